Context: an optimization exercise on an open-source flow, tuned for small area, a short achievable clock period and few clock cycles. The choices shown serve that exercise and are no tape-out recipe.
RTL that was checked went through simulation tests only; none was proved equivalent to the original.
The runs stand in the order in which they began. Some may have run side by side, so a run need not build on the results above it, and the first need not be the original design.
Not every run is shown, and edits may drop behaviour that the tests do not exercise.
Function not checked in run 2: the RTL went through the layout flow alone.
No activity file was given, so power comes from the tool's default toggle rates.

## flow/design.v

```verilog
module pcm_sinq (
    input  wire [8:0]  k,
    output reg  [16:0] q
);
    always @(*) begin
        case (k)
            9'd0: q = 17'd0;
            9'd1: q = 17'd201;
            9'd2: q = 17'd402;
            9'd3: q = 17'd603;
            9'd4: q = 17'd804;
            9'd5: q = 17'd1005;
            9'd6: q = 17'd1206;
            9'd7: q = 17'd1407;
            9'd8: q = 17'd1608;
            9'd9: q = 17'd1809;
            9'd10: q = 17'd2009;
            9'd11: q = 17'd2210;
            9'd12: q = 17'd2411;
            9'd13: q = 17'd2611;
            9'd14: q = 17'd2811;
            9'd15: q = 17'd3012;
            9'd16: q = 17'd3212;
            9'd17: q = 17'd3412;
            9'd18: q = 17'd3612;
            9'd19: q = 17'd3812;
            9'd20: q = 17'd4011;
            9'd21: q = 17'd4211;
            9'd22: q = 17'd4410;
            9'd23: q = 17'd4609;
            9'd24: q = 17'd4808;
            9'd25: q = 17'd5007;
            9'd26: q = 17'd5205;
            9'd27: q = 17'd5404;
            9'd28: q = 17'd5602;
            9'd29: q = 17'd5800;
            9'd30: q = 17'd5998;
            9'd31: q = 17'd6195;
            9'd32: q = 17'd6393;
            9'd33: q = 17'd6590;
            9'd34: q = 17'd6787;
            9'd35: q = 17'd6983;
            9'd36: q = 17'd7180;
            9'd37: q = 17'd7376;
            9'd38: q = 17'd7571;
            9'd39: q = 17'd7767;
            9'd40: q = 17'd7962;
            9'd41: q = 17'd8157;
            9'd42: q = 17'd8351;
            9'd43: q = 17'd8546;
            9'd44: q = 17'd8740;
            9'd45: q = 17'd8933;
            9'd46: q = 17'd9127;
            9'd47: q = 17'd9319;
            9'd48: q = 17'd9512;
            9'd49: q = 17'd9704;
            9'd50: q = 17'd9896;
            9'd51: q = 17'd10088;
            9'd52: q = 17'd10279;
            9'd53: q = 17'd10469;
            9'd54: q = 17'd10660;
            9'd55: q = 17'd10850;
            9'd56: q = 17'd11039;
            9'd57: q = 17'd11228;
            9'd58: q = 17'd11417;
            9'd59: q = 17'd11605;
            9'd60: q = 17'd11793;
            9'd61: q = 17'd11980;
            9'd62: q = 17'd12167;
            9'd63: q = 17'd12354;
            9'd64: q = 17'd12540;
            9'd65: q = 17'd12725;
            9'd66: q = 17'd12910;
            9'd67: q = 17'd13095;
            9'd68: q = 17'd13279;
            9'd69: q = 17'd13463;
            9'd70: q = 17'd13646;
            9'd71: q = 17'd13828;
            9'd72: q = 17'd14010;
            9'd73: q = 17'd14192;
            9'd74: q = 17'd14373;
            9'd75: q = 17'd14553;
            9'd76: q = 17'd14733;
            9'd77: q = 17'd14912;
            9'd78: q = 17'd15091;
            9'd79: q = 17'd15269;
            9'd80: q = 17'd15447;
            9'd81: q = 17'd15624;
            9'd82: q = 17'd15800;
            9'd83: q = 17'd15976;
            9'd84: q = 17'd16151;
            9'd85: q = 17'd16326;
            9'd86: q = 17'd16500;
            9'd87: q = 17'd16673;
            9'd88: q = 17'd16846;
            9'd89: q = 17'd17018;
            9'd90: q = 17'd17190;
            9'd91: q = 17'd17361;
            9'd92: q = 17'd17531;
            9'd93: q = 17'd17700;
            9'd94: q = 17'd17869;
            9'd95: q = 17'd18037;
            9'd96: q = 17'd18205;
            9'd97: q = 17'd18372;
            9'd98: q = 17'd18538;
            9'd99: q = 17'd18703;
            9'd100: q = 17'd18868;
            9'd101: q = 17'd19032;
            9'd102: q = 17'd19195;
            9'd103: q = 17'd19358;
            9'd104: q = 17'd19520;
            9'd105: q = 17'd19681;
            9'd106: q = 17'd19841;
            9'd107: q = 17'd20001;
            9'd108: q = 17'd20160;
            9'd109: q = 17'd20318;
            9'd110: q = 17'd20475;
            9'd111: q = 17'd20632;
            9'd112: q = 17'd20788;
            9'd113: q = 17'd20943;
            9'd114: q = 17'd21097;
            9'd115: q = 17'd21251;
            9'd116: q = 17'd21403;
            9'd117: q = 17'd21555;
            9'd118: q = 17'd21706;
            9'd119: q = 17'd21856;
            9'd120: q = 17'd22006;
            9'd121: q = 17'd22154;
            9'd122: q = 17'd22302;
            9'd123: q = 17'd22449;
            9'd124: q = 17'd22595;
            9'd125: q = 17'd22740;
            9'd126: q = 17'd22884;
            9'd127: q = 17'd23028;
            9'd128: q = 17'd23170;
            9'd129: q = 17'd23312;
            9'd130: q = 17'd23453;
            9'd131: q = 17'd23593;
            9'd132: q = 17'd23732;
            9'd133: q = 17'd23870;
            9'd134: q = 17'd24008;
            9'd135: q = 17'd24144;
            9'd136: q = 17'd24279;
            9'd137: q = 17'd24414;
            9'd138: q = 17'd24548;
            9'd139: q = 17'd24680;
            9'd140: q = 17'd24812;
            9'd141: q = 17'd24943;
            9'd142: q = 17'd25073;
            9'd143: q = 17'd25202;
            9'd144: q = 17'd25330;
            9'd145: q = 17'd25457;
            9'd146: q = 17'd25583;
            9'd147: q = 17'd25708;
            9'd148: q = 17'd25833;
            9'd149: q = 17'd25956;
            9'd150: q = 17'd26078;
            9'd151: q = 17'd26199;
            9'd152: q = 17'd26320;
            9'd153: q = 17'd26439;
            9'd154: q = 17'd26557;
            9'd155: q = 17'd26674;
            9'd156: q = 17'd26791;
            9'd157: q = 17'd26906;
            9'd158: q = 17'd27020;
            9'd159: q = 17'd27133;
            9'd160: q = 17'd27246;
            9'd161: q = 17'd27357;
            9'd162: q = 17'd27467;
            9'd163: q = 17'd27576;
            9'd164: q = 17'd27684;
            9'd165: q = 17'd27791;
            9'd166: q = 17'd27897;
            9'd167: q = 17'd28002;
            9'd168: q = 17'd28106;
            9'd169: q = 17'd28209;
            9'd170: q = 17'd28311;
            9'd171: q = 17'd28411;
            9'd172: q = 17'd28511;
            9'd173: q = 17'd28610;
            9'd174: q = 17'd28707;
            9'd175: q = 17'd28803;
            9'd176: q = 17'd28899;
            9'd177: q = 17'd28993;
            9'd178: q = 17'd29086;
            9'd179: q = 17'd29178;
            9'd180: q = 17'd29269;
            9'd181: q = 17'd29359;
            9'd182: q = 17'd29448;
            9'd183: q = 17'd29535;
            9'd184: q = 17'd29622;
            9'd185: q = 17'd29707;
            9'd186: q = 17'd29792;
            9'd187: q = 17'd29875;
            9'd188: q = 17'd29957;
            9'd189: q = 17'd30038;
            9'd190: q = 17'd30118;
            9'd191: q = 17'd30196;
            9'd192: q = 17'd30274;
            9'd193: q = 17'd30350;
            9'd194: q = 17'd30425;
            9'd195: q = 17'd30499;
            9'd196: q = 17'd30572;
            9'd197: q = 17'd30644;
            9'd198: q = 17'd30715;
            9'd199: q = 17'd30784;
            9'd200: q = 17'd30853;
            9'd201: q = 17'd30920;
            9'd202: q = 17'd30986;
            9'd203: q = 17'd31050;
            9'd204: q = 17'd31114;
            9'd205: q = 17'd31177;
            9'd206: q = 17'd31238;
            9'd207: q = 17'd31298;
            9'd208: q = 17'd31357;
            9'd209: q = 17'd31415;
            9'd210: q = 17'd31471;
            9'd211: q = 17'd31527;
            9'd212: q = 17'd31581;
            9'd213: q = 17'd31634;
            9'd214: q = 17'd31686;
            9'd215: q = 17'd31737;
            9'd216: q = 17'd31786;
            9'd217: q = 17'd31834;
            9'd218: q = 17'd31881;
            9'd219: q = 17'd31927;
            9'd220: q = 17'd31972;
            9'd221: q = 17'd32015;
            9'd222: q = 17'd32058;
            9'd223: q = 17'd32099;
            9'd224: q = 17'd32138;
            9'd225: q = 17'd32177;
            9'd226: q = 17'd32214;
            9'd227: q = 17'd32251;
            9'd228: q = 17'd32286;
            9'd229: q = 17'd32319;
            9'd230: q = 17'd32352;
            9'd231: q = 17'd32383;
            9'd232: q = 17'd32413;
            9'd233: q = 17'd32442;
            9'd234: q = 17'd32470;
            9'd235: q = 17'd32496;
            9'd236: q = 17'd32522;
            9'd237: q = 17'd32546;
            9'd238: q = 17'd32568;
            9'd239: q = 17'd32590;
            9'd240: q = 17'd32610;
            9'd241: q = 17'd32629;
            9'd242: q = 17'd32647;
            9'd243: q = 17'd32664;
            9'd244: q = 17'd32679;
            9'd245: q = 17'd32693;
            9'd246: q = 17'd32706;
            9'd247: q = 17'd32718;
            9'd248: q = 17'd32729;
            9'd249: q = 17'd32738;
            9'd250: q = 17'd32746;
            9'd251: q = 17'd32753;
            9'd252: q = 17'd32758;
            9'd253: q = 17'd32762;
            9'd254: q = 17'd32766;
            9'd255: q = 17'd32767;
            9'd256: q = 17'd32768;
            default: q = 17'd0;
        endcase
    end
endmodule
module pcm_muldiv (
    input  wire        clk,
    input  wire        rst,
    input  wire        start,
    input  wire [63:0] ma,
    input  wire [32:0] mb,
    input  wire [5:0]  sh,
    input  wire [31:0] dv,
    output reg         done,
    output reg  [96:0] q,
    output reg  [32:0] r
);
    localparam ST_IDLE = 2'd0, ST_MUL = 2'd1, ST_DIV = 2'd2;
    reg [1:0]  st;
    reg [6:0]  cnt;
    reg [63:0] a_q;
    reg [32:0] b_q;
    reg [5:0]  sh_q;
    reg [31:0] dv_q;
    wire [33:0] rem_sh  = {r, q[96]};
    wire [33:0] rem_sub = rem_sh - {2'b00, dv_q};
    wire        rem_ge  = ~rem_sub[33];
    always @(posedge clk) begin
        if (rst) begin
            st   <= ST_IDLE;
            done <= 1'b0;
        end else begin
            done <= 1'b0;
            case (st)
                ST_IDLE: begin
                    if (start) begin
                        a_q  <= ma;
                        b_q  <= mb;
                        sh_q <= sh;
                        dv_q <= dv;
                        q    <= 97'd0;
                        r    <= 33'd0;
                        cnt  <= 7'd0;
                        st   <= ST_MUL;
                    end
                end
                ST_MUL: begin
                    q   <= (q << 1) + (b_q[32] ? {33'd0, a_q} : 97'd0);
                    b_q <= b_q << 1;
                    if (cnt == 7'd32) begin
                        cnt <= 7'd0;
                        st  <= ST_DIV;
                    end else begin
                        cnt <= cnt + 7'd1;
                    end
                end
                ST_DIV: begin
                    if (cnt == 7'd0) begin
                        q <= q >> sh_q;
                        r <= 33'd0;
                        if (dv_q == 32'd1) begin
                            done <= 1'b1;
                            st   <= ST_IDLE;
                        end else begin
                            cnt <= 7'd1;
                        end
                    end else begin
                        q <= {q[95:0], rem_ge};
                        r <= rem_ge ? rem_sub[32:0] : rem_sh[32:0];
                        if (cnt == 7'd97) begin
                            done <= 1'b1;
                            st   <= ST_IDLE;
                        end else begin
                            cnt <= cnt + 7'd1;
                        end
                    end
                end
                default: st <= ST_IDLE;
            endcase
        end
    end
endmodule
module pcmgen #(
    parameter CAP_BYTES = 128
) (
    input  wire        clk,
    input  wire        rst,
    input  wire        sel,
    input  wire        we,
    input  wire [5:0]  addr,
    input  wire [31:0] wdata,
    output reg  [31:0] rdata
);
    localparam R_ID = 6'h00, R_CAP = 6'h01, R_STATUS = 6'h02, R_ERR = 6'h03,
               R_CMD = 6'h04, R_RATE = 6'h05, R_DEPTH = 6'h06, R_CHANNELS = 6'h07,
               R_LEN = 6'h08, R_SLEN = 6'h09, R_DUR_LO = 6'h0A, R_DUR_HI = 6'h0B,
               R_FREQ = 6'h0C, R_AMP = 6'h0D, R_PHASE = 6'h0E, R_FACTOR = 6'h0F,
               R_IDX = 6'h10, R_CHAN = 6'h11, R_VALUE = 6'h12, R_RESULT = 6'h13,
               R_SEED = 6'h14, R_BUF_ADDR = 6'h15, R_BUF_DATA = 6'h16;
    localparam C_NOP = 32'h00, C_RESET_BUF = 32'h01, C_ALLOC = 32'h02, C_SILENCE = 32'h03,
               C_WRITE_CHAN = 32'h04, C_READ_VAL = 32'h05, C_WRITE_VAL = 32'h06,
               C_GEN_SQUARE = 32'h10, C_GEN_SAW = 32'h11, C_GEN_TRI = 32'h12,
               C_GEN_SINE = 32'h13, C_GEN_NOISE = 32'h14,
               C_ENV_DECAY = 32'h20, C_ENV_FADEIN = 32'h21, C_ENV_FADEOUT = 32'h22;
    localparam E_OK = 3'd0, E_NEGDUR = 3'd1, E_OVERFLOW = 3'd2, E_BADCFG = 3'd3,
               E_ILLEGAL = 3'd4, E_FREQZERO = 3'd5, E_BUFFULL = 3'd6;
    localparam [23:0] S_MAX = 24'hFFFFFF;    
    reg        busy, done;
    reg [2:0]  err;
    reg [31:0] cmd, rate, depth, channels;
    reg [7:0]  len;           
    reg [7:0]  slen;          
    reg [17:0] pbytes;        
    reg [31:0] dur_lo, dur_hi, freq, amp, phase, factor, idx, chan, value, result;
    reg [31:0] lfsr;
    reg [31:0] buf_addr;
    reg [7:0]  mem [0:CAP_BYTES-1];
    wire        d2       = (depth == 32'd2);
    wire        cfg_ok   = (rate != 32'd0) && (depth == 32'd1 || depth == 32'd2) &&
                           (channels != 32'd0) && (channels <= 32'd65535);
    wire [17:0] dc       = d2 ? {channels[16:0], 1'b0} : {1'b0, channels[16:0]};
    wire [7:0]  zero_b   = d2 ? 8'h00 : 8'h80;
    wire [63:0] dd       = {rate, 32'd0};           
    wire [31:0] max_amp  = d2 ? 32'd32767 : 32'd127;
    wire        dur_neg  = dur_hi[31];
    wire [7:0] buf_byte = (buf_addr < {24'd0, len}) ? mem[buf_addr[6:0]] : 8'h00;
    always @(*) begin
        case (addr)
            R_ID:       rdata = 32'h50434D31;
            R_CAP:      rdata = CAP_BYTES;
            R_STATUS:   rdata = busy ? 32'h1 : {28'd0, (len != 8'd0), (err != 3'd0), done, 1'b0};
            R_ERR:      rdata = {29'd0, err};
            R_CMD:      rdata = cmd;
            R_RATE:     rdata = rate;
            R_DEPTH:    rdata = depth;
            R_CHANNELS: rdata = channels;
            R_LEN:      rdata = {24'd0, len};
            R_SLEN:     rdata = cfg_ok ? {24'd0, slen} : 32'd0;
            R_DUR_LO:   rdata = dur_lo;
            R_DUR_HI:   rdata = dur_hi;
            R_FREQ:     rdata = freq;
            R_AMP:      rdata = amp;
            R_PHASE:    rdata = phase;
            R_FACTOR:   rdata = factor;
            R_IDX:      rdata = idx;
            R_CHAN:     rdata = chan;
            R_VALUE:    rdata = value;
            R_RESULT:   rdata = result;
            R_SEED:     rdata = lfsr;
            R_BUF_ADDR: rdata = buf_addr;
            R_BUF_DATA: rdata = {24'd0, buf_byte};
            default:    rdata = 32'd0;
        endcase
    end
    function [39:0] lfsr_byte;
        input [31:0] s;
        integer k;
        reg [31:0] t;
        reg [7:0]  b;
        begin
            t = s;
            for (k = 0; k < 8; k = k + 1) begin
                b[k] = t[0];
                t    = t >> 1;
                if (b[k]) t = t ^ 32'h80200003;
            end
            lfsr_byte = {t, b};
        end
    endfunction
    wire [39:0] lfsr_next = lfsr_byte(lfsr);
    reg  [9:0]  sidx;
    wire [1:0]  squad = sidx[9:8];
    wire [8:0]  sk    = squad[0] ? (9'd256 - {1'b0, sidx[7:0]}) : {1'b0, sidx[7:0]};
    wire [16:0] sinq;
    pcm_sinq u_sinq (.k(sk), .q(sinq));
    reg         md_start;
    reg  [63:0] md_a;
    reg  [32:0] md_b;
    reg  [5:0]  md_sh;
    reg  [31:0] md_dv;
    wire        md_done;
    wire [96:0] md_q;
    wire [32:0] md_r;
    pcm_muldiv u_md (
        .clk(clk), .rst(rst), .start(md_start),
        .ma(md_a), .mb(md_b), .sh(md_sh), .dv(md_dv),
        .done(md_done), .q(md_q), .r(md_r)
    );
    localparam [4:0]
        Q_IDLE    = 5'd0,
        Q_DEC     = 5'd1,
        Q_DUR     = 5'd2,    
        Q_CHK     = 5'd3,    
        Q_SIL     = 5'd4,    
        Q_NFILL   = 5'd5,    
        Q_NRD     = 5'd6,    
        Q_NWAIT   = 5'd7,
        Q_GIA     = 5'd8,    
        Q_GSTEP   = 5'd9,    
        Q_GN0     = 5'd10,   
        Q_GSAMP   = 5'd11,   
        Q_GIDX    = 5'd12,   
        Q_GOUT    = 5'd13,   
        Q_GWR     = 5'd14,   
        Q_ESAMP   = 5'd15,   
        Q_ESCALE  = 5'd16,   
        Q_ECHAN   = 5'd17,   
        Q_EWAIT   = 5'd18,
        Q_GSIN    = 5'd19,   
        Q_FIN     = 5'd20,
        Q_WCH     = 5'd21,
        Q_RV      = 5'd22,
        Q_WV      = 5'd23;
    reg [4:0]  qs;
    reg [2:0]  fin_err;
    reg [23:0] scnt;         
    reg [17:0] bcnt;         
    reg [17:0] p;            
    reg [23:0] n;            
    reg [16:0] c;            
    reg [31:0] ia;           
    reg [63:0] step;         
    reg [64:0] nacc;         
    reg [31:0] outv;         
    reg [32:0] scale;        
    reg        nsign;        
    wire is_nop   = (cmd == C_NOP);
    wire is_rbuf  = (cmd == C_RESET_BUF);
    wire is_alloc = (cmd == C_ALLOC);
    wire is_sil   = (cmd == C_SILENCE);
    wire is_wch   = (cmd == C_WRITE_CHAN);
    wire is_rv    = (cmd == C_READ_VAL);
    wire is_wv    = (cmd == C_WRITE_VAL);
    wire is_sq    = (cmd == C_GEN_SQUARE);
    wire is_saw   = (cmd == C_GEN_SAW);
    wire is_tri   = (cmd == C_GEN_TRI);
    wire is_sine  = (cmd == C_GEN_SINE);
    wire is_noise = (cmd == C_GEN_NOISE);
    wire is_dec   = (cmd == C_ENV_DECAY);
    wire is_fin   = (cmd == C_ENV_FADEIN);
    wire is_fout  = (cmd == C_ENV_FADEOUT);
    wire is_gen   = is_sq | is_saw | is_tri | is_sine;
    wire is_env   = is_dec | is_fin | is_fout;
    wire legal    = is_nop | is_rbuf | is_alloc | is_sil | is_wch | is_rv | is_wv |
                    is_gen | is_noise | is_env;
    wire        rv_in   = ~idx[31] && (idx < {24'd0, slen}) && (chan < channels);
    wire [17:0] rv_off  = idx[7:0] * dc[7:0] + (d2 ? {chan[16:0], 1'b0} : {1'b0, chan[16:0]});
    wire [7:0]  b0      = mem[p[6:0]];
    wire [7:0]  b1      = mem[p[6:0] + 7'd1];
    wire [31:0] rdv     = d2 ? {{16{b1[7]}}, b1, b0} : {24'd0, b0};
    wire [31:0] devv    = rdv - {24'd0, zero_b};              
    wire [31:0] dev_abs = devv[31] ? -devv : devv;
    wire [25:0] bytes_s = scnt[7:0] * dc;
    wire        ovf     = (scnt > 24'd255) || (bytes_s > CAP_BYTES);
    wire [64:0] r_sgn   = ({nacc[63:0], 1'b0} <= {1'b0, dd}) ? nacc : (nacc - {1'b0, dd});
    wire        r_neg   = r_sgn[64];
    wire        r_pos   = ~r_neg && (r_sgn != 65'd0);
    wire [64:0] r_abs   = r_neg ? -r_sgn : r_sgn;
    wire [66:0] r4      = {r_sgn[64], r_sgn, 1'b0} << 1;     
    wire [66:0] tri_t   = r_neg ? (-r4 - {3'd0, dd}) : (r4 - {3'd0, dd});
    wire [66:0] tri_abs = tri_t[66] ? -tri_t : tri_t;
    wire [31:0] ia_abs  = ia[31] ? -ia : ia;
    wire [64:0] n_next  = nacc + {1'b0, step};
    wire [7:0]  lsl     = slen;
    wire        e_act   = is_dec ? (n >= scnt) :
                          is_fin ? (n < scnt) :
                                   ({1'b0, n} + {1'b0, scnt} >= {17'd0, lsl});
    wire [32:0] e_num   = is_fin ? {9'd0, n} : {25'd0, lsl} - {9'd0, n};
    wire [31:0] rslt    = nsign ? -md_q[31:0] : md_q[31:0];
    wire [31:0] new_v   = {24'd0, zero_b} + rslt;
    integer i;
    always @(posedge clk) begin
        if (rst) begin
            busy     <= 1'b0;
            done     <= 1'b0;
            err      <= 3'd0;
            cmd      <= 32'd0;
            rate     <= 32'd0;
            depth    <= 32'd0;
            channels <= 32'd0;
            len      <= 8'd0;
            slen     <= 8'd0;
            pbytes   <= 18'd0;
            dur_lo   <= 32'd0;
            dur_hi   <= 32'd0;
            freq     <= 32'd0;
            amp      <= 32'd0;
            phase    <= 32'd0;
            factor   <= 32'd0;
            idx      <= 32'd0;
            chan     <= 32'd0;
            value    <= 32'd0;
            result   <= 32'd0;
            lfsr     <= 32'd1;
            buf_addr <= 32'd0;
            qs       <= Q_IDLE;
            md_start <= 1'b0;
        end else begin
            md_start <= 1'b0;
            if (sel && we && !busy) begin
                case (addr)
                    R_CMD: begin
                        cmd  <= wdata;
                        busy <= 1'b1;
                        done <= 1'b0;
                        qs   <= Q_DEC;
                    end
                    R_RATE:     if (len == 8'd0) rate     <= wdata;
                    R_DEPTH:    if (len == 8'd0) depth    <= wdata;
                    R_CHANNELS: if (len == 8'd0) channels <= wdata;
                    R_DUR_LO:   dur_lo   <= wdata;
                    R_DUR_HI:   dur_hi   <= wdata;
                    R_FREQ:     freq     <= wdata;
                    R_AMP:      amp      <= wdata;
                    R_PHASE:    phase    <= wdata;
                    R_FACTOR:   factor   <= wdata;
                    R_IDX:      idx      <= wdata;
                    R_CHAN:     chan     <= wdata;
                    R_VALUE:    value    <= wdata;
                    R_SEED:     lfsr     <= wdata;
                    R_BUF_ADDR: buf_addr <= wdata;
                    default: ;
                endcase
            end
            case (qs)
                Q_IDLE: ;
                Q_DEC: begin
                    if (!legal) begin
                        fin_err <= E_ILLEGAL;
                        qs      <= Q_FIN;
                    end else if (is_nop) begin
                        fin_err <= E_OK;
                        qs      <= Q_FIN;
                    end else if (is_rbuf) begin
                        len     <= 8'd0;
                        slen    <= 8'd0;
                        pbytes  <= 18'd0;
                        fin_err <= E_OK;
                        qs      <= Q_FIN;
                    end else if (!cfg_ok) begin
                        fin_err <= E_BADCFG;
                        qs      <= Q_FIN;
                    end else if (is_wch) begin
                        if ({24'd0, len} + depth > CAP_BYTES) begin
                            fin_err <= E_BUFFULL;
                            qs      <= Q_FIN;
                        end else begin
                            p  <= {10'd0, len};
                            qs <= Q_WCH;
                        end
                    end else if (is_rv || is_wv) begin
                        fin_err <= E_OK;
                        if (rv_in) begin
                            p  <= rv_off;
                            qs <= is_rv ? Q_RV : Q_WV;
                        end else begin
                            if (is_rv) result <= 32'd0;
                            qs <= Q_FIN;
                        end
                    end else if (dur_neg) begin
                        fin_err <= E_NEGDUR;
                        qs      <= Q_FIN;
                    end else if (is_gen && freq == 32'd0) begin
                        fin_err <= E_FREQZERO;
                        qs      <= Q_FIN;
                    end else begin
                        md_a     <= {1'b0, dur_hi[30:0], dur_lo};
                        md_b     <= {1'b0, rate};
                        md_sh    <= 6'd0;
                        md_dv    <= 32'd1000000000;
                        md_start <= 1'b1;
                        qs       <= Q_DUR;
                    end
                end
                Q_DUR: begin
                    if (md_done) begin
                        scnt <= (md_q > {73'd0, S_MAX}) ? S_MAX : md_q[23:0];
                        qs   <= Q_CHK;
                    end
                end
                Q_CHK: begin
                    p <= 18'd0;
                    n <= 24'd0;
                    c <= 17'd0;
                    if (is_env) begin
                        scale <= 33'h1_0000_0000;
                        qs    <= Q_ESAMP;
                    end else if (ovf) begin
                        fin_err <= E_OVERFLOW;
                        qs      <= Q_FIN;
                    end else if (is_alloc) begin
                        len     <= 8'd0;
                        slen    <= 8'd0;
                        pbytes  <= 18'd0;
                        fin_err <= E_OK;
                        qs      <= Q_FIN;
                    end else begin
                        bcnt   <= bytes_s[17:0];
                        pbytes <= 18'd0;
                        if (is_sil) begin
                            len  <= bytes_s[7:0];
                            slen <= scnt[7:0];
                            qs   <= Q_SIL;
                        end else if (is_noise) begin
                            len  <= bytes_s[7:0];
                            slen <= scnt[7:0];
                            qs   <= Q_NFILL;
                        end else begin
                            len  <= 8'd0;
                            slen <= 8'd0;
                            md_a     <= {32'd0, amp[31] ? -amp : amp};
                            md_b     <= {1'b0, max_amp};
                            md_sh    <= 6'd16;
                            md_dv    <= 32'd1;
                            md_start <= 1'b1;
                            qs       <= Q_GIA;
                        end
                    end
                end
                Q_SIL: begin
                    if (p == bcnt) begin
                        fin_err <= E_OK;
                        qs      <= Q_FIN;
                    end else begin
                        mem[p[6:0]] <= zero_b;
                        p <= p + 18'd1;
                    end
                end
                Q_NFILL: begin
                    if (p == bcnt) begin
                        p  <= 18'd0;
                        qs <= Q_NRD;
                    end else begin
                        mem[p[6:0]] <= lfsr_next[7:0];
                        lfsr <= lfsr_next[39:8];
                        p <= p + 18'd1;
                    end
                end
                Q_NRD: begin
                    if (p == bcnt) begin
                        fin_err <= E_OK;
                        qs      <= Q_FIN;
                    end else begin
                        md_a     <= {32'd0, dev_abs};
                        md_b     <= {1'b0, amp[31] ? -amp : amp};
                        md_sh    <= 6'd16;
                        md_dv    <= 32'd1;
                        md_start <= 1'b1;
                        nsign    <= devv[31] ^ amp[31];
                        qs       <= Q_NWAIT;
                    end
                end
                Q_NWAIT: begin
                    if (md_done) begin
                        mem[p[6:0]] <= new_v[7:0];
                        if (d2) mem[p[6:0] + 7'd1] <= new_v[15:8];
                        p  <= p + {16'd0, depth[1:0]};
                        qs <= Q_NRD;
                    end
                end
                Q_GIA: begin
                    if (md_done) begin
                        ia <= amp[31] ? -md_q[31:0] : md_q[31:0];
                        md_a     <= {48'd0, freq[31:16]};
                        md_b     <= 33'd1;
                        md_sh    <= 6'd0;
                        md_dv    <= rate;
                        md_start <= 1'b1;
                        qs       <= Q_GSTEP;
                    end
                end
                Q_GSTEP: begin
                    if (md_done) begin
                        step     <= {md_r[31:0], freq[15:0], 16'd0};
                        md_a     <= {32'd0, phase};
                        md_b     <= {1'b0, rate};
                        md_sh    <= 6'd0;
                        md_dv    <= 32'd1;
                        md_start <= 1'b1;
                        qs       <= Q_GN0;
                    end
                end
                Q_GN0: begin
                    if (md_done) begin
                        if (is_tri) begin
                            if ({1'b0, md_q[63:0]} + {3'd0, rate, 30'd0} >= {1'b0, dd})
                                nacc <= {1'b0, md_q[63:0]} + {3'd0, rate, 30'd0} - {1'b0, dd};
                            else
                                nacc <= {1'b0, md_q[63:0]} + {3'd0, rate, 30'd0};
                        end else begin
                            nacc <= {1'b0, md_q[63:0]};
                        end
                        qs <= Q_GSAMP;
                    end
                end
                Q_GSAMP: begin
                    c <= 17'd0;
                    if (n == scnt) begin
                        len     <= bcnt[7:0];
                        slen    <= scnt[7:0];
                        fin_err <= E_OK;
                        qs      <= Q_FIN;
                    end else if (is_sq) begin
                        outv <= r_pos ? ia : -ia;
                        qs   <= Q_GWR;
                    end else if (is_saw) begin
                        md_a     <= r_abs[63:0];
                        md_b     <= {1'b0, ia_abs};
                        md_sh    <= 6'd31;
                        md_dv    <= rate;
                        md_start <= 1'b1;
                        nsign    <= ia[31] ^ r_neg;
                        qs       <= Q_GOUT;
                    end else if (is_tri) begin
                        md_a     <= tri_abs[63:0];
                        md_b     <= {1'b0, ia_abs};
                        md_sh    <= 6'd32;
                        md_dv    <= rate;
                        md_start <= 1'b1;
                        nsign    <= ia[31] ^ tri_t[66];
                        qs       <= Q_GOUT;
                    end else begin
                        md_a     <= nacc[63:0];
                        md_b     <= 33'd1;
                        md_sh    <= 6'd22;
                        md_dv    <= rate;
                        md_start <= 1'b1;
                        qs       <= Q_GIDX;
                    end
                end
                Q_GIDX: begin
                    if (md_done) begin
                        sidx <= md_q[9:0];
                        qs   <= Q_GSIN;
                    end
                end
                Q_GSIN: begin
                    md_a     <= {32'd0, ia_abs};
                    md_b     <= {16'd0, sinq};
                    md_sh    <= 6'd15;
                    md_dv    <= 32'd1;
                    md_start <= 1'b1;
                    nsign    <= ia[31] ^ sidx[9];
                    qs       <= Q_GOUT;
                end
                Q_GOUT: begin
                    if (md_done) begin
                        outv <= rslt;
                        qs   <= Q_GWR;
                    end
                end
                Q_GWR: begin
                    mem[p[6:0]] <= outv[7:0];
                    if (d2) mem[p[6:0] + 7'd1] <= outv[15:8];
                    p <= p + {16'd0, depth[1:0]};
                    if (c + 17'd1 == channels[16:0]) begin
                        n <= n + 24'd1;
                        nacc <= (n_next >= {1'b0, dd}) ? (n_next - {1'b0, dd}) : n_next;
                        qs <= Q_GSAMP;
                    end else begin
                        c <= c + 17'd1;
                    end
                end
                Q_ESAMP: begin
                    c <= 17'd0;
                    if (n >= {16'd0, lsl}) begin
                        fin_err <= E_OK;
                        qs      <= Q_FIN;
                    end else if (!e_act) begin
                        p <= p + dc;
                        n <= n + 24'd1;
                    end else if (is_dec) begin
                        md_a     <= {32'd0, factor};
                        md_b     <= scale;
                        md_sh    <= 6'd32;
                        md_dv    <= 32'd1;
                        md_start <= 1'b1;
                        qs       <= Q_ESCALE;
                    end else begin
                        qs <= Q_ECHAN;
                    end
                end
                Q_ESCALE: begin
                    if (md_done) begin
                        scale <= md_q[32:0];
                        qs    <= Q_ECHAN;
                    end
                end
                Q_ECHAN: begin
                    md_a     <= {32'd0, dev_abs};
                    md_b     <= is_dec ? scale : e_num;
                    md_sh    <= is_dec ? 6'd32 : 6'd0;
                    md_dv    <= is_dec ? 32'd1 : {8'd0, scnt};
                    md_start <= 1'b1;
                    nsign    <= devv[31];
                    qs       <= Q_EWAIT;
                end
                Q_EWAIT: begin
                    if (md_done) begin
                        mem[p[6:0]] <= new_v[7:0];
                        if (d2) mem[p[6:0] + 7'd1] <= new_v[15:8];
                        p <= p + {16'd0, depth[1:0]};
                        if (c + 17'd1 == channels[16:0]) begin
                            n  <= n + 24'd1;
                            qs <= Q_ESAMP;
                        end else begin
                            c  <= c + 17'd1;
                            qs <= Q_ECHAN;
                        end
                    end
                end
                Q_WCH: begin
                    mem[p[6:0]] <= value[7:0];
                    if (d2) mem[p[6:0] + 7'd1] <= value[15:8];
                    len <= len + depth[7:0];
                    if (pbytes + {16'd0, depth[1:0]} == dc) begin
                        pbytes <= 18'd0;
                        slen   <= slen + 8'd1;
                    end else begin
                        pbytes <= pbytes + {16'd0, depth[1:0]};
                    end
                    fin_err <= E_OK;
                    qs      <= Q_FIN;
                end
                Q_RV: begin
                    result <= rdv;
                    qs     <= Q_FIN;
                end
                Q_WV: begin
                    mem[p[6:0]] <= value[7:0];
                    if (d2) mem[p[6:0] + 7'd1] <= value[15:8];
                    qs <= Q_FIN;
                end
                Q_FIN: begin
                    err  <= fin_err;
                    busy <= 1'b0;
                    done <= 1'b1;
                    qs   <= Q_IDLE;
                end
                default: qs <= Q_IDLE;
            endcase
        end
    end
endmodule
```

## flow/config.mk

```make
export PLATFORM = sky130hd
export DESIGN_NAME = pcmgen
export DESIGN_NICKNAME = pcmgen
export VERILOG_FILES = /design/flow/design.v
export SDC_FILE = /design/flow/constraint.sdc
export NUM_CORES = 8
export LEC_CHECK = 0
export CAP_MARGIN = 20
export CORE_MARGIN = 2
export CORE_UTILIZATION = 35
export SLEW_MARGIN = 20
export SYNTH_MEMORY_MAX_BITS = 16384
```

## flow/constraint.sdc

```tcl
create_clock -name core_clock -period 15.0 [get_ports {clk}]
set_input_delay 3.0000 -clock core_clock [delete_from_list [all_inputs] [get_ports {clk}]]
set_output_delay 3.0000 -clock core_clock [all_outputs]
set_load 0.01 [all_outputs]
```

## flow/run.sh

```bash
#!/bin/bash
# synth_recipe.tcl (not shown) runs the flow's synth.tcl, then flattens the netlist and writes it again
# the make line also repeats each setting of config.mk as NAME=value (left out here)
make -C /OpenROAD-flow-scripts/flow DESIGN_CONFIG=/design/flow/config.mk WORK_HOME=/design/flow/orfs CLKGATE_MAP_FILE= SYNTH_SCRIPT=/design/flow/synth_recipe.tcl finish
```

==> results.txt, run 1 <==
# TYPE chip_impl_metric gauge
chip_impl_info{name="critPathMostFrequentCell",value="sky130_fd_sc_hd__fa_1"} 1
chip_impl_metric{name="initial_antenna_violation_count",unit=""} 107
chip_impl_metric{name="grt.total_usage",unit="%"} 33.9
chip_impl_info{name="worstSetupEndpointType",value="flop"} 1
chip_impl_metric{name="drv_slew",unit=""} 0
chip_impl_metric{name="met1_usage",unit="%"} 41.8
chip_impl_metric{name="core.rowCount",unit=""} 261
chip_impl_info{name="synth_area_leader_cell",value="sky130_fd_sc_hd__edfxtp_1"} 1
chip_impl_metric{name="final_min_period_over_clock_period",unit="%"} 79.0
chip_impl_metric{name="vias",unit=""} 171544
chip_impl_metric{name="hold_buffers",unit=""} 0
chip_impl_metric{name="grt_start_max_net_pins",unit=""} 154
chip_impl_info{name="crit_type",value="flop to flop"} 1
chip_impl_info{name="crit-reg2reg-launch",value="depth[31]"} 1
chip_impl_info{name="outcome",value="no timing/DRC/antenna violations"} 1
chip_impl_metric{name="final-setup-viol-count",unit=""} 0
chip_impl_metric{name="htree_levels",unit=""} 5
chip_impl_metric{name="drt_iter0_drc",unit=""} 29345
chip_impl_metric{name="clock_buffer_depth",unit=""} 4
chip_impl_info{name="launch_point_of_the_worst_path",value="depth[31]"} 1
chip_impl_metric{name="timing_worst_slew_pin_value",unit="ns"} 1.40
chip_impl_metric{name="setup_tns",unit="ns"} 0
chip_impl_metric{name="drt-vias-per-instance",unit=""} 6.66
chip_impl_metric{name="initial_utilization",unit="%"} 35.1
chip_impl_metric{name="first_global_vias",unit=""} 154589
chip_impl_metric{name="min_delay_path_depth",unit=""} 0
chip_impl_metric{name="post_cts_resize_count",unit=""} 0
chip_impl_metric{name="max_cap_viol_count",unit=""} 0
chip_impl_metric{name="worst-endpoint-required",unit="ns"} 15.60
chip_impl_metric{name="antenna_left",unit=""} 0
chip_impl_metric{name="critical-path-max-stage-delay",unit="ns"} 0.91
chip_impl_info{name="timing.rr.end",value="md_dv[28]"} 1
chip_impl_info{name="clock_tree_root",value="sky130_fd_sc_hd__clkbuf_16"} 1
chip_impl_metric{name="detail_route.first_pass.iterations",unit=""} 9
chip_impl_metric{name="synth-async-reset-ratio",unit="%"} 0
chip_impl_metric{name="placeableCoreArea",unit="µm²"} 505000
chip_impl_metric{name="worst-r2r-cell-count",unit=""} 31
chip_impl_metric{name="grt_pass1_wl",unit="µm"} 1240000
chip_impl_metric{name="cts-buffers-inserted",unit=""} 282
chip_impl_metric{name="achievable-frequency",unit="GHz"} 0.0844
chip_impl_metric{name="finalHoldViolCount",unit=""} 0
chip_impl_metric{name="maxSlewHeadroom",unit="%"} 6.32
chip_impl_info{name="synth_flop_cell",value="sky130_fd_sc_hd__edfxtp_1"} 1
chip_impl_metric{name="total_die_area",unit="µm²"} 511000
chip_impl_metric{name="cp_max_fo",unit=""} 129
chip_impl_metric{name="clkLatencyLatePin",unit="ns"} 1.07
chip_impl_metric{name="place.port_buffers",unit=""} 73
chip_impl_metric{name="route.detailed.wl_per_inst",unit="µm"} 35.0
chip_impl_info{name="critical_path.slowest_cell",value="sky130_fd_sc_hd__nor4_1"} 1
chip_impl_metric{name="syn2layout_area_growth",unit="%"} 10.3
chip_impl_metric{name="drive_gt1_share",unit="%"} 12.1
chip_impl_metric{name="synth_nets",unit=""} 20296
chip_impl_metric{name="globalRoute.totalOverflow",unit=""} 0
chip_impl_info{name="critical_path.startpoint_type",value="flop"} 1
chip_impl_info{name="grt_setup_unrepaired",value="false"} 1
chip_impl_metric{name="grt_util_met2",unit="%"} 47.3
chip_impl_metric{name="cts.sinks",unit=""} 2294
chip_impl_metric{name="post_cts.repair.setup_buffers",unit=""} 0
chip_impl_metric{name="detail_route.drc_violations",unit=""} 0
chip_impl_metric{name="post_synth_inst_count",unit=""} 19371
chip_impl_metric{name="num-nets-final",unit=""} 19671
chip_impl_metric{name="yosys_warnings",unit=""} 3
chip_impl_info{name="global_route.peak_usage_layer",value="met2"} 1
chip_impl_metric{name="synth.ff_latch_count",unit=""} 2294
chip_impl_metric{name="grt_util_met3",unit="%"} 12.8
chip_impl_info{name="synthTopCellsByCount",value="sky130_fd_sc_hd__nand2_1 (2,558), sky130_fd_sc_hd__a21oi_1 (2,296), sky130_fd_sc_hd__nor2_1 (1,850)"} 1
chip_impl_metric{name="seq_total_area_yosys",unit="%"} 35.8
chip_impl_info{name="cts_tree",value="done"} 1
chip_impl_metric{name="synthesis.area",unit="µm²"} 177000
chip_impl_metric{name="finalWorstPathRequiredPeriod",unit="ns"} 11.84
chip_impl_info{name="worst_setup_endpoint",value="md_dv[28]"} 1
chip_impl_metric{name="finClkSkew",unit="ns"} 0.0830
chip_impl_metric{name="post-synth-top-area-fraction",unit="%"} 29.4
chip_impl_metric{name="post_synth_num_cell_types",unit=""} 116
chip_impl_metric{name="syn-mean-instance-area",unit="µm²"} 9.14
chip_impl_metric{name="globalplace.congestion",unit=""} 1.07
chip_impl_info{name="synthMostInstantiatedCell",value="sky130_fd_sc_hd__nand2_1"} 1
chip_impl_metric{name="setup.reg_to_reg.worst_slack",unit="ns"} 3.16
chip_impl_metric{name="place.detailed.hpwl",unit="µm"} 645000
chip_impl_info{name="min_path_type",value="flop to flop"} 1
chip_impl_metric{name="cp_data_arrival_time",unit="ns"} 12.45
chip_impl_metric{name="totalWireLength",unit="µm"} 902000
chip_impl_metric{name="floorplan.die.height",unit="µm"} 715
chip_impl_metric{name="io-pin-count",unit=""} 74
chip_impl_metric{name="synth_enable_flop_cells",unit=""} 1736
chip_impl_metric{name="die_width",unit="µm"} 715
chip_impl_info{name="synth_top_cells_by_area",value="sky130_fd_sc_hd__edfxtp_1 (29%), sky130_fd_sc_hd__mux4_2 (10%), sky130_fd_sc_hd__a21oi_1 (6.5%)"} 1
chip_impl_metric{name="clk_pin_slew_worst_paths",unit="ns"} 0.07
==> logic make-up after synthesis <==
family,synth area share (%)
buf+inv,4.92
xor+xnor,3.91
compound gates,19.3
flops,35.8
fa+ha+maj,6.92
simple gates,16.1
mux,13.2
==> stage by stage <==
| step | area, µm² | instances | utilization, % | setup WS (ns) | hold slack [ns] |
|---|---|---|---|---|---|
| floorplan | 177000 | 19371 | - | 2.32 | 0.400 |
| CTS | 195000 | 25661 | 38.6 | 3.47 | 0.418 |
| detailed placement | 185000 | 25154 | 36.8 | 3.55 | 0.405 |
| finish | 195000 | 25763 | 38.7 | 3.16 | 0.419 |
| global route | 195000 | 25690 | 38.7 | 3.08 | 0.425 |
| global placement | 185000 | 25140 | 36.7 | 3.46 | 0.403 |
==> how the worst min path moves through the flow <==
| stage | start | endpoint | slack (ns) |
|---|---|---|---|
| 3_3_place_gp | md_dv[21] | u_md.dv_q[21] | 0.40 |
| 6_report | md_dv[19] | u_md.dv_q[19] | 0.42 |
| 3_5_place_dp | md_dv[12] | u_md.dv_q[12] | 0.41 |
| 4_1_cts | md_dv[20] | u_md.dv_q[20] | 0.42 |
| 5_1_grt | md_dv[31] | u_md.dv_q[31] | 0.42 |
| 2_1_floorplan | md_a[0] | u_md.a_q[0] | 0.40 |
==> area by class of cell <==
class,instances,area [µm²]
inverter,610,2290
sequential,2294,63300
tap,6706,8390
clock inverter,132,1390
multi-input combinational,14884,106000
clock buffer,375,7750
antenna,88,220
fill,50323,309000
timing repair buffer,674,5560
==> registers in the layout, summed over array words and instances (netlist names), 33 cells and up, named ones only <==
| signal | cells |
|---|---|
| md_a | 64 |
| md_b | 33 |
| step | 48 |
| u_md.r | 33 |
| u_md.a_q | 64 |
| nacc | 65 |
| scale | 33 |
| u_md.b_q | 33 |
| mem | 1024 |
| u_md.q | 97 |
==> metal layers <==
metal  vias up  wire length, µm
li1      70707                -
met1     83080           319000
met2     14282           362000
met3      3397           131000
met4        78            87900
met5         -             1020
==> critical path: cells and delay by family, from the launching register on <==
family / cells / cell delay [ns]
compound gates: 5 / 1.26
flops: 1 / 0.36
xor+xnor: 1 / 0.20
buf+inv: 7 / 2.14
simple gates: 12 / 3.92
fa+ha+maj: 5 / 2.49
mux: 1 / 0.69
==> cell usage in the layout, fill, tap and decap left out, types with 68 or more instances in the layout <==
master,Yosys,layout
sky130_fd_sc_hd__nor3_1,264,248
sky130_fd_sc_hd__nand2_1,2558,2540
sky130_fd_sc_hd__clkbuf_1,1216,68
sky130_fd_sc_hd__o21ai_1,35,97
sky130_fd_sc_hd__o211ai_1,120,120
sky130_fd_sc_hd__dfxtp_1,558,548
sky130_fd_sc_hd__mux4_2,816,816
sky130_fd_sc_hd__a211oi_1,144,141
sky130_fd_sc_hd__buf_4,44,567
sky130_fd_sc_hd__o22ai_1,158,157
sky130_fd_sc_hd__mux2i_1,359,354
sky130_fd_sc_hd__a31oi_1,130,126
sky130_fd_sc_hd__diode_2,0,88
sky130_fd_sc_hd__fa_1,159,159
sky130_fd_sc_hd__edfxtp_1,1736,1736
sky130_fd_sc_hd__o221ai_1,77,77
sky130_fd_sc_hd__nor4_1,153,136
sky130_fd_sc_hd__o31ai_1,86,84
sky130_fd_sc_hd__and2_1,153,146
sky130_fd_sc_hd__ha_1,724,721
sky130_fd_sc_hd__a221oi_1,179,177
sky130_fd_sc_hd__o21ai_0,1075,987
sky130_fd_sc_hd__a21o_1,266,263
sky130_fd_sc_hd__xor2_1,308,302
sky130_fd_sc_hd__clkbuf_16,0,291
sky130_fd_sc_hd__inv_1,601,599
sky130_fd_sc_hd__and3_1,195,195
sky130_fd_sc_hd__a21oi_1,2296,2285
sky130_fd_sc_hd__o21a_1,88,79
sky130_fd_sc_hd__mux2_2,116,115
sky130_fd_sc_hd__nor2b_1,170,167
sky130_fd_sc_hd__or3_1,98,97
sky130_fd_sc_hd__xnor2_1,481,474
sky130_fd_sc_hd__nor2_1,1850,1809
sky130_fd_sc_hd__nand2b_1,143,140
sky130_fd_sc_hd__nand3_1,378,376
sky130_fd_sc_hd__o21bai_1,82,82
sky130_fd_sc_hd__nand4_1,184,184
sky130_fd_sc_hd__a22oi_1,175,173
sky130_fd_sc_hd__a22o_1,108,108
Testbench counts, summed over its fixed seeds: cycles 1,087,222.
Power of run 1 is not shown: the default activity estimate is doubtful for this run.
## Run 2: large edit since run 1, in outline
flow/design.v: 906 -> 2152 lines; modules unchanged: 1
  pcm_mul: new, 887 lines, shown in part
  pcmgen: edited, 562 -> 998 lines, not shown
  removed: pcm_muldiv
==> module pcm_mul as of run 2, first 29 of 887 lines <==
module pcm_mul (input wire [15:0] x, input wire [32:0] y, output wire [47:0] p);
    wire b0_one = x[0] ^ 1'b0;
    wire b0_two = (x[1] & ~x[0] & ~1'b0) | (~x[1] & x[0] & 1'b0);
    wire b0_neg = x[1] & ~(x[0] & 1'b0);
    wire w1 = ((b0_one & y[0]) | (b0_two & 1'b0)) ^ b0_neg;
    wire w2 = ((b0_one & y[1]) | (b0_two & y[0])) ^ b0_neg;
    wire w3 = ((b0_one & y[2]) | (b0_two & y[1])) ^ b0_neg;
    wire w4 = ((b0_one & y[3]) | (b0_two & y[2])) ^ b0_neg;
    wire w5 = ((b0_one & y[4]) | (b0_two & y[3])) ^ b0_neg;
    wire w6 = ((b0_one & y[5]) | (b0_two & y[4])) ^ b0_neg;
    wire w7 = ((b0_one & y[6]) | (b0_two & y[5])) ^ b0_neg;
    wire w8 = ((b0_one & y[7]) | (b0_two & y[6])) ^ b0_neg;
    wire w9 = ((b0_one & y[8]) | (b0_two & y[7])) ^ b0_neg;
    wire w10 = ((b0_one & y[9]) | (b0_two & y[8])) ^ b0_neg;
    wire w11 = ((b0_one & y[10]) | (b0_two & y[9])) ^ b0_neg;
    wire w12 = ((b0_one & y[11]) | (b0_two & y[10])) ^ b0_neg;
    wire w13 = ((b0_one & y[12]) | (b0_two & y[11])) ^ b0_neg;
    wire w14 = ((b0_one & y[13]) | (b0_two & y[12])) ^ b0_neg;
    wire w15 = ((b0_one & y[14]) | (b0_two & y[13])) ^ b0_neg;
    wire w16 = ((b0_one & y[15]) | (b0_two & y[14])) ^ b0_neg;
    wire w17 = ((b0_one & y[16]) | (b0_two & y[15])) ^ b0_neg;
    wire w18 = ((b0_one & y[17]) | (b0_two & y[16])) ^ b0_neg;
    wire w19 = ((b0_one & y[18]) | (b0_two & y[17])) ^ b0_neg;
    wire w20 = ((b0_one & y[19]) | (b0_two & y[18])) ^ b0_neg;
    wire w21 = ((b0_one & y[20]) | (b0_two & y[19])) ^ b0_neg;
    wire w22 = ((b0_one & y[21]) | (b0_two & y[20])) ^ b0_neg;
    wire w23 = ((b0_one & y[22]) | (b0_two & y[21])) ^ b0_neg;
    wire w24 = ((b0_one & y[23]) | (b0_two & y[22])) ^ b0_neg;
    wire w25 = ((b0_one & y[24]) | (b0_two & y[23])) ^ b0_neg;
removed: flow/run.sh
==> flow/flow/run.sh (new file) <==
#!/bin/bash
# The standard flow (standard.sh: ORFS synthesis to final layout, unchanged
# scripts and constraints), with a larger setup margin for ORFS's timing repair so
# that it keeps improving paths below the 15 ns clock period.
set -euo pipefail
bash standard.sh SETUP_SLACK_MARGIN=7 finish > standard.log 2>&1
==> flow/standard.sh (new file) <==
#!/bin/bash
# synth_recipe.tcl (not shown) runs the flow's synth.tcl, then flattens the netlist and writes it again
# the make line also repeats each setting of config.mk as NAME=value (left out here)
make -C /OpenROAD-flow-scripts/flow DESIGN_CONFIG=/design/flow/config.mk WORK_HOME=/design/flow/orfs CLKGATE_MAP_FILE= SYNTH_SCRIPT=/design/flow/synth_recipe.tcl "${@:-finish}"
--- a/flow/config.mk
+++ b/flow/config.mk
@@ -6,4 +6,5 @@
 export NUM_CORES = 8
 export LEC_CHECK = 0
+export ABC_CLOCK_PERIOD_IN_PS = 8000
 export CAP_MARGIN = 20
 export CORE_MARGIN = 2
==> run 2 against run 1 <==
Net effect:
- routed wire length decreased by 6.8%
- clock-buffer cell count decreased by 5
- maximum frequency increased by 46%
- sequential share of layout area increased by 1.6 points
- non-clock buffer count increased by 267
- synthesized cell count decreased by 6.8%
- final cell count decreased by 5.7%
==> results.txt, run 2 <==
# TYPE chip_impl_metric gauge
chip_impl_info{name="clock_tree_root",value="sky130_fd_sc_hd__clkbuf_16"} 1
chip_impl_info{name="synth_area_leader_cell",value="sky130_fd_sc_hd__edfxtp_1"} 1
chip_impl_info{name="launch_point_of_the_worst_path",value="addr[1]"} 1
chip_impl_metric{name="finalWorstPathRequiredPeriod",unit="ns"} 8.11
chip_impl_metric{name="synth.ff_latch_count",unit=""} 2339
chip_impl_metric{name="n_fill_cell",unit=""} 46142
chip_impl_metric{name="clock_buffer_depth",unit=""} 4
chip_impl_metric{name="cts-buffers-inserted",unit=""} 285
chip_impl_metric{name="hold_buffers",unit=""} 0
chip_impl_metric{name="setup.reg_to_reg.worst_slack",unit="ns"} 7.23
chip_impl_metric{name="cts.sinks",unit=""} 2339
chip_impl_info{name="critPathTopFamily",value="simple AND/OR/NAND/NOR gates"} 1
chip_impl_info{name="synthTopCellsByCount",value="sky130_fd_sc_hd__nand2_1 (2,058), sky130_fd_sc_hd__edfxtp_1 (1,691), sky130_fd_sc_hd__a21oi_1 (1,666)"} 1
chip_impl_metric{name="vias",unit=""} 158416
chip_impl_metric{name="power.density_cell_area",unit="nW/µm²"} 149
chip_impl_info{name="hold_path.startpoint",value="v1_p[3]"} 1
chip_impl_metric{name="cp_data_arrival_time",unit="ns"} 5.11
chip_impl_metric{name="finalPower",unit="µW"} 27900
chip_impl_metric{name="route.detailed.wl_per_inst",unit="µm"} 34.6
chip_impl_metric{name="final_min_period_over_clock_period",unit="%"} 54.1
chip_impl_metric{name="clkLatencyLatePin",unit="ns"} 1.03
chip_impl_metric{name="totalWireLength",unit="µm"} 840000
chip_impl_info{name="outcome",value="no timing/DRC/antenna violations"} 1
chip_impl_metric{name="grt_start_max_net_pins",unit=""} 125
chip_impl_metric{name="syn-mean-instance-area",unit="µm²"} 9.12
chip_impl_metric{name="drv_slew",unit=""} 0
chip_impl_metric{name="post_synth_num_cell_types",unit=""} 102
chip_impl_metric{name="largest_register_ffs",unit=""} 1024
chip_impl_metric{name="critical-path-max-stage-delay",unit="ns"} 0.45
chip_impl_metric{name="place.port_buffers",unit=""} 73
chip_impl_metric{name="final-setup-viol-count",unit=""} 0
chip_impl_metric{name="worst-endpoint-required",unit="ns"} 12.00
chip_impl_metric{name="place.detailed.hpwl",unit="µm"} 582000
chip_impl_metric{name="grt.total_usage",unit="%"} 33.8
chip_impl_metric{name="post_synth_inst_count",unit=""} 18052
chip_impl_info{name="cts_tree",value="done"} 1
chip_impl_metric{name="drt_iter0_drc",unit=""} 23552
chip_impl_metric{name="synth_nets",unit=""} 19059
chip_impl_metric{name="initial_antenna_violation_count",unit=""} 75
chip_impl_info{name="grt_setup_unrepaired",value="true"} 1
chip_impl_info{name="min_path_type",value="flop to flop"} 1
chip_impl_metric{name="first_global_vias",unit=""} 145035
chip_impl_metric{name="p_leak",unit="µW"} 0.0661
chip_impl_metric{name="drive_gt1_share",unit="%"} 10.8
chip_impl_info{name="worstSetupEndpointType",value="output port"} 1
chip_impl_info{name="layout.cells.most_common_list",value="sky130_fd_sc_hd__nand2_1 (2,023), sky130_fd_sc_hd__edfxtp_1 (1,691), sky130_fd_sc_hd__a21oi_1 (1,646)"} 1
chip_impl_metric{name="antenna_left",unit=""} 0
chip_impl_metric{name="maxSlewHeadroom",unit="%"} 8.52
chip_impl_metric{name="globalplace.congestion",unit=""} 1.04
chip_impl_info{name="critical_path.slowest_cell",value="sky130_fd_sc_hd__or3_4"} 1
chip_impl_metric{name="timing_worst_slew_pin_value",unit="ns"} 1.36
chip_impl_metric{name="seq_total_area_yosys",unit="%"} 38.7
chip_impl_info{name="crit_type",value="input port to output port"} 1
chip_impl_metric{name="cp_max_fo",unit=""} 17
chip_impl_metric{name="drt-vias-per-instance",unit=""} 6.52
chip_impl_metric{name="clk_pin_slew_worst_paths",unit="ns"} 0.05
chip_impl_metric{name="detail_route.drc_violations",unit=""} 0
chip_impl_metric{name="syn2layout_area_growth",unit="%"} 13.9
chip_impl_metric{name="synthesis.area",unit="µm²"} 165000
chip_impl_metric{name="htree_levels",unit=""} 5
chip_impl_metric{name="io-pin-count",unit=""} 74
chip_impl_metric{name="core.rowCount",unit=""} 251
chip_impl_metric{name="cp_num_buf_inv",unit=""} 3
chip_impl_metric{name="initial_utilization",unit="%"} 35.2
chip_impl_metric{name="post-synth-top-area-fraction",unit="%"} 30.8
chip_impl_metric{name="ir_worst_vdd",unit="µV"} 225
chip_impl_info{name="critical_path.startpoint_type",value="input port"} 1
chip_impl_metric{name="max_cap_viol_count",unit=""} 0
chip_impl_info{name="mostFrequentLayoutCell",value="sky130_fd_sc_hd__nand2_1"} 1
chip_impl_metric{name="placeableCoreArea",unit="µm²"} 468000
chip_impl_metric{name="total_die_area",unit="µm²"} 476000
chip_impl_metric{name="grt_pass1_wl",unit="µm"} 1160000
chip_impl_metric{name="finalHoldViolCount",unit=""} 0
chip_impl_info{name="critical_path_cell_by_cell",value="buf_12 > nand2_1 > or3_4 > nor2_4 > bufbuf_16 > a222oi_1 > and4_1 > nand4_1 > buf_2"} 1
chip_impl_metric{name="num-nets-final",unit=""} 18839
chip_impl_metric{name="synth_enable_flop_cells",unit=""} 1691
chip_impl_metric{name="finClkSkew",unit="ns"} 0.0846
chip_impl_info{name="crit-reg2reg-launch",value="dv_op"} 1
chip_impl_info{name="synth_flop_cell",value="sky130_fd_sc_hd__edfxtp_1"} 1
chip_impl_metric{name="achievable-frequency",unit="GHz"} 0.123
chip_impl_metric{name="die_width",unit="µm"} 690
chip_impl_info{name="synthMostInstantiatedCell",value="sky130_fd_sc_hd__nand2_1"} 1
chip_impl_metric{name="setup_tns",unit="ns"} 0
chip_impl_metric{name="yosys_warnings",unit=""} 2
chip_impl_metric{name="synth-async-reset-ratio",unit="%"} 0
chip_impl_info{name="synth_top_cells_by_area",value="sky130_fd_sc_hd__edfxtp_1 (31%), sky130_fd_sc_hd__dfxtp_1 (7.9%), sky130_fd_sc_hd__a21oi_1 (5.1%)"} 1
chip_impl_metric{name="globalRoute.totalOverflow",unit=""} 0
chip_impl_metric{name="detail_route.first_pass.iterations",unit=""} 10
chip_impl_metric{name="floorplan.die.height",unit="µm"} 690
==> run 2: changes by cell type after synthesis, moves of 242 or more <==
cell,delta
sky130_fd_sc_hd__nor2_1,-787
sky130_fd_sc_hd__mux4_2,-768
sky130_fd_sc_hd__a211oi_1,+649
sky130_fd_sc_hd__a21oi_1,-630
sky130_fd_sc_hd__nand2_1,-500
sky130_fd_sc_hd__a22oi_1,+283
sky130_fd_sc_hd__inv_1,+242
==> run 2: per-stage QoR <==
step / setup WS (ns) / cells / hold slack (ns) / util [%] / cell area [µm²]
2_1_floorplan: 5.60 / 18052 / 0.400 / - / 165000
3_3_place_gp: 4.91 / 23553 / 0.402 / 37.1 / 174000
3_5_place_dp: 4.91 / 23554 / 0.407 / 37.1 / 174000
4_1_cts: 6.88 / 24207 / 0.420 / 39.8 / 186000
5_1_grt: 6.88 / 24267 / 0.429 / 40.1 / 187000
6_report: 6.89 / 24301 / 0.421 / 40.1 / 188000
==> run 2: timing repair <==
action	in CTS	in global routing
setup endpoints to repair	113	91
setup buffers	104	47
resized for setup	488	115
pin swaps	69	54
endpoints found under the hold margin	0	0
cloned	26	10
==> run 2: worst paths after layout <==
kind	end	depth (start not counted)
setup / recovery	rdata[25]	9
hold / removal	v2_p[3]	0
setup reg to reg	dv_r[4]	28
hold reg to reg	v2_p[3]	0
==> run 2: cell families after synthesis <==
| kind of cell | Yosys count | share of synthesized area [%] |
|---|---|---|
| and+or+nand+nor | 4714 | 13.0 |
| AOI/OAI and AO/OA | 6413 | 26.3 |
| DFF | 2339 | 38.7 |
| muxes | 402 | 2.90 |
| xor gates and xnor gates | 898 | 4.81 |
| buffers and inverters | 2320 | 5.48 |
| adders and majority gates | 966 | 8.86 |
==> run 2: power breakdown <==
group | total [µW] | switching (µW) | leakage [µW] | internal, µW
Clock | 7220 | 3130 | 0.00457 | 4080
Sequential | 7890 | 434 | 0.0213 | 7460
Combinational | 12800 | 8350 | 0.0402 | 4440
==> run 2: worst reg2reg max path: cells and delay by family, from the launching register on <==
kind            cells  cell delay [ns]
buf+inv             4             0.84
simple gates        5             0.92
mux                 3             0.76
flops               1             0.45
fa+ha+maj           2             0.62
compound gates     14             3.90
==> run 2: area by class of cell <==
| cell class | count | area, µm² | share of cell area (%) |
|---|---|---|---|
| multi-input cells | 13396 | 94000 | 50.1 |
| well taps | 6198 | 7750 | 4.14 |
| clock inverters | 153 | 1550 | 0.825 |
| repair buffers | 941 | 9140 | 4.87 |
| diodes | 35 | 87.6 | 0.0467 |
| flip-flops and latches | 2339 | 63800 | 34.0 |
| clock buffers | 370 | 7840 | 4.18 |
| repair inverters | 3 | 26.3 | 0.0140 |
| inverters | 866 | 3370 | 1.80 |
==> run 2: metal layers <==
layer	up-vias	GRT usage [%]	part of all wire, %
met5	-	0	0.024
met4	34	23.7	8.6
met3	2558	8.26	11
met2	10647	50.3	42
met1	77939	43.0	38
li1	67238	-	-
--- run 3: outline of the changes from run 2 ---
flow/design.v: 2152 -> 2121 lines; modules unchanged: 1
  pcm_mul: edited, 887 -> 864 lines, shown in part
  pcmgen: edited, 998 -> 990 lines
==> module pcm_mul as of run 3, first 29 of 864 lines <==
module pcm_mul (input wire [15:0] x, input wire [31:0] y, output wire [47:0] p);
    wire b0_one = x[0] ^ 1'b0;
    wire b0_two = (x[1] & ~x[0] & ~1'b0) | (~x[1] & x[0] & 1'b0);
    wire b0_neg = x[1] & ~(x[0] & 1'b0);
    wire w1 = ((b0_one & y[0]) | (b0_two & 1'b0)) ^ b0_neg;
    wire w2 = ((b0_one & y[1]) | (b0_two & y[0])) ^ b0_neg;
    wire w3 = ((b0_one & y[2]) | (b0_two & y[1])) ^ b0_neg;
    wire w4 = ((b0_one & y[3]) | (b0_two & y[2])) ^ b0_neg;
    wire w5 = ((b0_one & y[4]) | (b0_two & y[3])) ^ b0_neg;
    wire w6 = ((b0_one & y[5]) | (b0_two & y[4])) ^ b0_neg;
    wire w7 = ((b0_one & y[6]) | (b0_two & y[5])) ^ b0_neg;
    wire w8 = ((b0_one & y[7]) | (b0_two & y[6])) ^ b0_neg;
    wire w9 = ((b0_one & y[8]) | (b0_two & y[7])) ^ b0_neg;
    wire w10 = ((b0_one & y[9]) | (b0_two & y[8])) ^ b0_neg;
    wire w11 = ((b0_one & y[10]) | (b0_two & y[9])) ^ b0_neg;
    wire w12 = ((b0_one & y[11]) | (b0_two & y[10])) ^ b0_neg;
    wire w13 = ((b0_one & y[12]) | (b0_two & y[11])) ^ b0_neg;
    wire w14 = ((b0_one & y[13]) | (b0_two & y[12])) ^ b0_neg;
    wire w15 = ((b0_one & y[14]) | (b0_two & y[13])) ^ b0_neg;
    wire w16 = ((b0_one & y[15]) | (b0_two & y[14])) ^ b0_neg;
    wire w17 = ((b0_one & y[16]) | (b0_two & y[15])) ^ b0_neg;
    wire w18 = ((b0_one & y[17]) | (b0_two & y[16])) ^ b0_neg;
    wire w19 = ((b0_one & y[18]) | (b0_two & y[17])) ^ b0_neg;
    wire w20 = ((b0_one & y[19]) | (b0_two & y[18])) ^ b0_neg;
    wire w21 = ((b0_one & y[20]) | (b0_two & y[19])) ^ b0_neg;
    wire w22 = ((b0_one & y[21]) | (b0_two & y[20])) ^ b0_neg;
    wire w23 = ((b0_one & y[22]) | (b0_two & y[21])) ^ b0_neg;
    wire w24 = ((b0_one & y[23]) | (b0_two & y[22])) ^ b0_neg;
    wire w25 = ((b0_one & y[24]) | (b0_two & y[23])) ^ b0_neg;
==> module pcmgen, changes in run 3 <==
@@ -50,9 +50,9 @@
     reg [7:0]  pr;           
     reg        back;         
-    reg [32:0] gs;           
+    reg [31:0] gs;           
     reg [4:0]  fl;           
     reg [47:0] acc;
     reg  [15:0] nx, mx;
-    reg  [32:0] ny, my;
+    reg  [31:0] ny, my;
     wire [47:0] mul_p;
     reg  [47:0] mp;
@@ -64,5 +64,5 @@
     reg [3:0]  dv_n;
     reg        st_pend, st_valid, m_valid;
-    wire [47:0] ad_a  = m_fade ? {15'd0, gs} : mp;
+    wire [47:0] ad_a  = m_fade ? {16'd0, gs} : mp;
     wire [47:0] ad_b  = m_fade ? {24'd0, dv_q} : {16'd0, acc[47:16]};
     wire [47:0] accr  = ad_a + ad_b + {47'd0, m_fade};
@@ -71,12 +71,10 @@
     reg [3:0]  se;
     reg [53:0] sx;           
-    reg [24:0] sq;           
-    reg [15:0] st_lo;        
     reg [23:0] s_val;
     wire       s_ready = !s_busy;
     wire [7:0] s8 = s_val[7:0];
     wire       dhi_nz = (dur_hi[30:0] != 31'd0);
-    wire [31:0] s_diff = sx[31:0] - {accr[15:0], st_lo};
-    wire [25:0] s_q    = {1'b0, sq} + {25'd0, s_cor};
+    wire [31:0] s_diff = sx[31:0] - {accr[15:0], acc[15:0]};
+    wire [24:0] s_q    = {1'b0, s_val} + {24'd0, s_cor};
     wire [37:0] dv_d  = dv_op ? {14'd0, s_val} : {rate, 6'd0};
     wire [38:0] dv_t1 = {dv_r, dv_x[23]};
@@ -371,6 +369,6 @@
                         (st == ST_FADE)  ? (k_rem != 8'd0) :
                         (st == ST_DECAY) ? dc_iss : 1'b0;
-    wire [32:0] l_y   = (st == ST_NLOOP) ? {1'b0, amp_abs} :
-                        (st == ST_DECAY && ph == 3'd3) ? {1'b0, accr[47:16]} : gs;
+    wire [31:0] l_y   = (st == ST_NLOOP) ? amp_abs :
+                        (st == ST_DECAY && ph == 3'd3) ? accr[47:16] : gs;
     wire       l_last = (c_cnt + 8'd1 == ch8);
     wire [24:0] fsh   = mp[47:23] >> fl;
@@ -431,24 +429,24 @@
     always @(*) begin
         nx = 16'd0;
-        ny = 33'd0;
+        ny = 32'd0;
         iss_rv = 1'b0;
         if (s_busy) begin
             case (se)
-                4'd0:  begin nx = dur_lo[15:0];          ny = {1'b0, rate}; end
-                4'd1:  begin nx = dur_lo[31:16];         ny = {1'b0, rate}; end
-                4'd2:  begin nx = dur_hi[15:0];          ny = {1'b0, rate}; end
+                4'd0:  begin nx = dur_lo[15:0];          ny = rate; end
+                4'd1:  begin nx = dur_lo[31:16];         ny = rate; end
+                4'd2:  begin nx = dur_hi[15:0];          ny = rate; end
                 4'd3:  begin
                     nx = dhi_nz ? {1'b0, dur_hi[30:16]} : accr[21:6];
-                    ny = dhi_nz ? {1'b0, rate} : {1'b0, RECIP_1E9};
+                    ny = dhi_nz ? rate : RECIP_1E9;
                 end
-                4'd6:  begin nx = sx[37:22];             ny = {1'b0, RECIP_1E9}; end
-                4'd7, 4'd8: begin nx = sx[53:38];        ny = {1'b0, RECIP_1E9}; end
-                4'd11: begin nx = 16'hCA00;              ny = {8'd0, sq}; end
-                4'd12: begin nx = 16'h3B9A;              ny = {8'd0, sq}; end
+                4'd6:  begin nx = sx[37:22];             ny = RECIP_1E9; end
+                4'd7, 4'd8: begin nx = sx[53:38];        ny = RECIP_1E9; end
+                4'd11: begin nx = 16'hCA00;              ny = {8'd0, s_val}; end
+                4'd12: begin nx = 16'h3B9A;              ny = {8'd0, s_val}; end
                 default: ;
             endcase
         end else if (st == ST_GLOOP) begin
             nx = v_gen;
-            ny = {3'd0, ia_abs};
+            ny = {2'd0, ia_abs};
         end else if (l_iss) begin
             nx = sdev_abs;
@@ -458,16 +456,16 @@
                 ST_GSET: begin
                     case (ss)
-                        4'd0: begin nx = d2 ? 16'd32767 : 16'd127; ny = {1'b0, amp_abs}; end
-                        4'd1: begin nx = phase[15:0];          ny = {1'b0, rate}; end
-                        4'd2: begin nx = {10'd0, phase[21:16]}; ny = {1'b0, rate}; end
-                        4'd3: begin nx = pp[15:0];             ny = {3'd0, ia_abs}; end
-                        4'd4: begin nx = pp[31:16];            ny = {3'd0, ia_abs}; end
-                        4'd5: begin nx = 16'd768;              ny = {3'd0, ia_abs}; end
-                        4'd7: begin nx = acc[15:0];            ny = {1'b0, rate}; end
-                        4'd8: begin nx = {10'd0, acc[21:16]};  ny = {1'b0, rate}; end
+                        4'd0: begin nx = d2 ? 16'd32767 : 16'd127; ny = amp_abs; end
+                        4'd1: begin nx = phase[15:0];          ny = rate; end
+                        4'd2: begin nx = {10'd0, phase[21:16]}; ny = rate; end
+                        4'd3: begin nx = pp[15:0];             ny = {2'd0, ia_abs}; end
+                        4'd4: begin nx = pp[31:16];            ny = {2'd0, ia_abs}; end
+                        4'd5: begin nx = 16'd768;              ny = {2'd0, ia_abs}; end
+                        4'd7: begin nx = acc[15:0];            ny = rate; end
+                        4'd8: begin nx = {10'd0, acc[21:16]};  ny = rate; end
                         default: ;
                     endcase
                 end
-                ST_ESET:  begin nx = s_val[15:0]; ny = {15'd0, dc}; end
+                ST_ESET:  begin nx = s_val[15:0]; ny = {14'd0, dc}; end
                 ST_DECAY: begin
                     nx = (ph == 3'd0) ? factor[15:0] : factor[31:16];
@@ -476,5 +474,5 @@
                 default: begin
                     nx = idx[15:0];
-                    ny = {15'd0, dc};
+                    ny = {14'd0, dc};
                     iss_rv = 1'b1;
                 end
@@ -578,17 +576,11 @@
                     end
                     4'd10: begin
-                        sq <= accr[47:23];
-                        if (accr[22:16] != 7'h7F) begin
-                            s_val  <= accr[47] ? 24'hFFFFFF : accr[46:23];
-                            s_busy <= 1'b0;
-                        end
-                    end
-                    4'd13: begin
-                        acc   <= mp;
-                        st_lo <= mp[15:0];
+                        s_val <= accr[47] ? 24'hFFFFFF : accr[46:23];
+                        if (accr[22:16] != 7'h7F || accr[47]) s_busy <= 1'b0;
                     end
+                    4'd13: acc <= mp;
                     4'd14: s_cor <= (s_diff >= 32'd1000000000);
                     4'd15: begin
-                        s_val  <= (s_q[25:24] != 2'd0) ? 24'hFFFFFF : s_q[23:0];
+                        s_val  <= s_q[24] ? 24'hFFFFFF : s_q[23:0];
                         s_busy <= 1'b0;
                     end
@@ -911,5 +903,5 @@
                                 end else begin
                                     k_rem <= slen - s8;
-                                    gs    <= 33'h1_0000_0000;
+                                    gs    <= factor;     
                                     m_dec <= 1'b1;
                                     ss    <= 4'd2;
@@ -938,8 +930,8 @@
                             m_fade <= 1'b1;
                             if (c_fout) begin
-                                gs <= {8'd0, dv_q} + 33'd1;
+                                gs <= {8'd0, dv_q} + 32'd1;
                                 pr <= len - pbytes - {6'd0, dep2};
                             end else begin
-                                gs <= 33'd0;
+                                gs <= 32'd0;
                                 pr <= 8'd0;
                             end
@@ -949,5 +941,5 @@
                         4'd3: begin
                             pr <= mp[7:0];
-                            ph <= 3'd0;
+                            ph <= 3'd4;
                             st <= ST_DECAY;
                         end
@@ -959,5 +951,5 @@
                         if (l_last) begin
                             k_rem <= k_rem - 8'd1;
-                            gs    <= accr[32:0];         
+                            gs    <= accr[31:0];         
                         end
                     end else if (!v1_valid) begin
@@ -983,5 +975,5 @@
                         end
                         default: begin
-                            if (ph == 3'd3) gs <= {1'b0, accr[47:16]};
+                            if (ph == 3'd3) gs <= accr[47:16];
                             ph <= 3'd4;
                             if (l_last) begin
==> flow/flow/run.sh (replaced) <==
#!/bin/bash
# The standard flow (standard.sh: ORFS from synthesis to the final layout,
# unchanged scripts and constraints), with a larger setup margin for ORFS's
# timing repair so that it keeps improving paths below the 15 ns clock period.
set -euo pipefail
bash standard.sh SETUP_SLACK_MARGIN=7 finish > standard.log 2>&1
--- a/flow/config.mk
+++ b/flow/config.mk
@@ -6,8 +6,7 @@
 export NUM_CORES = 8
 export LEC_CHECK = 0
-export ABC_CLOCK_PERIOD_IN_PS = 8000
 export CAP_MARGIN = 20
 export CORE_MARGIN = 2
-export CORE_UTILIZATION = 35
+export CORE_UTILIZATION = 50
 export SLEW_MARGIN = 20
 export SYNTH_MEMORY_MAX_BITS = 16384
==> run 3 against run 2 <==
Net effect:
- the layout now fails its checks (capacitance limit, slew limit)
- final cell count decreased by 7.6%
- clock power shrank 3.0%
- sequential power decreased by 1%
- via count grew 2.8%
- maximum frequency fell by 0.59%
- first-iteration DRC count up 26%
- non-clock buffer count up 66
==> results.txt, run 3 <==
# TYPE chip_impl_metric gauge
chip_impl_info{name="outcome",value="failed layout checks"} 1
chip_impl_info{name="violated_layout_checks",value="capacitance limit, slew limit"} 1
chip_impl_metric{name="ir_worst_vdd",unit="µV"} 807
chip_impl_metric{name="synth_enable_flop_cells",unit=""} 1649
chip_impl_info{name="grt_setup_unrepaired",value="true"} 1
chip_impl_metric{name="setup_tns",unit="ns"} 0
chip_impl_metric{name="drive_gt1_share",unit="%"} 11.2
chip_impl_metric{name="synth_nets",unit=""} 18824
chip_impl_metric{name="maxSlewHeadroom",unit="%"} -1.23
chip_impl_info{name="synth_top_cells_by_area",value="sky130_fd_sc_hd__edfxtp_1 (30%), sky130_fd_sc_hd__dfxtp_1 (8.0%), sky130_fd_sc_hd__nand2_1 (4.9%)"} 1
chip_impl_metric{name="globalplace.congestion",unit=""} 1.13
chip_impl_metric{name="yosys_warnings",unit=""} 2
chip_impl_metric{name="post_synth_num_cell_types",unit=""} 115
chip_impl_metric{name="synth.ff_latch_count",unit=""} 2296
chip_impl_metric{name="worst-endpoint-required",unit="ns"} 12.00
chip_impl_metric{name="placeableCoreArea",unit="µm²"} 324000
chip_impl_metric{name="vias",unit=""} 162782
chip_impl_metric{name="core.rowCount",unit=""} 209
chip_impl_metric{name="largest_register_ffs",unit=""} 1024
chip_impl_metric{name="finalHoldViolCount",unit=""} 0
chip_impl_info{name="min_path_type",value="flop to flop"} 1
chip_impl_metric{name="final_design_area_no_fill",unit="µm²"} 183000
chip_impl_info{name="mostFrequentLayoutCell",value="sky130_fd_sc_hd__nand2_1"} 1
chip_impl_metric{name="detail_route.first_pass.iterations",unit=""} 13
chip_impl_metric{name="syn-mean-instance-area",unit="µm²"} 9.13
chip_impl_metric{name="synth-async-reset-ratio",unit="%"} 0
chip_impl_metric{name="drv_slew",unit=""} 3
chip_impl_info{name="synthMostInstantiatedCell",value="sky130_fd_sc_hd__nand2_1"} 1
chip_impl_metric{name="clk_pin_slew_worst_paths",unit="ns"} 0.06
chip_impl_metric{name="worst-r2r-cell-count",unit=""} 19
chip_impl_metric{name="clkLatencyLatePin",unit="ns"} 0.99
chip_impl_metric{name="initial_antenna_violation_count",unit=""} 160
chip_impl_metric{name="achievable-frequency",unit="GHz"} 0.123
chip_impl_metric{name="cts-buffers-inserted",unit=""} 277
chip_impl_metric{name="first_global_vias",unit=""} 144062
chip_impl_metric{name="grt_start_max_net_pins",unit=""} 132
chip_impl_metric{name="cp_max_fo",unit=""} 74
chip_impl_metric{name="route.detailed.wl_per_inst",unit="µm"} 38.3
chip_impl_info{name="crit_type",value="flop to output port"} 1
chip_impl_info{name="synthTopCellsByCount",value="sky130_fd_sc_hd__nand2_1 (2,141), sky130_fd_sc_hd__edfxtp_1 (1,649), sky130_fd_sc_hd__a21oi_1 (1,548)"} 1
chip_impl_metric{name="die_width",unit="µm"} 574
chip_impl_metric{name="initial_utilization",unit="%"} 50.2
chip_impl_metric{name="timing_worst_slew_pin_value",unit="ns"} 1.52
chip_impl_metric{name="cts.sinks",unit=""} 2296
chip_impl_metric{name="hold_buffers",unit=""} 0
chip_impl_metric{name="globalRoute.totalOverflow",unit=""} 0
chip_impl_info{name="cts_tree",value="done"} 1
chip_impl_metric{name="post_synth_inst_count",unit=""} 17823
chip_impl_metric{name="post-synth-top-area-fraction",unit="%"} 30.4
chip_impl_info{name="layout.cells.most_common_list",value="sky130_fd_sc_hd__nand2_1 (2,125), sky130_fd_sc_hd__edfxtp_1 (1,649), sky130_fd_sc_hd__a21oi_1 (1,533)"} 1
chip_impl_metric{name="synthesis.area",unit="µm²"} 163000
chip_impl_metric{name="min_delay_path_depth",unit=""} 0
chip_impl_metric{name="final_min_period_over_clock_period",unit="%"} 54.4
chip_impl_metric{name="htree_levels",unit=""} 5
chip_impl_metric{name="grt.total_usage",unit="%"} 50.1
chip_impl_metric{name="final-setup-viol-count",unit=""} 0
chip_impl_metric{name="io-pin-count",unit=""} 74
chip_impl_metric{name="drt-vias-per-instance",unit=""} 7.25
chip_impl_metric{name="floorplan.die.height",unit="µm"} 574
chip_impl_info{name="critical_path.startpoint_type",value="flop"} 1
chip_impl_metric{name="total_die_area",unit="µm²"} 330000
chip_impl_info{name="clock_tree_root",value="sky130_fd_sc_hd__clkbuf_16"} 1
chip_impl_metric{name="final_core_util",unit="%"} 56.6
chip_impl_info{name="synth_area_leader_cell",value="sky130_fd_sc_hd__edfxtp_1"} 1
chip_impl_metric{name="placed_cell_area",unit="µm²"} 170000
chip_impl_metric{name="drt_iter0_drc",unit=""} 29639
chip_impl_info{name="worstSetupEndpointType",value="output port"} 1
chip_impl_metric{name="p_leak",unit="µW"} 0.0659
chip_impl_metric{name="totalWireLength",unit="µm"} 859000
chip_impl_metric{name="seq_total_area_yosys",unit="%"} 38.4
chip_impl_metric{name="whs",unit="ns"} 0.420
chip_impl_metric{name="fin_ws",unit="ns"} 6.84
chip_impl_metric{name="place.port_buffers",unit=""} 73
chip_impl_info{name="synth_flop_cell",value="sky130_fd_sc_hd__edfxtp_1"} 1
chip_impl_metric{name="grt_pass1_wl",unit="µm"} 1170000
chip_impl_metric{name="place.detailed.hpwl",unit="µm"} 601000
chip_impl_metric{name="max_cap_viol_count",unit=""} 1
chip_impl_metric{name="finClkSkew",unit="ns"} 0.102
chip_impl_metric{name="num-nets-final",unit=""} 18697
chip_impl_metric{name="syn2layout_area_growth",unit="%"} 12.8
chip_impl_metric{name="finalWorstPathRequiredPeriod",unit="ns"} 8.16
chip_impl_metric{name="antenna_left",unit=""} 0
chip_impl_metric{name="cp_data_arrival_time",unit="ns"} 5.16
chip_impl_metric{name="pre_cts_worst_setup_slack",unit="ns"} 4.93
chip_impl_metric{name="clock_buffer_depth",unit=""} 4
chip_impl_metric{name="detail_route.drc_violations",unit=""} 0
chip_impl_metric{name="power.density_cell_area",unit="nW/µm²"} 159
## run 3: area by class of cell
class                      count  area, µm²
sequential                  2296      62500
fill                       28865     141000
antenna                      209        523
multi-input combinational  13318      93500
timing repair buffer        1007       9220
clock buffer                 370       7700
clock inverter               133       1410
timing repair inverter         4       37.5
inverter                     792       3120
tap                         4325       5410
## run 3: worst paths after layout
path,end,startpoint,slack [ns]
worst max register to register,mem[584],d2,7.16
worst max-delay path,rdata[5],buf_addr[1],6.84
worst min-delay path,v2_sgn,v1_sgn,0.42
worst min register to register,v2_sgn,v1_sgn,0.42
## run 3: cell families (layout without fill, tap and decap cells)
group	count (synthesis)	count (layout)	synth area share, %
simple gates	4901	4908	13.7
other cells	0	209	0
compound gates	6100	6102	25.5
flops	2296	2296	38.4
fa+ha+maj	961	961	8.89
buf+inv	2218	2306	5.30
mux	481	481	3.52
xor+xnor	866	866	4.69
## run 3: through the flow
stage	instances	total power (µW)
after floorplan	17823	15000
after detailed placement	21549	20800
after global placement	21546	20700
after CTS	22191	27800
after global routing	22318	29700
final	22454	29200
## run 3: where the power goes
part / leakage [µW] / internal (µW) / switching [µW] / total, µW
clock: 0.00445 / 3980 / 3020 / 7000
combinational: 0.0396 / 4370 / 10000 / 14400
sequential: 0.0218 / 7300 / 486 / 7790
total: 0.0659 / 15700 / 13500 / 29200
## run 3: routing by layer
layer  wire, µm  track usage, %  up-vias  part of all wire [%]
met2     331000            66.1    13856                    39
met3     141000            23.6     2926                    16
met4      68600            32.8       78                   8.0
met1     317000            64.5    78980                    37
li1           -               -    66942                     -
met5       1220            1.48        -                  0.14
## run 3: worst max-delay path: stages, from the launching register on
cell                        delay (ns)
sky130_fd_sc_hd__dfxtp_4          0.50
sky130_fd_sc_hd__inv_16           0.13
sky130_fd_sc_hd__buf_16           0.30
sky130_fd_sc_hd__bufbuf_16        0.41
sky130_fd_sc_hd__a211oi_1         0.29
sky130_fd_sc_hd__nor2_1           0.09
sky130_fd_sc_hd__o221ai_1         0.33
sky130_fd_sc_hd__nor2_1           0.14
sky130_fd_sc_hd__or4b_2           0.83
sky130_fd_sc_hd__nand4_1          0.25
sky130_fd_sc_hd__o21ai_2          0.19
sky130_fd_sc_hd__a21o_1           0.32
sky130_fd_sc_hd__buf_6            0.16
## run 3: what timing repair did
| action | CTS | global route |
|---|---|---|
| cloned | 38 | 3 |
| setup endpoints to repair | 109 | 95 |
| gates resized for setup | 330 | 115 |
| setup buffers | 101 | 50 |
| pin swaps | 59 | 57 |
| hold endpoints to repair | 0 | 0 |
Testbench counts for the RTL of run 3, summed over its fixed seeds: cycles 52,142.
==> inputs of run 4 (changes only) <==
--- a/flow/design.v
+++ b/flow/design.v
@@ -1175,4 +1175,5 @@
     reg [2:0]  ph;           
     reg        gset_done;
+    reg        g_first;      
     reg        sil;          
     reg        m_gen;        
@@ -1190,4 +1191,5 @@
     pcm_mul u_mul (.x(mx), .y(my), .p(mul_p));
     reg        dv_busy, dv_op, dv_pa;    
+    reg        dv_sd;                    
     reg [37:0] dv_r;
     reg [23:0] dv_x;
@@ -1199,5 +1201,5 @@
     wire [47:0] accr  = ad_a + ad_b + {47'd0, m_fade};
     localparam [31:0] RECIP_1E9 = 32'd2305843009;     
-    reg        s_busy, s_sat, s_cor;
+    reg        s_busy, s_sat;
     reg [3:0]  se;
     reg [53:0] sx;           
@@ -1206,12 +1208,15 @@
     wire [7:0] s8 = s_val[7:0];
     wire       dhi_nz = (dur_hi[30:0] != 31'd0);
-    wire [31:0] s_diff = sx[31:0] - {accr[15:0], acc[15:0]};
-    wire [24:0] s_q    = {1'b0, s_val} + {24'd0, s_cor};
-    wire [37:0] dv_d  = dv_op ? {14'd0, s_val} : {rate, 6'd0};
-    wire [38:0] dv_t1 = {dv_r, dv_x[23]};
+    wire [37:0] dv_d  = dv_sd ? 38'd1000000000 : dv_op ? {14'd0, s_val} : {rate, 6'd0};
+    wire        dv_b1 = dv_sd ? sx[27] : dv_x[23];
+    wire        dv_b2 = dv_sd ? sx[26] : dv_x[22];
+    wire [23:0] dv_qn = {dv_q[21:0], dv_g1, dv_g2};
+    wire        sd_start = s_busy && (se == 4'd10) && (accr[22:16] == 7'h7F) && !accr[47] &&
+                           (accr[46:23] != 24'hFFFFFF);
+    wire [38:0] dv_t1 = {dv_r, dv_b1};
     wire [39:0] dv_s1 = {1'b0, dv_t1} - {2'd0, dv_d};
     wire        dv_g1 = !dv_s1[39];
     wire [37:0] dv_r1 = dv_g1 ? dv_s1[37:0] : dv_t1[37:0];
-    wire [38:0] dv_t2 = {dv_r1, dv_x[22]};
+    wire [38:0] dv_t2 = {dv_r1, dv_b2};
     wire [39:0] dv_s2 = {1'b0, dv_t2} - {2'd0, dv_d};
     wire        dv_g2 = !dv_s2[39];
@@ -1503,5 +1508,5 @@
                         (st == ST_DECAY && ph == 3'd3) ? accr[47:16] : gs;
     wire       l_last = (c_cnt + 8'd1 == ch8);
-    wire [24:0] fsh   = mp[47:23] >> fl;
+    wire [24:0] fsh   = (d2 ? mp[47:23] : mp[39:15]) >> fl;
     wire [15:0] q3    = m_sine ? mp[30:15] : m_noise ? mp[31:16] :
                         m_dec ? mp[47:32] : fsh[15:0];
@@ -1573,6 +1578,4 @@
                 4'd6:  begin nx = sx[37:22];             ny = RECIP_1E9; end
                 4'd7, 4'd8: begin nx = sx[53:38];        ny = RECIP_1E9; end
-                4'd11: begin nx = 16'hCA00;              ny = {8'd0, s_val}; end
-                4'd12: begin nx = 16'h3B9A;              ny = {8'd0, s_val}; end
                 default: ;
             endcase
@@ -1585,5 +1588,11 @@
         end else begin
             case (st)
-                ST_GSET: begin
+                ST_GSET: if (!c_st) begin
+                    case (ss)
+                        4'd0: begin nx = phase[15:0];          ny = rate; end
+                        4'd1: begin nx = {10'd0, phase[21:16]}; ny = rate; end
+                        default: begin nx = d2 ? 16'd32767 : 16'd127; ny = amp_abs; end
+                    endcase
+                end else begin
                     case (ss)
                         4'd0: begin nx = d2 ? 16'd32767 : 16'd127; ny = amp_abs; end
@@ -1650,4 +1659,5 @@
             se       <= 4'd0;
             dv_busy  <= 1'b0;
+            dv_sd    <= 1'b0;
             st_pend  <= 1'b1;
             st_valid <= 1'b0;
@@ -1708,22 +1718,34 @@
                     4'd10: begin
                         s_val <= accr[47] ? 24'hFFFFFF : accr[46:23];
-                        if (accr[22:16] != 7'h7F || accr[47]) s_busy <= 1'b0;
+                        if (!sd_start) s_busy <= 1'b0;
+                        else           se     <= 4'd11;
                     end
-                    4'd13: acc <= mp;
-                    4'd14: s_cor <= (s_diff >= 32'd1000000000);
-                    4'd15: begin
-                        s_val  <= s_q[24] ? 24'hFFFFFF : s_q[23:0];
-                        s_busy <= 1'b0;
+                    4'd11: begin
+                        se <= 4'd11;             
+                        sx <= {sx[53:28], sx[25:0], 2'b00};
                     end
                     default: ;
                 endcase
             end
-            if (dv_busy) begin
+            if (sd_start) begin
+                dv_busy  <= 1'b1;
+                dv_sd    <= 1'b1;
+                dv_r     <= {12'd0, sx[53:28]};
+                dv_q     <= 24'd0;
+                dv_n     <= 4'd14;
+                st_pend  <= 1'b1;    
+                st_valid <= 1'b0;
+            end else if (dv_busy) begin
                 dv_r <= dv_rn;
-                dv_q <= {dv_q[21:0], dv_g1, dv_g2};
+                dv_q <= dv_qn;
                 dv_x <= {dv_x[21:0], 2'b00};
                 dv_n <= dv_n - 4'd1;
                 if (dv_n == 4'd1) begin
-                    if (dv_op) begin
+                    if (dv_sd) begin
+                        dv_busy <= 1'b0;
+                        dv_sd   <= 1'b0;
+                        s_val   <= dv_qn;
+                        s_busy  <= 1'b0;
+                    end else if (dv_op) begin
                         dv_busy <= 1'b0;
                         m_valid <= 1'b1;
@@ -1739,5 +1761,5 @@
                 end
             end
-            if (st_pend && (!dv_busy || !dv_op) && !(busy && c_env)) begin
+            if (st_pend && (!dv_busy || (!dv_op && !dv_sd)) && !(busy && c_env) && !sd_start) begin
                 st_pend  <= 1'b0;
                 st_valid <= 1'b0;
@@ -1809,4 +1831,5 @@
                         s_busy   <= 1'b1;
                         se       <= 4'd0;
+                        if (dv_sd) begin dv_busy <= 1'b0; dv_sd <= 1'b0; end
                         st_pend  <= 1'b1;
                         st_valid <= 1'b0;
@@ -1825,4 +1848,5 @@
                         s_busy <= 1'b1;
                         se     <= 4'd0;
+                        if (dv_sd) begin dv_busy <= 1'b0; dv_sd <= 1'b0; end
                     end
                     R_DUR_HI: begin
@@ -1831,4 +1855,5 @@
                             s_busy <= 1'b1;
                             se     <= 4'd0;
+                            if (dv_sd) begin dv_busy <= 1'b0; dv_sd <= 1'b0; end
                         end
                     end
@@ -1862,4 +1887,5 @@
                     ss        <= 4'd0;
                     gset_done <= 1'b0;
+                    g_first   <= 1'b0;
                     sil       <= 1'b0;
                     m_gen     <= 1'b0;
@@ -1949,5 +1975,18 @@
                 end
                 ST_GSET: begin
-                    if (s_ready && !gset_done) begin
+                    if (s_ready && !gset_done && !c_st) begin
+                        ss <= ss + 4'd1;
+                        case (ss)
+                            4'd2: acc <= mp;
+                            4'd3: begin
+                                nI        <= pp[31:22];
+                                nJ        <= accr[37:0];
+                                e0nz      <= (acc[15:0] != 16'd0);
+                                gset_done <= 1'b1;
+                            end
+                            default: ;
+                        endcase
+                    end
+                    if (s_ready && !gset_done && c_st) begin
                         ss <= ss + 4'd1;
                         case (ss)
@@ -1958,5 +1997,4 @@
                                 nJ   <= accr[37:0];
                                 e0nz <= (acc[15:0] != 16'd0);
-                                if (!c_st) gset_done <= 1'b1;
                             end
                             4'd5: acc <= mp;
@@ -1982,15 +2020,19 @@
                         hst <= (ia_abs == 30'd0) ? 2'd3 : 2'd2;
                     end
-                    if (gset_done && st_valid && (!c_st || hst == 2'd3)) begin
+                    if ((gset_done || (!c_st && s_ready && ss == 4'd3)) && st_valid &&
+                        (!c_st || hst == 2'd3)) begin
                         if (ovf) begin
                             err <= E_OVERFLOW; busy <= 1'b0; done <= 1'b1; st <= ST_IDLE;
                         end else begin
-                            m_gen  <= 1'b1;
-                            m_sine <= c_sine;
-                            st     <= ST_GLOOP;
+                            m_gen   <= 1'b1;
+                            m_sine  <= c_sine;
+                            g_first <= !c_st;    
+                            st      <= ST_GLOOP;
                         end
                     end
                 end
                 ST_GLOOP: begin
+                    g_first <= 1'b0;
+                    if (g_first) ia_abs <= mp[45:16];
                     if (n_cnt != s8) begin
                         a_valid <= 1'b1;
@@ -2050,5 +2092,5 @@
                                     dv_x     <= 24'hFFFFFF;
                                     dv_q     <= 24'd0;
-                                    dv_n     <= 4'd12;
+                                    dv_n     <= d2 ? 4'd12 : 4'd8;
                                     m_valid  <= 1'b0;
                                     fl       <= c_len;
==> flow/flow/run.sh (replaced) <==
#!/bin/bash
# The standard flow (standard.sh: ORFS from synthesis to the final layout,
# unchanged scripts and constraints) with these changes to how the layout is made:
#  * a larger setup margin for ORFS's timing repair, so that it keeps improving
#    paths below the 15 ns clock period;
#  * clock tree synthesis with larger sink clusters (at most 20 sinks within
#    80 um) on clkbuf_16 and without dummy loads.
set -euo pipefail
bash standard.sh SETUP_SLACK_MARGIN=7 \
  "CTS_ARGS=-sink_clustering_enable -repair_clock_nets -dont_use_dummy_load -sink_clustering_size 20 -sink_clustering_max_diameter 80 -buf_list sky130_fd_sc_hd__clkbuf_16" \
  finish > standard.log 2>&1
--- a/flow/config.mk
+++ b/flow/config.mk
@@ -6,7 +6,8 @@
 export NUM_CORES = 8
 export LEC_CHECK = 0
-export CAP_MARGIN = 20
+export ABC_AREA = 1
+export CAP_MARGIN = 30
 export CORE_MARGIN = 2
-export CORE_UTILIZATION = 50
-export SLEW_MARGIN = 20
+export CORE_UTILIZATION = 45
+export SLEW_MARGIN = 30
 export SYNTH_MEMORY_MAX_BITS = 16384
==> run 4 against run 3 <==
Net effect:
- largest power group unchanged
- global-route usage fell by 2.7 points
- maximum frequency fell by 0.50%
- sequential power rose by 3.1%
- the run now finishes clean
- critical path type is now flop to flop
- flip-flop and latch count rose by 1
- area after synthesis fell by 3.5%
- highest routed layer unchanged
- cell area fell by 5.8%
- clock-buffer cell count fell by 192
- clock skew rose by 0.044 ns
- die area rose by 7.2%
- power fell by 1.5%
==> results.txt, run 4 <==
# TYPE chip_impl_metric gauge
chip_impl_metric{name="initial_utilization",unit="%"} 45.3
chip_impl_metric{name="detail_route.first_pass.iterations",unit=""} 10
chip_impl_metric{name="placed_cell_area",unit="µm²"} 165000
chip_impl_metric{name="syn2layout_area_growth",unit="%"} 10.0
chip_impl_metric{name="cts.sinks",unit=""} 2297
chip_impl_metric{name="synthesis.area",unit="µm²"} 157000
chip_impl_info{name="outcome",value="no timing/DRC/antenna violations"} 1
chip_impl_metric{name="stdcell_count",unit=""} 24110
chip_impl_info{name="min_path_type",value="flop to flop"} 1
chip_impl_metric{name="clock_buffer_depth",unit=""} 4
chip_impl_metric{name="synth_nets",unit=""} 20473
chip_impl_metric{name="totalWireLength",unit="µm"} 871000
chip_impl_metric{name="synth_enable_flop_cells",unit=""} 1649
chip_impl_metric{name="finalHoldViolCount",unit=""} 0
chip_impl_metric{name="synth-async-reset-ratio",unit="%"} 0
chip_impl_info{name="synthTopCellsByCount",value="sky130_fd_sc_hd__nand2_1 (3,219), sky130_fd_sc_hd__inv_1 (2,397), sky130_fd_sc_hd__o21ai_0 (1,963)"} 1
chip_impl_metric{name="clk_pin_slew_worst_paths",unit="ns"} 0.07
chip_impl_info{name="mostFrequentLayoutCell",value="sky130_fd_sc_hd__nand2_1"} 1
chip_impl_info{name="critical_path.startpoint_type",value="flop"} 1
chip_impl_info{name="cts_tree",value="done"} 1
chip_impl_metric{name="largest_register_ffs",unit=""} 1024
chip_impl_metric{name="final_min_period_over_clock_period",unit="%"} 54.7
chip_impl_metric{name="post_synth_inst_count",unit=""} 19510
chip_impl_metric{name="antenna_left",unit=""} 0
chip_impl_metric{name="total_die_area",unit="µm²"} 354000
chip_impl_metric{name="route.detailed.wl_per_inst",unit="µm"} 36.1
chip_impl_metric{name="grt_start_max_net_pins",unit=""} 134
chip_impl_metric{name="clkLatencyLatePin",unit="ns"} 1.00
chip_impl_metric{name="cp_max_fo",unit=""} 41
chip_impl_metric{name="seq_total_area_yosys",unit="%"} 39.8
chip_impl_metric{name="fin_ws",unit="ns"} 6.80
chip_impl_metric{name="place.port_buffers",unit=""} 73
chip_impl_info{name="synth_top_cells_by_area",value="sky130_fd_sc_hd__edfxtp_1 (32%), sky130_fd_sc_hd__dfxtp_1 (8.3%), sky130_fd_sc_hd__nand2_1 (7.7%)"} 1
chip_impl_metric{name="drt-vias-per-instance",unit=""} 6.66
chip_impl_info{name="synth_area_leader_cell",value="sky130_fd_sc_hd__edfxtp_1"} 1
chip_impl_metric{name="ir_worst_vdd",unit="µV"} 299
chip_impl_metric{name="detail_route.drc_violations",unit=""} 0
chip_impl_metric{name="floorplan.die.height",unit="µm"} 595
chip_impl_metric{name="drive_gt1_share",unit="%"} 7.94
chip_impl_metric{name="cp_data_arrival_time",unit="ns"} 8.89
chip_impl_metric{name="cts-buffers-inserted",unit=""} 178
chip_impl_metric{name="timing_worst_slew_pin_value",unit="ns"} 1.23
chip_impl_metric{name="grt_pass1_wl",unit="µm"} 1170000
chip_impl_metric{name="yosys_warnings",unit=""} 2
chip_impl_info{name="crit_type",value="flop to flop"} 1
chip_impl_metric{name="htree_levels",unit=""} 4
chip_impl_metric{name="core.rowCount",unit=""} 216
chip_impl_metric{name="first_global_vias",unit=""} 141953
chip_impl_metric{name="pre_cts_worst_setup_slack",unit="ns"} 4.90
chip_impl_metric{name="drt_iter0_drc",unit=""} 27327
chip_impl_metric{name="setup_tns",unit="ns"} 0
chip_impl_metric{name="achievable-frequency",unit="GHz"} 0.122
chip_impl_metric{name="vias",unit=""} 160556
chip_impl_metric{name="hold_buffers",unit=""} 0
chip_impl_metric{name="post-synth-top-area-fraction",unit="%"} 31.6
chip_impl_metric{name="globalplace.congestion",unit=""} 1.13
chip_impl_metric{name="maxSlewHeadroom",unit="%"} 17.1
chip_impl_metric{name="whs",unit="ns"} 0.419
chip_impl_metric{name="syn-mean-instance-area",unit="µm²"} 8.04
chip_impl_metric{name="grt.total_usage",unit="%"} 47.4
chip_impl_metric{name="worst-endpoint-required",unit="ns"} 15.69
chip_impl_info{name="clock_tree_root",value="sky130_fd_sc_hd__clkbuf_16"} 1
chip_impl_info{name="grt_setup_unrepaired",value="true"} 1
chip_impl_info{name="worstSetupEndpointType",value="flop"} 1
chip_impl_metric{name="drv_slew",unit=""} 0
chip_impl_metric{name="finClkSkew",unit="ns"} 0.147
chip_impl_metric{name="synth.ff_latch_count",unit=""} 2297
chip_impl_metric{name="max_cap_viol_count",unit=""} 0
chip_impl_metric{name="io-pin-count",unit=""} 74
chip_impl_metric{name="num-nets-final",unit=""} 20372
chip_impl_metric{name="final-setup-viol-count",unit=""} 0
chip_impl_info{name="synth_flop_cell",value="sky130_fd_sc_hd__edfxtp_1"} 1
chip_impl_metric{name="globalRoute.totalOverflow",unit=""} 0
chip_impl_metric{name="p_leak",unit="µW"} 0.0663
chip_impl_info{name="layout.cells.most_common_list",value="sky130_fd_sc_hd__nand2_1 (3,196), sky130_fd_sc_hd__inv_1 (2,358), sky130_fd_sc_hd__o21ai_0 (1,905)"} 1
chip_impl_metric{name="place.detailed.instances",unit=""} 23688
chip_impl_metric{name="power.density_cell_area",unit="nW/µm²"} 166
chip_impl_info{name="synthMostInstantiatedCell",value="sky130_fd_sc_hd__nand2_1"} 1
chip_impl_metric{name="placeableCoreArea",unit="µm²"} 347000
chip_impl_metric{name="die_width",unit="µm"} 595
chip_impl_metric{name="post_synth_num_cell_types",unit=""} 95
chip_impl_metric{name="finalWorstPathRequiredPeriod",unit="ns"} 8.20
chip_impl_metric{name="place.detailed.hpwl",unit="µm"} 651000
chip_impl_metric{name="final_design_area_no_fill",unit="µm²"} 173000
chip_impl_metric{name="initial_antenna_violation_count",unit=""} 140
## run 4: what timing repair did
| action | 4_1_cts | 5_1_grt |
|---|---|---|
| endpoints found under the setup margin | 46 | 71 |
| gates resized for setup | 430 | 120 |
| cloned | 15 | 3 |
| setup buffers | 74 | 17 |
| pin swaps | 66 | 41 |
## run 4: final timing paths
kind	start	end	slack, ns	depth (start not counted)
max	mp[3]	dv_r[29]	6.80	26
min	v1_p[1]	v2_p[1]	0.42	0
max reg2reg	mp[3]	dv_r[29]	6.80	26
min reg2reg	v1_p[1]	v2_p[1]	0.42	0
## run 4: logic make-up (layout without fill, tap and decap cells)
logic type	Yosys count	in the layout	synth area share, %
AO/OA/AOI/OAI	5648	5648	21.5
XOR/XNOR	728	728	4.15
adder cells (fa/ha/maj)	921	921	8.90
buffers and inverters	3574	3469	8.72
flip-flops	2297	2297	39.8
multiplexers	27	27	0.174
other	0	125	0
AND/OR/NAND/NOR	6315	6317	16.8
## run 4: cell type report
type | count | area, µm²
fill | 33770 | 174000
multi-input combinational | 13641 | 83100
sequential | 2297 | 62500
inverter | 2488 | 9460
timing repair buffer | 803 | 7130
tap | 4578 | 5730
clock buffer | 178 | 4450
antenna | 125 | 313
## run 4: power by group
group	switching [µW]	total, µW	internal [µW]
clock	2440	4530	2090
combinational	11500	16200	4660
sequential	658	8030	7370
total	14600	28700	14100
## run 4: per-layer routing
layer  vias to the layer above  part of all wire, %  wire (µm)  global-route usage [%]
met2                     12865                   38     332000                    62.9
met1                     77387                   39     336000                    62.9
met5                         -                0.090        783                   0.865
li1                      67587                    -          -                       -
met4                        76                  7.3      63400                    28.1
met3                      2641                   16     138000                    20.5
## run 4: metrics by stage
stage               total power (µW)  util [%]
floorplan                      17000         -
global placement               23300      47.5
detailed placement             23400      47.5
CTS                            27800      49.5
global route                   29700      49.7
finish                         28700      49.8
## run 4: worst max-delay path, cell delays in order, from the launching register on
cell,delay [ns]
sky130_fd_sc_hd__dfxtp_1,1.11
sky130_fd_sc_hd__inv_1,0.43
sky130_fd_sc_hd__o21ai_0,0.53
sky130_fd_sc_hd__ha_1,0.37
sky130_fd_sc_hd__a21oi_1,0.14
sky130_fd_sc_hd__nand2_1,0.12
sky130_fd_sc_hd__a21oi_2,0.60
sky130_fd_sc_hd__o21ai_2,0.19
sky130_fd_sc_hd__nand2_1,0.09
sky130_fd_sc_hd__nand2_1,0.13
sky130_fd_sc_hd__nand2_1,0.11
sky130_fd_sc_hd__inv_1,0.06
sky130_fd_sc_hd__o21ai_0,0.13
sky130_fd_sc_hd__nand2_1,0.08
sky130_fd_sc_hd__buf_4,0.25
sky130_fd_sc_hd__inv_1,0.30
sky130_fd_sc_hd__buf_4,0.32
sky130_fd_sc_hd__nand3_1,0.16
sky130_fd_sc_hd__nor3_4,0.38
sky130_fd_sc_hd__nand2_8,0.27
sky130_fd_sc_hd__nand2_8,0.42
sky130_fd_sc_hd__inv_2,0.27
sky130_fd_sc_hd__nor2_4,0.27
sky130_fd_sc_hd__nand2_2,0.37
sky130_fd_sc_hd__inv_2,0.23
sky130_fd_sc_hd__o21ai_0,0.10
sky130_fd_sc_hd__a21oi_1,0.31
Testbench counts for the RTL of run 4, summed over its fixed seeds: cycles 51,861.

## afterwards: timing with drivers on the ports
Ports are ideal in the flow. The routed layouts listed here were re-timed in OpenROAD.
Step 1 sets driving cells, clkbuf_16 on the clock port and buf_2 on the other inputs (assumed; they add their load-dependent delay and slew).
Step 2 moves the port delays by t, midway between the first and last clock arrival at a register: inputs arrive t later, outputs are due t later. That takes back most of the time a late clock gives input paths.
a / b / c = no drivers / after step 1 / after step 2; a / b = the first two.
| run | t, ns | setup WS [ns] | worst hold slack (ns) | worst setup path after step 2 | worst data-port slew with drivers (ns) |
|---|---|---|---|---|---|
| run 1 | 1.130 | 3.156 / 3.156 / 3.156 | 0.419 / 0.419 / 0.419 | register to register | 0.41 |
| run 2 | 1.104 | 6.891 / 6.810 / 6.810 | 0.421 / 0.421 / 0.421 | input to output | 0.08 |
| run 3 | 1.058 | 6.843 / 6.719 / 6.870 | 0.420 / 0.420 / 0.420 | input to output | 0.05 |
| run 4 | 1.034 | 6.802 / 6.802 / 6.802 | 0.419 / 0.419 / 0.419 | register to register | 0.16 |
The setup slack of run 2, which loses most, moves by -0.081 ns with the drivers and by -0.081 ns with both steps.
